Context: an optimization exercise on an open-source flow, tuned for small area. The choices shown serve that exercise and are no tape-out recipe.
Where RTL was checked, it was by simulation tests only, not by an equivalence proof against the original.
The runs stand in the order in which they began. Some may have run side by side, so a run need not build on the results above it, and the first need not be the original design.
Some runs may be left out. An edit can pass the tests and still lose a function that they never use.
For runs 1 and 5, only the layout was checked, not whether the RTL still works.
Power figures rest on the tool's default switching activity, not on a simulated workload.

[constraint.sdc]
create_clock -name core_clock -period 6.0 [get_ports {clk}]
set_input_delay 1.2000 -clock core_clock [delete_from_list [all_inputs] [get_ports {clk}]]
set_output_delay 1.2000 -clock core_clock [all_outputs]
set_load 0.01 [all_outputs]
[config.mk]
export PLATFORM = sky130hd
export DESIGN_NAME = qed_top
export DESIGN_NICKNAME = qed_top
export VERILOG_FILES = /design/flow/design.v
export SDC_FILE = /design/flow/constraint.sdc
export NUM_CORES = 4
export LEC_CHECK = 0
export CAP_MARGIN = 20
export CORE_MARGIN = 2
export CORE_UTILIZATION = 40
export SLEW_MARGIN = 20
[design.v]
module qed_rotary (
    input  wire       clk,
    input  wire       rst,
    input  wire       step,       
    input  wire [1:0] sample,     
    output reg  [2:0] fsm,        
    output reg  [1:0] last,       
    output reg        ev_cw,      
    output reg        ev_ccw      
);
    localparam [2:0] S_START    = 3'd0,
                     S_CW_FINAL = 3'd1,
                     S_CW_BEGIN = 3'd2,
                     S_CW_NEXT  = 3'd3,
                     S_CCW_BEGIN = 3'd4,
                     S_CCW_FINAL = 3'd5,
                     S_CCW_NEXT  = 3'd6;
    reg [4:0] entry;
    always @(*) begin
        case (fsm)
            S_START: case (sample)
                2'b00: entry = {2'b00, S_START};
                2'b01: entry = {2'b00, S_CCW_BEGIN};
                2'b10: entry = {2'b00, S_CW_BEGIN};
                default: entry = {2'b00, S_START};
            endcase
            S_CW_FINAL: case (sample)
                2'b00: entry = {2'b01, S_START};
                2'b01: entry = {2'b00, S_CW_FINAL};
                2'b10: entry = {2'b00, S_START};
                default: entry = {2'b00, S_CW_NEXT};
            endcase
            S_CW_BEGIN: case (sample)
                2'b00: entry = {2'b00, S_START};
                2'b01: entry = {2'b00, S_START};
                2'b10: entry = {2'b00, S_CW_BEGIN};
                default: entry = {2'b00, S_CW_NEXT};
            endcase
            S_CW_NEXT: case (sample)
                2'b00: entry = {2'b00, S_START};
                2'b01: entry = {2'b00, S_CW_FINAL};
                2'b10: entry = {2'b00, S_CW_BEGIN};
                default: entry = {2'b00, S_CW_NEXT};
            endcase
            S_CCW_BEGIN: case (sample)
                2'b00: entry = {2'b00, S_START};
                2'b01: entry = {2'b00, S_CCW_BEGIN};
                2'b10: entry = {2'b00, S_START};
                default: entry = {2'b00, S_CCW_NEXT};
            endcase
            S_CCW_FINAL: case (sample)
                2'b00: entry = {2'b10, S_START};
                2'b01: entry = {2'b00, S_START};
                2'b10: entry = {2'b00, S_CCW_FINAL};
                default: entry = {2'b00, S_CCW_NEXT};
            endcase
            S_CCW_NEXT: case (sample)
                2'b00: entry = {2'b00, S_START};
                2'b01: entry = {2'b00, S_CCW_BEGIN};
                2'b10: entry = {2'b00, S_CCW_FINAL};
                default: entry = {2'b00, S_CCW_NEXT};
            endcase
            default: entry = {2'b00, S_START};
        endcase
    end
    wire change = step && (sample != last);
    always @(*) begin
        ev_cw  = change && (entry[4:3] == 2'b01);
        ev_ccw = change && (entry[4:3] == 2'b10);
    end
    always @(posedge clk) begin
        if (rst) begin
            fsm  <= S_START;
            last <= 2'b00;
        end else if (change) begin
            fsm  <= entry[2:0];
            last <= sample;
        end
    end
endmodule
module qed_button #(
    parameter integer DEBOUNCE_TICKS = 20
) (
    input  wire clk,
    input  wire rst,
    input  wire step,           
    input  wire btn,            
    output reg  level,          
    output wire ev_down,        
    output wire ev_up           
);
    reg [31:0] tick_cnt;        
    reg [31:0] btn_last;        
    reg        btn_seen;        
    wire [31:0] elapsed = tick_cnt - btn_last;
    wire        accept  = step && (btn != level) &&
                          (!btn_seen || elapsed >= DEBOUNCE_TICKS);
    assign ev_down = accept && !btn;
    assign ev_up   = accept &&  btn;
    always @(posedge clk) begin
        if (rst) begin
            tick_cnt <= 32'd0;
            btn_last <= 32'd0;
            btn_seen <= 1'b0;
            level    <= 1'b1;
        end else if (step) begin
            tick_cnt <= tick_cnt + 32'd1;
            if (accept) begin
                level    <= btn;
                btn_last <= tick_cnt;
                btn_seen <= 1'b1;
            end
        end
    end
endmodule
module qed_fifo #(
    parameter integer DEPTH = 16,
    parameter integer AW    = 4         
) (
    input  wire         clk,
    input  wire         rst,
    input  wire         flush,
    input  wire         pop,
    input  wire         push0,
    input  wire [2:0]   data0,
    input  wire         push1,
    input  wire [2:0]   data1,
    input  wire         ovf_clr,
    output wire [2:0]   head,
    output reg  [AW:0]  count,
    output reg          ovf
);
    reg [2:0]    mem [0:DEPTH-1];
    reg [AW-1:0] rd_ptr;
    reg [AW-1:0] wr_ptr;
    assign head = (count != 0) ? mem[rd_ptr] : 3'd0;
    wire          do_pop  = pop && (count != 0) && !flush;
    wire [AW:0]   cnt_h   = flush ? {(AW+1){1'b0}} : (count - {{AW{1'b0}}, do_pop});
    wire [AW-1:0] rd_h    = flush ? wr_ptr : (rd_ptr + {{(AW-1){1'b0}}, do_pop});
    wire          ok0     = push0 && (cnt_h < DEPTH);
    wire [AW:0]   cnt_0   = cnt_h + {{AW{1'b0}}, ok0};
    wire [AW-1:0] wr_0    = wr_ptr + {{(AW-1){1'b0}}, ok0};
    wire          ok1     = push1 && (cnt_0 < DEPTH);
    wire          drop    = (push0 && !ok0) || (push1 && !ok1);
    always @(posedge clk) begin
        if (ok0)
            mem[wr_ptr] <= data0;
        if (ok1)
            mem[wr_0] <= data1;
    end
    always @(posedge clk) begin
        if (rst) begin
            rd_ptr <= {AW{1'b0}};
            wr_ptr <= {AW{1'b0}};
            count  <= {(AW+1){1'b0}};
            ovf    <= 1'b0;
        end else begin
            rd_ptr <= rd_h;
            wr_ptr <= wr_0 + {{(AW-1){1'b0}}, ok1};
            count  <= cnt_0 + {{AW{1'b0}}, ok1};
            if (drop)
                ovf <= 1'b1;
            else if (ovf_clr)
                ovf <= 1'b0;
        end
    end
endmodule
module qed_top (
    input  wire        clk,
    input  wire        rst,           
    input  wire        tick,          
    input  wire        enc_a,
    input  wire        enc_b,
    input  wire        btn,           
    input  wire        host_en,       
    input  wire        host_we,       
    input  wire [7:0]  host_addr,
    input  wire [15:0] host_wdata,
    output reg  [15:0] host_rdata,    
    output wire        irq
);
    localparam [7:0] A_EVQ_DATA   = 8'h10,
                     A_EVQ_STATUS = 8'h11,
                     A_ENC_CTRL   = 8'h12,
                     A_ENC_STATE  = 8'h13;
    localparam [2:0] EV_CW = 3'd1, EV_CCW = 3'd2, EV_DOWN = 3'd3, EV_UP = 3'd4;
    wire rd = host_en && !host_we;
    wire wr = host_en &&  host_we;
    wire [2:0] fsm;
    wire [1:0] enc_last;
    wire       ev_cw, ev_ccw;
    wire       btn_level;
    wire       ev_down, ev_up;
    qed_rotary u_rot (
        .clk(clk), .rst(rst), .step(tick), .sample({enc_a, enc_b}),
        .fsm(fsm), .last(enc_last), .ev_cw(ev_cw), .ev_ccw(ev_ccw)
    );
    qed_button #(.DEBOUNCE_TICKS(20)) u_btn (
        .clk(clk), .rst(rst), .step(tick), .btn(btn),
        .level(btn_level), .ev_down(ev_down), .ev_up(ev_up)
    );
    reg irq_en;
    always @(posedge clk) begin
        if (rst)
            irq_en <= 1'b0;
        else if (wr && host_addr == A_ENC_CTRL)
            irq_en <= host_wdata[0];
    end
    wire [2:0] head;
    wire [4:0] count;
    wire       ovf;
    qed_fifo #(.DEPTH(16), .AW(4)) u_fifo (
        .clk(clk), .rst(rst),
        .flush(wr && host_addr == A_ENC_CTRL && host_wdata[1]),
        .pop(rd && host_addr == A_EVQ_DATA),
        .push0(ev_cw || ev_ccw), .data0(ev_cw ? EV_CW : EV_CCW),
        .push1(ev_down || ev_up), .data1(ev_down ? EV_DOWN : EV_UP),
        .ovf_clr(wr && host_addr == A_EVQ_STATUS && host_wdata[15]),
        .head(head), .count(count), .ovf(ovf)
    );
    assign irq = irq_en && (count != 5'd0);
    reg [15:0] rdata_next;
    always @(*) begin
        case (host_addr)
            A_EVQ_DATA:   rdata_next = {13'd0, head};
            A_EVQ_STATUS: rdata_next = {ovf, 7'd0, 3'd0, count};
            A_ENC_CTRL:   rdata_next = {15'd0, irq_en};
            A_ENC_STATE:  rdata_next = {9'd0, enc_last, btn_level, 1'b0, fsm};
            default:      rdata_next = 16'd0;
        endcase
    end
    always @(posedge clk) begin
        if (rst)
            host_rdata <= 16'd0;
        else if (rd)
            host_rdata <= rdata_next;
    end
endmodule
[run.sh]
#!/bin/bash
# synth_recipe.tcl (not shown) runs the flow's synth.tcl, then flattens the netlist and writes it again
# the make line also repeats each setting of config.mk as NAME=value (left out here)
make -C /OpenROAD-flow-scripts/flow DESIGN_CONFIG=/design/flow/config.mk WORK_HOME=/design/flow/orfs CLKGATE_MAP_FILE= SYNTH_SCRIPT=/design/flow/synth_recipe.tcl finish
==> summary.txt, run 1 <==
gpl congestion: 0.916
count of filler cells inserted in the layout: 2,271
root buffer selected by CTS: sky130_fd_sc_hd__clkbuf_16
count of pins on the block boundary: 49
CTS H-tree lvls: 4
Mapped Area: 0.00944 mm2
Top Family by Delay on Critical Path: simple AND/OR/NAND/NOR gates
DIE AREA: 0.0248 mm2
via count of the routed design: 8,057
highest clock rate: 0.181 GHz
minimum clock period: 5.54 ns
initial core utilization: 0.405
distinct cell type count of the synthesized netlist: 83
Least-Margin Pin Slew: 1.02 ns
fin crit share: 0.923
# resized after CTS: 0
wirelength, routed: 24.7 mm
first drt pass iteration count: 5
setup_tns: 0 ns
flip-flop and latch count after synthesis: 142
fraction of final layout cells sized beyond drive strength 1: 0.0951
setup repair after global routing missed its margin: false
crit path kind: input pin to flop
Area Growth Syn to Fin: 12.2%
total of warnings raised by yosys: 4
number of enable-type register cells in the synthesized netlist: 48
CP max FO: 17
max capacitance violation total: 0
CTS buffer count: 17
largest net degree at the start of global routing: 96
DR iter-0 viols: 546
Setup Fix Bufs, Post-CTS: 0
ys async rst share: 0
largest area contributor in the synthesized netlist: sky130_fd_sc_hd__dfxtp_1
most used standard cells in the synthesized netlist: 108 x sky130_fd_sc_hd__nor2_1, 94 x sky130_fd_sc_hd__dfxtp_1, 88 x sky130_fd_sc_hd__a21oi_1, 87 x sky130_fd_sc_hd__o21ai_0, 80 x sky130_fd_sc_hd__nand2_1
total power density per cell area: 220 mW/mm2
via count of the first global-routing pass: 7,655
grt ovf: 0
Hold Crit Class: flop to flop
Setup crit end kind: flop
buffer levels on the longest clock path: 2
TritonCTS clock tree: done
global-route wire length before repair: 40.0 mm
dominant cells by area after synthesis: sky130_fd_sc_hd__dfxtp_1 20%, sky130_fd_sc_hd__edfxtp_1 15%, sky130_fd_sc_hd__ha_1 5.8%, sky130_fd_sc_hd__a21oi_1 4.7%, sky130_fd_sc_hd__o21ai_0 4.6%
HPWL reported at the end of detailed placement: 17.7 mm
total of endpoints with negative setup slack in the final report: 0
post-DR wirelength/cell: 17.2 um
slew margin rel.: 0.322
Final Net Count: 1,179
sequential-to-total area share from yosys stat: 0.352
final cell utilization of the core: 0.454
Setup WS post-layout: 0.462 ns
Via-to-Cell Ratio: 5.62
post-placement worst setup slack: -0.00929 ns
outcome: timing/DRC/antenna clean
remaining antenna violation count after routing: 0
Post-Synthesis Mean Instance Area: 8.59 um2
CP peak stage delay: 0.62 ns
placed inst area: 0.00997 mm2
height of the die: 158 um
CTS clk-pin slew, worst paths: 0.07 ns
required time of the critical path: 6.08 ns
x dimension of the die: 158 um
series of cell instances along the critical path: clkdlybuf4s50_1 > or4b_1 > nor3_2 > or4b_2 > nor2_1 > ha_1 > ha_1 > nand2_1 > xor2_1 > nor2_1 > nor2_1 > buf_4 > ha_1 > ha_1 > nand3_1 > xor2_2 > buf_4 > nand4_2 > o21ai_0
Arr. time, crit path: 5.62 ns
Main synth FF type: sky130_fd_sc_hd__dfxtp_1
number of antenna violations at the first check in global routing: 0
clock network latency to the later pin of the worst-skew pair: 0.44 ns
summed area of non-filler cells in the final layout: 0.0106 mm2
count of endpoints failing hold in the final timing report: 0
DRC violations left: 0
aggregate global-route resource usage: 0.203
Ant. Diodes: 0
row count: 56
clock sinks: 142
Max VDD drop: 0.000158 V
cell with the most instances after synthesis: sky130_fd_sc_hd__nor2_1
Hold-fix buffers, CTS: 0
Post-Route Skew: 0.0158 ns
port buffer count: 27
buffers plus inverters on the worst setup path: 3
Core Region: 0.0233 mm2
proportion of netlist area held by the largest area contributor: 0.199
number of instances in the synthesized netlist: 1,099
Max stage delay cell, worst path: sky130_fd_sc_hd__or4b_2
cell seen most often among critical-path stages: sky130_fd_sc_hd__ha_1
Leakage Power: 0.00420 uW
type of element launching the critical path: input pin
number of slew-limit violations in the final report: 0
## tightest hold or removal path: stages (launching register included)
cell	delay, ns
sky130_fd_sc_hd__dfxtp_1	0.31
sky130_fd_sc_hd__nand2_1	0.05
sky130_fd_sc_hd__a21oi_1	0.05
## layout by cell type, fill, tap and decap left out, types with 18 or more instances in the layout
| cell | count |
|---|---|
| sky130_fd_sc_hd__a21oi_1 | 88 |
| sky130_fd_sc_hd__buf_4 | 25 |
| sky130_fd_sc_hd__clkdlybuf4s50_1 | 26 |
| sky130_fd_sc_hd__dfxtp_1 | 94 |
| sky130_fd_sc_hd__edfxtp_1 | 48 |
| sky130_fd_sc_hd__ha_1 | 44 |
| sky130_fd_sc_hd__inv_1 | 48 |
| sky130_fd_sc_hd__mux2i_1 | 43 |
| sky130_fd_sc_hd__nand2_1 | 80 |
| sky130_fd_sc_hd__nand3_1 | 72 |
| sky130_fd_sc_hd__nand4_1 | 18 |
| sky130_fd_sc_hd__nor2_1 | 108 |
| sky130_fd_sc_hd__o21ai_0 | 87 |
| sky130_fd_sc_hd__xnor2_1 | 25 |
| sky130_fd_sc_hd__xor2_1 | 34 |
## cell type report
class                           instances  area (um2)  share of cell area
Clock buffer                           17         425              0.0401
Clock inverter                         15         198              0.0187
Inverter                               48         180              0.0170
Multi-Input combinational cell        842        5620               0.531
Sequential cell                       142        3320               0.314
Tap cell                              319         399              0.0377
Timing Repair Buffer                   51         448              0.0423
## metal layers
metal | global-route usage | part of all wire | vias up
li1 | - | - | 4001
met1 | 0.292 | 0.50 | 3853
met2 | 0.319 | 0.45 | 176
met3 | 0.0334 | 0.040 | 27
met4 | 0.0459 | 0.010 | 0
met5 | 0 | 0 | -
## registers in the layout, indices dropped and copies added, names as in the netlist
signal and flops:
u_fifo.ovf 1, u_fifo.wr_ptr 4, irq_en 1, u_fifo.rd_ptr 4
host_rdata 8, u_fifo.mem 48, u_rot.fsm 3, u_rot.last 2
u_btn.level 1, u_fifo.count 5, u_btn.btn_seen 1, u_btn.tick_cnt 32
u_btn.btn_last 32
## report_power, final
group	switching (uW)	internal [uW]	total (uW)
clock network	520	570	1090
logic	145	91.0	236
registers	10.7	998	1010
total	676	1660	2330
## logic make-up (layout without fill, tap and decap cells)
| kind of cell | after synthesis | in the layout | share of synthesized area |
|---|---|---|---|
| AOI/OAI and AO/OA | 278 | 278 | 0.182 |
| xor gates and xnor gates | 60 | 60 | 0.0557 |
| adders and majority gates | 45 | 45 | 0.0604 |
| buffers and inverters | 122 | 131 | 0.0559 |
| DFF | 142 | 142 | 0.352 |
| muxes | 58 | 58 | 0.0778 |
| other | 1 | 8 | 0.000397 |
| and+or+nand+nor | 393 | 393 | 0.215 |
## per-stage QoR
stage	hold slack (ns)	total power, uW	instances
3_3_place_gp	0.442	1260	1402
3_5_place_dp	0.447	1260	1402
4_1_cts	0.455	2350	1434
5_1_grt	0.478	2420	1434
2_1_floorplan	0.448	1200	1106
6_report	0.453	2330	1434
## path summary, 6_finish.rpt
kind,slack (ns),to,start,depth (start not counted)
worst max-delay path,0.46,u_fifo.mem[11][0]$_DFFE_PP_,host_addr[5],19
worst min-delay path,0.45,host_rdata[0]$_SDFFE_PP0P_,host_rdata[0]$_SDFFE_PP0P_,2
worst max register to register,1.65,u_fifo.mem[11][0]$_DFFE_PP_,u_fifo.count[2]$_SDFF_PP0_,18
worst min register to register,0.45,host_rdata[0]$_SDFFE_PP0P_,host_rdata[0]$_SDFFE_PP0P_,2
==> inputs of run 2 (changes only) <==
--- a/design.v
+++ b/design.v
@@ -87,76 +87,74 @@
     input  wire btn,            
     output reg  level,          
-    output wire ev_down,        
-    output wire ev_up           
-);
-    reg [31:0] tick_cnt;        
-    reg [31:0] btn_last;        
-    reg        btn_seen;        
-    wire [31:0] elapsed = tick_cnt - btn_last;
-    wire        accept  = step && (btn != level) &&
-                          (!btn_seen || elapsed >= DEBOUNCE_TICKS);
-    assign ev_down = accept && !btn;
-    assign ev_up   = accept &&  btn;
+    output wire accept          
+);
+    reg [4:0] wait_cnt;
+    wire ready = (wait_cnt == 5'd0);
+    assign accept = step && (btn != level) && ready;
     always @(posedge clk) begin
         if (rst) begin
-            tick_cnt <= 32'd0;
-            btn_last <= 32'd0;
-            btn_seen <= 1'b0;
+            wait_cnt <= 5'd0;
             level    <= 1'b1;
         end else if (step) begin
-            tick_cnt <= tick_cnt + 32'd1;
             if (accept) begin
                 level    <= btn;
-                btn_last <= tick_cnt;
-                btn_seen <= 1'b1;
+                wait_cnt <= DEBOUNCE_TICKS - 1;
+            end else if (!ready) begin
+                wait_cnt <= wait_cnt - 5'd1;
             end
         end
     end
 endmodule
-module qed_fifo #(
-    parameter integer DEPTH = 16,
-    parameter integer AW    = 4         
-) (
+module qed_fifo (
     input  wire         clk,
     input  wire         rst,
     input  wire         flush,
     input  wire         pop,
-    input  wire         push0,
-    input  wire [2:0]   data0,
-    input  wire         push1,
-    input  wire [2:0]   data1,
+    input  wire         push0,      
+    input  wire         kind0,      
+    input  wire         push1,      
+    input  wire         kind1,      
     input  wire         ovf_clr,
-    output wire [2:0]   head,
-    output reg  [AW:0]  count,
+    output wire [2:0]   head,       
+    output reg  [4:0]   count,
     output reg          ovf
 );
-    reg [2:0]    mem [0:DEPTH-1];
-    reg [AW-1:0] rd_ptr;
-    reg [AW-1:0] wr_ptr;
-    assign head = (count != 0) ? mem[rd_ptr] : 3'd0;
-    wire          do_pop  = pop && (count != 0) && !flush;
-    wire [AW:0]   cnt_h   = flush ? {(AW+1){1'b0}} : (count - {{AW{1'b0}}, do_pop});
-    wire [AW-1:0] rd_h    = flush ? wr_ptr : (rd_ptr + {{(AW-1){1'b0}}, do_pop});
-    wire          ok0     = push0 && (cnt_h < DEPTH);
-    wire [AW:0]   cnt_0   = cnt_h + {{AW{1'b0}}, ok0};
-    wire [AW-1:0] wr_0    = wr_ptr + {{(AW-1){1'b0}}, ok0};
-    wire          ok1     = push1 && (cnt_0 < DEPTH);
-    wire          drop    = (push0 && !ok0) || (push1 && !ok1);
-    always @(posedge clk) begin
-        if (ok0)
-            mem[wr_ptr] <= data0;
-        if (ok1)
-            mem[wr_0] <= data1;
+    reg [1:0] mem_e [0:7];          
+    reg [1:0] mem_o [0:7];          
+    reg [3:0] rd_ptr;
+    wire       nonempty = (count != 5'd0);
+    wire [1:0] hd = rd_ptr[0] ? mem_o[rd_ptr[3:1]] : mem_e[rd_ptr[3:1]];
+    assign head = nonempty ? {hd[1] & hd[0], hd[1] ^ hd[0], ~hd[0]} : 3'd0;
+    wire       do_pop = pop && nonempty && !flush;
+    wire [4:0] cnt_h  = flush ? 5'd0 : (count - {4'd0, do_pop});
+    wire       ok0   = push0 && !cnt_h[4];
+    wire [4:0] cnt_0 = cnt_h + {4'd0, ok0};
+    wire       ok1   = push1 && !cnt_0[4];
+    wire       drop  = (push0 && !ok0) || (push1 && !ok1);
+    wire [3:0] wr0   = rd_ptr + (flush ? 4'd0 : count[3:0]);
+    wire       fv    = ok0 || ok1;
+    wire [1:0] fdata = push0 ? {1'b0, kind0} : {1'b1, kind1};
+    wire       sv    = ok0 && ok1;
+    wire [1:0] sdata = {1'b1, kind1};
+    wire       we_e   = wr0[0] ? sv : fv;
+    wire [1:0] wd_e   = wr0[0] ? sdata : fdata;
+    wire [2:0] wa_e   = wr0[3:1] + {2'd0, wr0[0]};
+    wire       we_o   = wr0[0] ? fv : sv;
+    wire [1:0] wd_o   = wr0[0] ? fdata : sdata;
+    wire [2:0] wa_o   = wr0[3:1];
+    always @(posedge clk) begin
+        if (we_e)
+            mem_e[wa_e] <= wd_e;
+        if (we_o)
+            mem_o[wa_o] <= wd_o;
     end
     always @(posedge clk) begin
         if (rst) begin
-            rd_ptr <= {AW{1'b0}};
-            wr_ptr <= {AW{1'b0}};
-            count  <= {(AW+1){1'b0}};
+            rd_ptr <= 4'd0;
+            count  <= 5'd0;
             ovf    <= 1'b0;
         end else begin
-            rd_ptr <= rd_h;
-            wr_ptr <= wr_0 + {{(AW-1){1'b0}}, ok1};
-            count  <= cnt_0 + {{AW{1'b0}}, ok1};
+            rd_ptr <= rd_ptr + {3'd0, do_pop};
+            count  <= cnt_0 + {4'd0, ok1};
             if (drop)
                 ovf <= 1'b1;
@@ -177,19 +175,19 @@
     input  wire [7:0]  host_addr,
     input  wire [15:0] host_wdata,
-    output reg  [15:0] host_rdata,    
+    output wire [15:0] host_rdata,    
     output wire        irq
 );
-    localparam [7:0] A_EVQ_DATA   = 8'h10,
-                     A_EVQ_STATUS = 8'h11,
-                     A_ENC_CTRL   = 8'h12,
-                     A_ENC_STATE  = 8'h13;
-    localparam [2:0] EV_CW = 3'd1, EV_CCW = 3'd2, EV_DOWN = 3'd3, EV_UP = 3'd4;
     wire rd = host_en && !host_we;
     wire wr = host_en &&  host_we;
+    wire in_blk = (host_addr[7:2] == 6'b000100);
+    wire a_data   = in_blk && (host_addr[1:0] == 2'd0);
+    wire a_status = in_blk && (host_addr[1:0] == 2'd1);
+    wire a_ctrl   = in_blk && (host_addr[1:0] == 2'd2);
+    wire a_state  = in_blk && (host_addr[1:0] == 2'd3);
     wire [2:0] fsm;
     wire [1:0] enc_last;
     wire       ev_cw, ev_ccw;
     wire       btn_level;
-    wire       ev_down, ev_up;
+    wire       ev_btn;
     qed_rotary u_rot (
         .clk(clk), .rst(rst), .step(tick), .sample({enc_a, enc_b}),
@@ -198,5 +196,5 @@
     qed_button #(.DEBOUNCE_TICKS(20)) u_btn (
         .clk(clk), .rst(rst), .step(tick), .btn(btn),
-        .level(btn_level), .ev_down(ev_down), .ev_up(ev_up)
+        .level(btn_level), .accept(ev_btn)
     );
     reg irq_en;
@@ -204,5 +202,5 @@
         if (rst)
             irq_en <= 1'b0;
-        else if (wr && host_addr == A_ENC_CTRL)
+        else if (wr && a_ctrl)
             irq_en <= host_wdata[0];
     end
@@ -210,29 +208,25 @@
     wire [4:0] count;
     wire       ovf;
-    qed_fifo #(.DEPTH(16), .AW(4)) u_fifo (
+    qed_fifo u_fifo (
         .clk(clk), .rst(rst),
-        .flush(wr && host_addr == A_ENC_CTRL && host_wdata[1]),
-        .pop(rd && host_addr == A_EVQ_DATA),
-        .push0(ev_cw || ev_ccw), .data0(ev_cw ? EV_CW : EV_CCW),
-        .push1(ev_down || ev_up), .data1(ev_down ? EV_DOWN : EV_UP),
-        .ovf_clr(wr && host_addr == A_EVQ_STATUS && host_wdata[15]),
+        .flush(wr && a_ctrl && host_wdata[1]),
+        .pop(rd && a_data),
+        .push0(ev_cw || ev_ccw), .kind0(ev_ccw),
+        .push1(ev_btn), .kind1(btn),
+        .ovf_clr(wr && a_status && host_wdata[15]),
         .head(head), .count(count), .ovf(ovf)
     );
     assign irq = irq_en && (count != 5'd0);
-    reg [15:0] rdata_next;
+    reg [7:0] rdata_next;
     always @(*) begin
-        case (host_addr)
-            A_EVQ_DATA:   rdata_next = {13'd0, head};
-            A_EVQ_STATUS: rdata_next = {ovf, 7'd0, 3'd0, count};
-            A_ENC_CTRL:   rdata_next = {15'd0, irq_en};
-            A_ENC_STATE:  rdata_next = {9'd0, enc_last, btn_level, 1'b0, fsm};
-            default:      rdata_next = 16'd0;
-        endcase
-    end
-    always @(posedge clk) begin
-        if (rst)
-            host_rdata <= 16'd0;
-        else if (rd)
-            host_rdata <= rdata_next;
-    end
-endmodule
+        rdata_next = 8'd0;
+        if (a_data)   rdata_next = {5'd0, head};
+        if (a_status) rdata_next = {ovf, 2'd0, count};
+        if (a_ctrl)   rdata_next = {7'd0, irq_en};
+        if (a_state)  rdata_next = {1'b0, enc_last, btn_level, 1'b0, fsm};
+    end
+    reg [7:0] rdata_q;                
+    always @(posedge clk)
+        rdata_q <= rdata_next;
+    assign host_rdata = {rdata_q[7], 8'd0, rdata_q[6:0]};
+endmodule
==> run 2 against run 1 <==
First-iteration DRC count shrank 77%; fmax up 1.3%; hold slack better by 0.022 ns; utilization rose by 2.5 points; synthesized area decreased by 64%; sequential share of layout area is 8.1 points higher; clock skew down 0.0077 ns; via count shrank 70%; synthesized cell count decreased by 71%; critical path depth rose by 2; critical endpoint is now u_fifo.count[4]$_SDFF_PP0_; largest power group is now sequential cells.
==> summary.txt, run 2 <==
dominant cells by area after synthesis: sky130_fd_sc_hd__edfxtp_1 28%, sky130_fd_sc_hd__dfxtp_1 17%, sky130_fd_sc_hd__mux4_2 5.9%, sky130_fd_sc_hd__ha_1 5.5%, sky130_fd_sc_hd__nor2_1 3.1%
# resized after CTS: 0 (unchanged)
flip-flop and latch count after synthesis: 62 (-56%)
number of antenna violations at the first check in global routing: 0 (unchanged)
cell with the most instances after synthesis: sky130_fd_sc_hd__edfxtp_1
CP max FO: 4 (-13)
CTS buffer count: 9 (-8)
minimum clock period: 5.47 ns (-0.0711 ns)
wirelength, routed: 7.15 mm (-71%)
crit path kind: input pin to flop
outcome: timing/DRC/antenna clean
Main synth FF type: sky130_fd_sc_hd__edfxtp_1
top flop regs: u_fifo.mem_e (16), u_fifo.mem_o (16), rdata_q (8)
most used standard cells in the synthesized netlist: 32 x sky130_fd_sc_hd__edfxtp_1, 30 x sky130_fd_sc_hd__dfxtp_1, 28 x sky130_fd_sc_hd__nor2_1, 23 x sky130_fd_sc_hd__nand2_1
DRC violations left: 0 (unchanged)
port buffer count: 27 (unchanged)
global routing met1 resource utilization: 0.223 (-0.0693)
DR iter-0 viols: 128 (-77%)
fin crit share: 0.911 (-0.0119)
Hold Crit Class: flop to flop
post-DR wirelength/cell: 15.6 um (-9.4%)
post-synthesis share of cell area spent on xor and xnor gates: 0.0520 (-0.00366)
largest net degree at the start of global routing: 23 (-76%)
Area Growth Syn to Fin: 15.0%
Core Region: 0.00826 mm2 (-65%)
height of the die: 96.7 um (-39%)
CTS H-tree lvls: 3 (-1)
clock sinks: 62 (-56%)
area used by multi-input combinational logic: 0.00172 mm2 (-69%)
Via-to-Cell Ratio: 5.21 (-7.4%)
Arr. time, crit path: 5.73 ns (+0.11 ns)
CTS clk-pin slew, worst paths: 0.07 ns (about the same)
Setup crit end kind: flop
via count of the first global-routing pass: 2,283 (-70%)
remaining antenna violation count after routing: 0 (unchanged)
setup repair after global routing missed its margin: false
sequential-to-total area share from yosys stat: 0.454 (+0.102)
number of instances in the synthesized netlist: 316 (-71%)
count of pins on the block boundary: 49 (unchanged)
number of slew-limit violations in the final report: 0 (unchanged)
simple-gate share of the synthesized area: 0.205 (-0.0100)
met3 GRT Util: 0.0368 (+0.00345)
root buffer selected by CTS: sky130_fd_sc_hd__clkbuf_8
Hold-fix buffers, CTS: 0 (unchanged)
row count: 33 (-41%)
distinct cell type count of the synthesized netlist: 62 (-25%)
Compound-Gate Fraction of Synth Area: 0.0796 (-0.103)
Final Net Count: 396 (-66%)
Mapped Area: 0.00344 mm2 (-64%)
GR peak layer: met2
slew margin rel.: 0.409 (+0.0871)
Max VDD drop: 0.000118 V (-26%)
initial core utilization: 0.417 (+0.0120)
setup_tns: 0 ns (unchanged)
TritonCTS clock tree: done
count of filler cells inserted in the layout: 770 (-66%)
Reg area: 0.00156 mm2 (-53%)
proportion of netlist area held by the largest area contributor: 0.279 (+0.0800)
ys async rst share: 0 (unchanged)
aggregate global-route resource usage: 0.158 (-0.0443)
total power density per cell area: 238 mW/mm2 (+8.0%)
type of element launching the critical path: input pin
grt ovf: 0 (unchanged)
required time of the critical path: 6.26 ns (+0.18 ns)
Critical Path Source: host_addr[3]
most frequent cells in the layout: 32 x sky130_fd_sc_hd__edfxtp_1, 30 x sky130_fd_sc_hd__dfxtp_1, 28 x sky130_fd_sc_hd__nor2_1, 27 x sky130_fd_sc_hd__clkdlybuf4s50_1, 23 x sky130_fd_sc_hd__nand2_1
total of warnings raised by yosys: 4 (unchanged)
total of endpoints with negative setup slack in the final report: 0 (unchanged)
largest family of logic cells by synthesized area: simple AND/OR/NAND/NOR gates
Post-Synthesis Mean Instance Area: 10.9 um2 (+27%)
Leakage Power: 0.00150 uW (-64%)
largest area contributor in the synthesized netlist: sky130_fd_sc_hd__edfxtp_1
Adder-Cell Fraction of Synth Area: 0.0662 (+0.00575)
reg2reg setup slack: 1.37 ns (-0.28 ns)
Ant. Diodes: 0 (unchanged)
global-route wire length before repair: 11.6 mm (-71%)
number of enable-type register cells in the synthesized netlist: 32 (-33%)
start of the worst register-to-register path: u_fifo.count[2]$_SDFF_PP0_
Least-Margin Pin Slew: 0.884 ns (-0.133 ns)
launch point of the worst hold path: u_fifo.ovf$_SDFFE_PP0P_
first drt pass iteration count: 4 (-1)
most common cell after layout, fill and taps aside: sky130_fd_sc_hd__edfxtp_1
Post-Route Skew: 0.00810 ns (-0.00768 ns)
fraction of final layout cells sized beyond drive strength 1: 0.139 (+0.0437)
via count of the routed design: 2,384 (-70%)
Setup Fix Bufs, Post-CTS: 0 (unchanged)
power after layout: 941 uW (-60%)
DIE AREA: 0.00936 mm2 (-62%)
clock network latency to the later pin of the worst-skew pair: 0.35 ns (-0.09 ns)
buffer levels on the longest clock path: 2 (unchanged)
max capacitance violation total: 0 (unchanged)
count of endpoints failing hold in the final timing report: 0 (unchanged)
met2 Use GR: 0.236 (-0.0835)
share of cell area taken by muxes after synthesis: 0.0876 (+0.00985)
gpl congestion: 0.797 (-13%)
x dimension of the die: 96.7 um (-39%)
highest clock rate: 0.183 GHz (+1.3%)
HPWL reported at the end of detailed placement: 5.11 mm (-71%)
[run 2: routing by layer]
layer,vias up,wire length [um]
met3,10,293
met4,0,130
met5,-,0
met1,1113,3550
li1,1204,-
met2,57,3170
[run 2: worst paths after layout]
| path | cells past startpoint | end |
|---|---|---|
| max | 21 | u_fifo.count[4]$_SDFF_PP0_ |
| min | 1 | rdata_q[7]$_SDFF_PP0_ |
| max reg2reg | 21 | u_fifo.count[4]$_SDFF_PP0_ |
| min reg2reg | 1 | rdata_q[7]$_SDFF_PP0_ |
[run 2: worst max-delay path, cell delays in order]
cell and delay [ns]:
sky130_fd_sc_hd__clkdlybuf4s50_1 0.44, sky130_fd_sc_hd__nor4b_4 0.31, sky130_fd_sc_hd__nand3_1 0.18, sky130_fd_sc_hd__nor3_1 0.36, sky130_fd_sc_hd__ha_1 0.24, sky130_fd_sc_hd__ha_1 0.18
sky130_fd_sc_hd__nor3b_2 0.25, sky130_fd_sc_hd__xnor2_1 0.13, sky130_fd_sc_hd__nor2_2 0.18, sky130_fd_sc_hd__nor2_1 0.07, sky130_fd_sc_hd__ha_1 0.23, sky130_fd_sc_hd__ha_1 0.20
sky130_fd_sc_hd__and3_2 0.17, sky130_fd_sc_hd__a31o_2 0.25, sky130_fd_sc_hd__mux2_4 0.33, sky130_fd_sc_hd__nor2_1 0.10, sky130_fd_sc_hd__ha_1 0.20, sky130_fd_sc_hd__ha_1 0.19
sky130_fd_sc_hd__nand2_1 0.06, sky130_fd_sc_hd__or3_1 0.31, sky130_fd_sc_hd__a21oi_1 0.13
[run 2: final cells by class]
| type | count | area share |
|---|---|---|
| multi-input cells | 233 | 0.434 |
| flip-flops and latches | 62 | 0.395 |
| repair buffers | 35 | 0.0835 |
| well taps | 105 | 0.0332 |
| inverters | 7 | 0.00664 |
| clock inverters | 6 | 0.0155 |
| clock buffers | 10 | 0.0322 |
[run 2: through the flow]
stage / utilization / instances / setup slack [ns] / hold WS [ns] / cell area [um2]
floorplan: - / 323 / 0.979 / 0.431 / 3470
global placement: 0.456 / 442 / 0.283 / 0.472 / 3770
detailed placement: 0.456 / 442 / 0.192 / 0.455 / 3770
CTS: 0.479 / 458 / 0.519 / 0.473 / 3960
global route: 0.479 / 458 / 0.210 / 0.496 / 3960
finish: 0.479 / 458 / 0.533 / 0.475 / 3960
[run 2: logic make-up after synthesis]
logic type / after synthesis
AND/OR/NAND/NOR: 126
flip-flops: 62
AO/OA/AOI/OAI: 45
buffers and inverters: 28
adder cells (fa/ha/maj): 18
XOR/XNOR: 18
multiplexers: 18
other: 1
[run 2: power by group]
group / total, uW / switching [uW] / internal (uW)
clock: 362 / 172 / 190
sequential: 469 / 12.4 / 456
combinational: 110 / 60.3 / 50.2
==> inputs of run 3 (changes only) <==
--- a/config.mk
+++ b/config.mk
@@ -6,4 +6,5 @@
 export NUM_CORES = 4
 export LEC_CHECK = 0
+export ABC_AREA = 1
 export CAP_MARGIN = 20
 export CORE_MARGIN = 2
==> run 3 against run 2 <==
Sequential cell count unchanged; critical path depth up 7; clock power up 7.7%; synthesized area up 1.6%; fmax up 8.5%; first-iteration DRC count down 54%; utilization down 0.82 points.
==> summary.txt, run 3 <==
outcome: timing/DRC/antenna clean
clock power share: 0.398 (+0.013)
count of cells along the worst hold path: 2 (+1)
height of the die: 97.5 um (+0.75%)
remaining antenna violation count after routing: 0 (unchanged)
Ant. Diodes: 0 (unchanged)
Area Growth Syn to Fin: 15.8%
switching power total: 245 uW (about the same)
flip-flop and latch count after synthesis: 62 (unchanged)
number of enable-type register cells in the synthesized netlist: 32 (unchanged)
Hold Crit Class: flop to flop
DR iter-0 viols: 59 (-54%)
proportion of netlist area held by the largest area contributor: 0.275 (-0.00430)
fraction of final layout cells sized beyond drive strength 1: 0.119 (-0.0197)
worst-case reg-to-reg path depth: 25 (+19%)
CTS clk-pin slew, worst paths: 0.07 ns (about the same)
final cell utilization of the core: 0.471 (-0.00822)
Mapped Area: 0.00349 mm2 (+1.6%)
CTS H-tree lvls: 3 (unchanged)
gpl congestion: 0.808 (+1.5%)
Setup Fix Bufs, Post-CTS: 0 (unchanged)
wirelength, routed: 7.07 mm (-1.1%)
required time of the critical path: 6.24 ns (-0.02 ns)
post-placement worst setup slack: 0.573 ns (+0.380 ns)
post-DR wirelength/cell: 12.8 um (-18%)
sequential-to-total area share from yosys stat: 0.447 (-0.00699)
cell with the most instances after synthesis: sky130_fd_sc_hd__nand2_1
count of pins on the block boundary: 49 (unchanged)
fin crit share: 0.840 (-0.0712)
clock sinks: 62 (unchanged)
number of slew-limit violations in the final report: 0 (unchanged)
aggregate global-route resource usage: 0.157 (-0.00165)
most frequent cells in the layout: 71 x sky130_fd_sc_hd__nand2_1, 57 x sky130_fd_sc_hd__inv_1, 32 x sky130_fd_sc_hd__nor2_1, 32 x sky130_fd_sc_hd__edfxtp_1, 29 x sky130_fd_sc_hd__dfxtp_1
ys async rst share: 0 (unchanged)
buffer levels on the longest clock path: 2 (unchanged)
x dimension of the die: 97.5 um (+0.75%)
Core Region: 0.00859 mm2 (+4.1%)
Final Net Count: 488 (+23%)
clock network latency to the later pin of the worst-skew pair: 0.34 ns (about the same)
setup repair after global routing missed its margin: false
crit path kind: input pin to flop
Max VDD drop: 0.000198 V (+68%)
Leakage Power: 0.00161 uW (+7.1%)
DRC violations left: 0 (unchanged)
Post-Synthesis Mean Instance Area: 8.54 um2 (-22%)
largest net degree at the start of global routing: 29 (+26%)
count of endpoints failing hold in the final timing report: 0 (unchanged)
Setup crit end kind: flop
CTS buffer count: 9 (unchanged)
TritonCTS clock tree: done
DIE AREA: 0.00950 mm2 (+1.5%)
via count of the routed design: 2,722 (+14%)
max capacitance violation total: 0 (unchanged)
# resized after CTS: 0 (unchanged)
dominant cells by area after synthesis: sky130_fd_sc_hd__edfxtp_1 27%, sky130_fd_sc_hd__dfxtp_1 17%, sky130_fd_sc_hd__nand2_1 7.6%, sky130_fd_sc_hd__inv_1 6.1%, sky130_fd_sc_hd__ha_1 5.4%
Post-Route Skew: 0.00975 ns (+0.00165 ns)
port buffer count: 27 (unchanged)
Via-to-Cell Ratio: 4.92 (-5.4%)
largest area contributor in the synthesized netlist: sky130_fd_sc_hd__edfxtp_1
slew margin rel.: 0.327 (-0.0820)
distinct cell type count of the synthesized netlist: 41 (-34%)
type of element launching the critical path: input pin
Main synth FF type: sky130_fd_sc_hd__edfxtp_1
minimum clock period: 5.04 ns (-0.427 ns)
number of antenna violations at the first check in global routing: 0 (unchanged)
CP max FO: 3 (-1)
root buffer selected by CTS: sky130_fd_sc_hd__clkbuf_8
grt ovf: 0 (unchanged)
Switching Fraction: 0.250 (-0.0101)
global-route wire length before repair: 11.9 mm (+2.0%)
Least-Margin Pin Slew: 0.999 ns (+0.115 ns)
most used standard cells in the synthesized netlist: 71 x sky130_fd_sc_hd__nand2_1, 57 x sky130_fd_sc_hd__inv_1, 32 x sky130_fd_sc_hd__edfxtp_1, 32 x sky130_fd_sc_hd__nor2_1, 30 x sky130_fd_sc_hd__dfxtp_1
initial core utilization: 0.407 (-0.0100)
combinational group share of total power: 0.123 (+0.006)
power after layout: 980 uW (+4.1%)
Hold-fix buffers, CTS: 0 (unchanged)
count of filler cells inserted in the layout: 828 (+7.5%)
sequential share of power: 0.479 (-0.019)
row count: 34 (+3.0%)
internal power summed over all cells: 735 uW (+5.5%)
HPWL reported at the end of detailed placement: 5.37 mm (+5.2%)
number of instances in the synthesized netlist: 409 (+29%)
Arr. time, crit path: 5.28 ns (-0.45 ns)
total power density per cell area: 242 mW/mm2 (+1.8%)
setup_tns: 0 ns (unchanged)
total of endpoints with negative setup slack in the final report: 0 (unchanged)
highest clock rate: 0.198 GHz (+8.5%)
Setup WS post-layout: 0.960 ns (+0.427 ns)
first drt pass iteration count: 5 (+1)
total of warnings raised by yosys: 4 (unchanged)
via count of the first global-routing pass: 2,597 (+14%)
top flop regs: u_fifo.mem_e (16), u_fifo.mem_o (16), rdata_q (8)
most common cell after layout, fill and taps aside: sky130_fd_sc_hd__nand2_1
## run 3: changes by cell type in the layout (fill, tap and decap cells not counted), moves of 5 or more
cell / change
sky130_fd_sc_hd__nor2b_1: -12
sky130_fd_sc_hd__buf_4: -8
sky130_fd_sc_hd__a21oi_1: +13
sky130_fd_sc_hd__nand2_1: +48
sky130_fd_sc_hd__inv_2: +5
sky130_fd_sc_hd__nor3_1: -9
sky130_fd_sc_hd__mux4_2: -9
sky130_fd_sc_hd__nand3_1: +12
sky130_fd_sc_hd__nand2_2: +7
sky130_fd_sc_hd__o211ai_1: +7
sky130_fd_sc_hd__inv_1: +50
sky130_fd_sc_hd__xnor2_1: -5
sky130_fd_sc_hd__a21oi_2: +10
sky130_fd_sc_hd__o21ai_0: +15
## run 3: layout make-up
class,instances,area [um2],area share
Tap cell,108,135,0.0334
Multi-Input combinational cell,276,1620,0.400
Inverter,64,248,0.0612
Clock buffer,9,124,0.0306
Sequential cell,62,1560,0.386
Clock inverter,7,88.8,0.0219
Timing Repair Buffer,27,270,0.0668
## run 3: critical path: stages
cell	delay (ns)
sky130_fd_sc_hd__clkdlybuf4s50_1	0.47
sky130_fd_sc_hd__inv_2	0.03
sky130_fd_sc_hd__nor2_2	0.08
sky130_fd_sc_hd__nand3_2	0.11
sky130_fd_sc_hd__nor3_1	0.16
sky130_fd_sc_hd__nand2_1	0.09
sky130_fd_sc_hd__nor3b_1	0.34
sky130_fd_sc_hd__ha_1	0.25
sky130_fd_sc_hd__ha_1	0.18
sky130_fd_sc_hd__nand3_1	0.13
sky130_fd_sc_hd__xor2_1	0.26
sky130_fd_sc_hd__nor2_4	0.09
sky130_fd_sc_hd__inv_2	0.07
sky130_fd_sc_hd__nand2_2	0.07
sky130_fd_sc_hd__inv_2	0.09
sky130_fd_sc_hd__ha_1	0.17
sky130_fd_sc_hd__ha_1	0.21
sky130_fd_sc_hd__nand4_1	0.17
sky130_fd_sc_hd__nand2_4	0.11
sky130_fd_sc_hd__nand3_4	0.09
sky130_fd_sc_hd__inv_4	0.07
sky130_fd_sc_hd__ha_1	0.17
sky130_fd_sc_hd__ha_1	0.14
sky130_fd_sc_hd__inv_1	0.05
sky130_fd_sc_hd__nor3_1	0.27
sky130_fd_sc_hd__nand2_1	0.09
sky130_fd_sc_hd__nand2_1	0.06
sky130_fd_sc_hd__nor2_1	0.04
## run 3: worst paths after layout
kind / from / to / slack [ns]
max: host_addr[4] / u_fifo.count[4]$_SDFF_PP0_ / 0.96
min: u_fifo.ovf$_SDFFE_PP0P_ / rdata_q[7]$_SDFF_PP0_ / 0.42
max reg2reg: u_fifo.count[2]$_SDFF_PP0_ / u_fifo.count[4]$_SDFF_PP0_ / 2.13
min reg2reg: u_fifo.ovf$_SDFFE_PP0P_ / rdata_q[7]$_SDFF_PP0_ / 0.42
## run 3: power groups by stage
stage               Clock, uW  Combinational [uW]  Sequential, uW
floorplan                   0                91.2             476
global route              417                 140             471
global placement            0                 118             478
detailed placement          0                 121             479
CTS                       403                 122             469
finish                    390                 120             470
## run 3: cells by family (layout without fill, tap and decap cells)
| logic type | Yosys count | in the layout | synth area share |
|---|---|---|---|
| other | 1 | 8 | 0.00107 |
| buffers and inverters | 78 | 107 | 0.0974 |
| AOI/OAI and AO/OA | 80 | 80 | 0.136 |
| muxes | 8 | 8 | 0.0229 |
| DFF | 62 | 62 | 0.447 |
| xor gates and xnor gates | 8 | 8 | 0.0222 |
| adders and majority gates | 16 | 16 | 0.0594 |
| and+or+nand+nor | 156 | 156 | 0.214 |
## run 3: per-stage QoR
stage	hold slack (ns)	cell area, um2	cells
final	0.422	4050	553
after global routing	0.459	4050	553
after CTS	0.425	4050	553
after detailed placement	0.417	3830	537
after global placement	0.414	3830	537
after floorplan	0.405	3520	416
## run 3: metal layers
| metal | track usage | vias up | wire length, um |
|---|---|---|---|
| met3 | 0.0381 | 11 | 197 |
| li1 | - | 1411 | - |
| met5 | 0 | - | 0 |
| met2 | 0.251 | 37 | 3280 |
| met4 | 0.0588 | 0 | 126 |
| met1 | 0.206 | 1263 | 3460 |
==> inputs of run 4 (changes only) <==
--- a/config.mk
+++ b/config.mk
@@ -6,7 +6,8 @@
 export NUM_CORES = 4
 export LEC_CHECK = 0
-export ABC_AREA = 1
 export CAP_MARGIN = 20
 export CORE_MARGIN = 2
 export CORE_UTILIZATION = 40
+export CTS_CLUSTER_DIAMETER = 200
+export CTS_CLUSTER_SIZE = 64
 export SLEW_MARGIN = 20
==> run 4 against run 3 <==
Clock-buffer cell count rose by 1; hold slack improved by 0.053 ns; via count fell by 12%; sequential share of layout area rose by 0.85 points; fmax fell by 7.8%; cell area fell by 2.2%; combinational power fell by 8%; register-to-register slack got worse by 0.76 ns.
==> summary.txt, run 4 <==
first drt pass iteration count: 4 (-1)
reg2reg setup slack: 1.37 ns (-0.76 ns)
total of endpoints with negative setup slack in the final report: 0 (unchanged)
DRC violations left: 0 (unchanged)
top flop regs: u_fifo.mem_e (16), u_fifo.mem_o (16), rdata_q (8)
# resized after CTS: 0 (unchanged)
ys async rst share: 0 (unchanged)
start of the worst register-to-register path: u_fifo.count[2]$_SDFF_PP0_
initial core utilization: 0.417 (+0.0100)
distinct cell type count of the synthesized netlist: 62 (+51%)
Hold-fix buffers, CTS: 0 (unchanged)
max capacitance violation total: 0 (unchanged)
Setup Fix Bufs, Post-CTS: 0 (unchanged)
setup repair after global routing missed its margin: false
largest area contributor in the synthesized netlist: sky130_fd_sc_hd__edfxtp_1
Max VDD drop: 0.000118 V (-40%)
root buffer selected by CTS: sky130_fd_sc_hd__clkbuf_8
DIE AREA: 0.00936 mm2 (-1.5%)
CTS H-tree lvls: 3 (unchanged)
combinational group share of total power: 0.117 (-0.006)
row count: 33 (-2.9%)
Post-Route Skew: 0.00810 ns (-0.00165 ns)
worst-case reg-to-reg path depth: 21 (-16%)
Core Region: 0.00826 mm2 (-3.9%)
most common cell after layout, fill and taps aside: sky130_fd_sc_hd__edfxtp_1
largest net degree at the start of global routing: 23 (-21%)
CP max FO: 4 (+1)
total of warnings raised by yosys: 4 (unchanged)
clock sinks: 62 (unchanged)
minimum clock period: 5.47 ns (+0.427 ns)
Area Growth Syn to Fin: 15.0%
most used standard cells in the synthesized netlist: 32 x sky130_fd_sc_hd__edfxtp_1, 30 x sky130_fd_sc_hd__dfxtp_1, 28 x sky130_fd_sc_hd__nor2_1, 23 x sky130_fd_sc_hd__nand2_1
Via-to-Cell Ratio: 5.21 (+5.7%)
Arr. time, crit path: 5.73 ns (+0.45 ns)
number of instances in the synthesized netlist: 316 (-23%)
port buffer count: 27 (unchanged)
buffer levels on the longest clock path: 2 (unchanged)
switching power total: 245 uW (about the same)
cell with the most instances after synthesis: sky130_fd_sc_hd__edfxtp_1
x dimension of the die: 96.7 um (-0.74%)
clock network latency to the later pin of the worst-skew pair: 0.35 ns (about the same)
count of endpoints failing hold in the final timing report: 0 (unchanged)
launch point of the worst hold path: u_fifo.ovf$_SDFFE_PP0P_
crit path kind: input pin to flop
Ant. Diodes: 0 (unchanged)
number of enable-type register cells in the synthesized netlist: 32 (unchanged)
sequential share of power: 0.498 (+0.019)
CTS clk-pin slew, worst paths: 0.07 ns (about the same)
Post-Synthesis Mean Instance Area: 10.9 um2 (+27%)
via count of the routed design: 2,384 (-12%)
internal power summed over all cells: 697 uW (-5.2%)
post-DR wirelength/cell: 15.6 um (+22%)
via count of the first global-routing pass: 2,283 (-12%)
sink of the worst hold path: rdata_q[7]$_SDFF_PP0_
clock power share: 0.385 (-0.013)
Final Net Count: 396 (-19%)
total power density per cell area: 238 mW/mm2 (-1.7%)
wirelength, routed: 7.15 mm (+1.1%)
required time of the critical path: 6.26 ns (+0.02 ns)
DR iter-0 viols: 128 (+120%)
Setup crit end kind: flop
aggregate global-route resource usage: 0.158 (+0.00165)
Switching Fraction: 0.260 (+0.0101)
Mapped Area: 0.00344 mm2 (-1.5%)
global-route wire length before repair: 11.6 mm (-1.9%)
CTS buffer count: 9 (unchanged)
dominant cells by area after synthesis: sky130_fd_sc_hd__edfxtp_1 28%, sky130_fd_sc_hd__dfxtp_1 17%, sky130_fd_sc_hd__mux4_2 5.9%, sky130_fd_sc_hd__ha_1 5.5%, sky130_fd_sc_hd__nor2_1 3.1%
TritonCTS clock tree: done
flip-flop and latch count after synthesis: 62 (unchanged)
Main synth FF type: sky130_fd_sc_hd__edfxtp_1
Leakage Power: 0.00150 uW (-6.6%)
count of filler cells inserted in the layout: 770 (-7.0%)
remaining antenna violation count after routing: 0 (unchanged)
type of element launching the critical path: input pin
sequential-to-total area share from yosys stat: 0.454 (+0.00699)
highest clock rate: 0.183 GHz (-7.8%)
critical register-to-register path endpoint: u_fifo.count[4]$_SDFF_PP0_
most frequent cells in the layout: 32 x sky130_fd_sc_hd__edfxtp_1, 30 x sky130_fd_sc_hd__dfxtp_1, 28 x sky130_fd_sc_hd__nor2_1, 27 x sky130_fd_sc_hd__clkdlybuf4s50_1, 23 x sky130_fd_sc_hd__nand2_1
gpl congestion: 0.797 (-1.4%)
count of cells along the worst hold path: 1 (-1)
fraction of final layout cells sized beyond drive strength 1: 0.139 (+0.0197)
setup_tns: 0 ns (unchanged)
number of slew-limit violations in the final report: 0 (unchanged)
slew margin rel.: 0.409 (+0.0820)
fin crit share: 0.911 (+0.0712)
number of antenna violations at the first check in global routing: 0 (unchanged)
grt ovf: 0 (unchanged)
Least-Margin Pin Slew: 0.884 ns (-0.115 ns)
worst hold slack: 0.475 ns (+0.0535 ns)
height of the die: 96.7 um (-0.74%)
Hold Crit Class: flop to flop
HPWL reported at the end of detailed placement: 5.11 mm (-4.9%)
outcome: timing/DRC/antenna clean
proportion of netlist area held by the largest area contributor: 0.279 (+0.00430)
count of pins on the block boundary: 49 (unchanged)
## run 4: how the worst max path moves through the flow
stage / from / to / cells after the start
3_3_place_gp: host_addr[3] / u_fifo.count[4]$_SDFF_PP0_ / 21
6_report: host_addr[3] / u_fifo.count[4]$_SDFF_PP0_ / 21
4_1_cts: host_addr[3] / u_fifo.count[4]$_SDFF_PP0_ / 21
5_1_grt: host_addr[3] / u_fifo.count[4]$_SDFF_PP0_ / 21
3_5_place_dp: host_addr[3] / u_fifo.count[4]$_SDFF_PP0_ / 21
2_1_floorplan: host_addr[3] / u_fifo.count[4]$_SDFF_PP0_ / 20
## run 4: stage by stage
stage | std cells | cell area (um2) | total power (uW) | worst slack [ns] | util
global route | 458 | 3960 | 980 | 0.210 | 0.479
CTS | 458 | 3960 | 946 | 0.519 | 0.479
global placement | 442 | 3770 | 585 | 0.283 | 0.456
finish | 458 | 3960 | 941 | 0.533 | 0.479
detailed placement | 442 | 3770 | 588 | 0.192 | 0.456
floorplan | 323 | 3470 | 559 | 0.979 | -
## run 4: area by class of cell
cell class / count / area, um2 / area share
clock buffers: 10 / 128 / 0.0322
repair buffers: 35 / 330 / 0.0835
well taps: 105 / 131 / 0.0332
clock inverters: 6 / 61.3 / 0.0155
multi-input cells: 233 / 1720 / 0.434
flip-flops and latches: 62 / 1560 / 0.395
inverters: 7 / 26.3 / 0.00664
## run 4: critical path, stage by stage
cell and delay, ns:
sky130_fd_sc_hd__clkdlybuf4s50_1 0.44, sky130_fd_sc_hd__nor4b_4 0.31, sky130_fd_sc_hd__nand3_1 0.18, sky130_fd_sc_hd__nor3_1 0.36
sky130_fd_sc_hd__ha_1 0.24, sky130_fd_sc_hd__ha_1 0.18, sky130_fd_sc_hd__nor3b_2 0.25, sky130_fd_sc_hd__xnor2_1 0.13
sky130_fd_sc_hd__nor2_2 0.18, sky130_fd_sc_hd__nor2_1 0.07, sky130_fd_sc_hd__ha_1 0.23, sky130_fd_sc_hd__ha_1 0.20
sky130_fd_sc_hd__and3_2 0.17, sky130_fd_sc_hd__a31o_2 0.25, sky130_fd_sc_hd__mux2_4 0.33, sky130_fd_sc_hd__nor2_1 0.10
sky130_fd_sc_hd__ha_1 0.20, sky130_fd_sc_hd__ha_1 0.19, sky130_fd_sc_hd__nand2_1 0.06, sky130_fd_sc_hd__or3_1 0.31
sky130_fd_sc_hd__a21oi_1 0.13
## run 4: logic make-up (layout without fill, tap and decap cells)
logic type,after synthesis,after routing,share of synthesized area
and+or+nand+nor,126,126,0.205
DFF,62,62,0.454
AOI/OAI and AO/OA,45,45,0.0796
buffers and inverters,28,58,0.0542
adders and majority gates,18,18,0.0662
xor gates and xnor gates,18,18,0.0520
muxes,18,18,0.0876
other,1,8,0.00109
## run 4: power groups by stage
stage / Combinational (uW) / Clock [uW] / Sequential, uW
CTS: 111 / 367 / 469
detailed placement: 110 / 0 / 478
global placement: 108 / 0 / 477
finish: 110 / 362 / 469
floorplan: 84.6 / 0 / 475
global route: 125 / 384 / 471
## run 4: layer usage
layer | part of all wire | track usage | vias to the layer above
met5 | 0 | 0 | -
met4 | 0.018 | 0.0661 | 0
met3 | 0.041 | 0.0368 | 10
met2 | 0.44 | 0.236 | 57
met1 | 0.50 | 0.223 | 1113
li1 | - | - | 1204
==> inputs of run 5 (changes only) <==
--- a/design.v
+++ b/design.v
@@ -120,9 +120,7 @@
     output reg          ovf
 );
-    reg [1:0] mem_e [0:7];          
-    reg [1:0] mem_o [0:7];          
-    reg [3:0] rd_ptr;
+    reg [1:0] mem [0:15];
     wire       nonempty = (count != 5'd0);
-    wire [1:0] hd = rd_ptr[0] ? mem_o[rd_ptr[3:1]] : mem_e[rd_ptr[3:1]];
+    wire [1:0] hd = mem[0];
     assign head = nonempty ? {hd[1] & hd[0], hd[1] ^ hd[0], ~hd[0]} : 3'd0;
     wire       do_pop = pop && nonempty && !flush;
@@ -132,5 +130,5 @@
     wire       ok1   = push1 && !cnt_0[4];
     wire       drop  = (push0 && !ok0) || (push1 && !ok1);
-    wire [3:0] wr0   = rd_ptr + (flush ? 4'd0 : count[3:0]);
+    wire [3:0] wr0   = cnt_h[3:0];
     wire       fv    = ok0 || ok1;
     wire [1:0] fdata = push0 ? {1'b0, kind0} : {1'b1, kind1};
@@ -143,17 +141,18 @@
     wire [1:0] wd_o   = wr0[0] ? fdata : sdata;
     wire [2:0] wa_o   = wr0[3:1];
-    always @(posedge clk) begin
-        if (we_e)
-            mem_e[wa_e] <= wd_e;
-        if (we_o)
-            mem_o[wa_o] <= wd_o;
+    integer i;
+    always @(posedge clk) begin
+        for (i = 0; i < 16; i = i + 1) begin
+            if ((i % 2 == 0) ? (we_e && wa_e == i / 2) : (we_o && wa_o == i / 2))
+                mem[i] <= (i % 2 == 0) ? wd_e : wd_o;
+            else if (do_pop && i < 15)
+                mem[i] <= mem[i + 1];
+        end
     end
     always @(posedge clk) begin
         if (rst) begin
-            rd_ptr <= 4'd0;
             count  <= 5'd0;
             ovf    <= 1'b0;
         end else begin
-            rd_ptr <= rd_ptr + {3'd0, do_pop};
             count  <= cnt_0 + {4'd0, ok1};
             if (drop)
--- a/config.mk
+++ b/config.mk
@@ -9,5 +9,4 @@
 export CORE_MARGIN = 2
 export CORE_UTILIZATION = 40
-export CTS_CLUSTER_DIAMETER = 200
-export CTS_CLUSTER_SIZE = 64
+export CTS_BUF_LIST = sky130_fd_sc_hd__clkbuf_4
 export SLEW_MARGIN = 20
==> run 5 against run 4 <==
Die area is 1.6% lower; clock skew up 0.017 ns; final cell count rose by 5.7%; worst setup slack improved by 0.034 ns; register-to-register slack gained 0.04 ns; hold slack better by 0.0019 ns; synthesized cell count rose by 8.9%; critical endpoint is now u_fifo.mem[0][0]$_DFFE_PP_.
==> summary.txt, run 5 <==
slew margin rel.: 0.443 (+0.0347)
outcome: timing/DRC/antenna clean
Area Growth Syn to Fin: 15.4%
Post-Route Skew: 0.0247 ns (+0.0166 ns)
distinct cell type count of the synthesized netlist: 55 (-11%)
type of element launching the critical path: input pin
row count: 33 (unchanged)
CTS H-tree lvls: 3 (unchanged)
max capacitance violation total: 0 (unchanged)
GR peak layer: met2
total power density per cell area: 216 mW/mm2 (-9.0%)
fin crit share: 0.906 (-0.00561)
sequential-to-total area share from yosys stat: 0.438 (-0.0159)
Switching Fraction: 0.267 (+0.00719)
largest net degree at the start of global routing: 19 (-17%)
ys async rst share: 0 (unchanged)
flip-flop and latch count after synthesis: 58 (-6.5%)
Mapped Area: 0.00338 mm2 (-1.7%)
Hold Crit Class: flop to flop
Via-to-Cell Ratio: 5.32 (+2.2%)
clock sinks: 58 (-6.5%)
DRC violations left: 0 (unchanged)
setup repair after global routing missed its margin: false
Max VDD drop: 0.000107 V (-8.9%)
count of filler cells inserted in the layout: 783 (+1.7%)
minimum clock period: 5.43 ns (-0.0337 ns)
via count of the first global-routing pass: 2,388 (+4.6%)
crit path kind: input pin to flop
x dimension of the die: 96.0 um (-0.81%)
post-DR wirelength/cell: 15.1 um (-3.2%)
highest clock rate: 0.184 GHz (+0.62%)
buffer levels on the longest clock path: 2 (unchanged)
initial core utilization: 0.412 (-0.00491)
global-route wire length before repair: 11.7 mm (+0.95%)
required time of the critical path: 6.14 ns (-0.12 ns)
proportion of netlist area held by the largest area contributor: 0.284 (+0.00475)
total of warnings raised by yosys: 5 (+1)
summed area of non-filler cells in the final layout: 0.00391 mm2 (-1.3%)
dominant cells by area after synthesis: sky130_fd_sc_hd__edfxtp_1 28%, sky130_fd_sc_hd__dfxtp_1 15%, sky130_fd_sc_hd__mux2_2 9.7%, sky130_fd_sc_hd__nor2_1 4.0%, sky130_fd_sc_hd__ha_1 3.7%
gpl congestion: 0.817 (+2.6%)
via count of the routed design: 2,574 (+8.0%)
height of the die: 96.0 um (-0.81%)
Core Region: 0.00822 mm2 (-0.50%)
final std cells w/o fill: 484 (+5.7%)
wirelength, routed: 7.31 mm (+2.3%)
DR iter-0 viols: 131 (+2.3%)
port buffer count: 27 (unchanged)
total placed cells including tap cells: 468 (+5.9%)
first drt pass iteration count: 4 (unchanged)
flip-flop count of the largest register, all copies and words added: 32
met2 Use GR: 0.265 (+0.0290)
most frequent cells in the layout: 36 x sky130_fd_sc_hd__nor2_1, 32 x sky130_fd_sc_hd__edfxtp_1, 29 x sky130_fd_sc_hd__mux2_2, 27 x sky130_fd_sc_hd__nand2_1, 27 x sky130_fd_sc_hd__clkdlybuf4s50_1
sequential share of power: 0.521 (+0.023)
cell with the most instances after synthesis: sky130_fd_sc_hd__nor2_1
largest area contributor in the synthesized netlist: sky130_fd_sc_hd__edfxtp_1
grt ovf: 0 (unchanged)
number of enable-type register cells in the synthesized netlist: 32 (unchanged)
placed inst area: 0.00377 mm2 (about the same)
fraction of final layout cells sized beyond drive strength 1: 0.179 (+0.0406)
CTS clk-pin slew, worst paths: 0.10 ns (+0.03 ns)
combinational group share of total power: 0.145 (+0.028)
# resized after CTS: 0 (unchanged)
total of endpoints with negative setup slack in the final report: 0 (unchanged)
met3 GRT Util: 0.0431 (+0.00622)
register with the highest flop count: u_fifo.mem
Main synth FF type: sky130_fd_sc_hd__edfxtp_1
number of antenna violations at the first check in global routing: 0 (unchanged)
switching power total: 226 uW (-7.7%)
aggregate global-route resource usage: 0.169 (+0.0108)
global routing met1 resource utilization: 0.230 (+0.00744)
Setup crit end kind: flop
clock network latency to the later pin of the worst-skew pair: 0.40 ns (+0.05 ns)
Setup Fix Bufs, Post-CTS: 0 (unchanged)
power after layout: 845 uW (-10%)
Arr. time, crit path: 5.58 ns (-0.15 ns)
remaining antenna violation count after routing: 0 (unchanged)
count of endpoints failing hold in the final timing report: 0 (unchanged)
Post-Synthesis Mean Instance Area: 9.84 um2 (-9.7%)
Leakage Power: 0.00150 uW (about the same)
Hold-fix buffers, CTS: 0 (unchanged)
Least-Margin Pin Slew: 0.831 ns (-0.0529 ns)
setup_tns: 0 ns (unchanged)
top flop regs: u_fifo.mem (32), rdata_q (8)
clock power share: 0.335 (-0.050)
number of slew-limit violations in the final report: 0 (unchanged)
DIE AREA: 0.00921 mm2 (-1.6%)
HPWL reported at the end of detailed placement: 5.41 mm (+5.9%)
most used standard cells in the synthesized netlist: 36 x sky130_fd_sc_hd__nor2_1, 32 x sky130_fd_sc_hd__edfxtp_1, 29 x sky130_fd_sc_hd__mux2_2, 27 x sky130_fd_sc_hd__nand2_1, 26 x sky130_fd_sc_hd__dfxtp_1
count of pins on the block boundary: 49 (unchanged)
Ant. Diodes: 0 (unchanged)
root buffer selected by CTS: sky130_fd_sc_hd__clkbuf_4
TritonCTS clock tree: done
internal power summed over all cells: 620 uW (-11%)
number of instances in the synthesized netlist: 344 (+8.9%)
CP max FO: 8 (+4)
CTS buffer count: 9 (unchanged)
most common cell after layout, fill and taps aside: sky130_fd_sc_hd__nor2_1
Final Net Count: 416 (+5.1%)
run 5: worst max-delay path, cell delays in order:
cell,delay (ns)
sky130_fd_sc_hd__clkdlybuf4s50_1,0.41
sky130_fd_sc_hd__nor4b_1,0.44
sky130_fd_sc_hd__and2_0,0.23
sky130_fd_sc_hd__nand3_1,0.12
sky130_fd_sc_hd__inv_1,0.16
sky130_fd_sc_hd__ha_1,0.19
sky130_fd_sc_hd__ha_1,0.16
sky130_fd_sc_hd__nor3b_1,0.22
sky130_fd_sc_hd__xnor2_1,0.18
sky130_fd_sc_hd__nor2_1,0.06
sky130_fd_sc_hd__nor2_1,0.09
sky130_fd_sc_hd__ha_1,0.19
sky130_fd_sc_hd__ha_1,0.16
sky130_fd_sc_hd__inv_1,0.06
sky130_fd_sc_hd__o32ai_1,0.28
sky130_fd_sc_hd__buf_4,0.21
sky130_fd_sc_hd__o21ai_0,0.10
sky130_fd_sc_hd__and3_1,0.30
sky130_fd_sc_hd__o211ai_1,0.40
sky130_fd_sc_hd__mux2_2,0.39
run 5: worst paths after layout:
| path | startpoint | to | slack [ns] | cells past startpoint |
|---|---|---|---|---|
| worst max-delay path | host_addr[5] | u_fifo.mem[0][0]$_DFFE_PP_ | 0.57 | 20 |
| worst min-delay path | irq_en$_SDFFE_PP0N_ | irq_en$_SDFFE_PP0N_ | 0.48 | 2 |
| worst max register to register | u_fifo.count[2]$_SDFF_PP0_ | u_fifo.mem[0][0]$_DFFE_PP_ | 1.41 | 20 |
| worst min register to register | irq_en$_SDFFE_PP0N_ | irq_en$_SDFFE_PP0N_ | 0.48 | 2 |
run 5: logic make-up (layout without fill, tap and decap cells):
| group | Yosys count | after routing | share of synthesized area |
|---|---|---|---|
| flip-flops | 58 | 58 | 0.438 |
| buffers and inverters | 38 | 66 | 0.0518 |
| other | 1 | 8 | 0.00111 |
| multiplexers | 35 | 35 | 0.117 |
| adder cells (fa/ha/maj) | 10 | 10 | 0.0370 |
| AO/OA/AOI/OAI | 58 | 58 | 0.114 |
| AND/OR/NAND/NOR | 129 | 129 | 0.203 |
| XOR/XNOR | 15 | 15 | 0.0388 |
run 5: area by class of cell:
| class | instances | area, um2 | share of cell area |
|---|---|---|---|
| Clock buffer | 11 | 82.6 | 0.0211 |
| Clock inverter | 5 | 55.1 | 0.0141 |
| Inverter | 11 | 41.3 | 0.0106 |
| Multi-Input combinational cell | 255 | 1750 | 0.449 |
| Sequential cell | 58 | 1480 | 0.379 |
| Tap cell | 105 | 131 | 0.0336 |
| Timing Repair Buffer | 39 | 360 | 0.0923 |
run 5: metal layers:
layer  wire length [um]  up-vias
met5                  0        -
met4                 78        0
met3                338        6
met2               3330       53
met1               3560     1222
li1                   -     1293
run 5: metrics by stage:
step / hold WS (ns) / utilization / worst slack [ns]
after global placement: 0.460 / 0.459 / 0.276
after floorplan: 0.444 / - / 0.113
after CTS: 0.479 / 0.475 / 0.565
after detailed placement: 0.466 / 0.459 / 0.179
after global routing: 0.505 / 0.475 / 0.165
final: 0.477 / 0.475 / 0.566
run 5: power by group through the flow:
stage,Clock (uW),Sequential (uW),Combinational (uW)
floorplan,0,444,92.9
global placement,0,448,119
detailed placement,0,449,122
CTS,288,440,123
global route,306,442,138
finish,283,440,122
==> inputs of run 6 (changes only) <==
--- a/design.v
+++ b/design.v
@@ -79,7 +79,5 @@
     end
 endmodule
-module qed_button #(
-    parameter integer DEBOUNCE_TICKS = 20
-) (
+module qed_button (
     input  wire clk,
     input  wire rst,
@@ -89,17 +87,18 @@
     output wire accept          
 );
-    reg [4:0] wait_cnt;
-    wire ready = (wait_cnt == 5'd0);
+    reg [4:0] wait_q;
+    wire ready = (wait_q == 5'd0);
     assign accept = step && (btn != level) && ready;
+    wire [4:0] wait_next = {wait_q[3:0], ~(wait_q[4] ^ wait_q[2])};
     always @(posedge clk) begin
         if (rst) begin
-            wait_cnt <= 5'd0;
-            level    <= 1'b1;
+            wait_q <= 5'd0;
+            level  <= 1'b1;
         end else if (step) begin
             if (accept) begin
-                level    <= btn;
-                wait_cnt <= DEBOUNCE_TICKS - 1;
+                level  <= btn;
+                wait_q <= 5'b00101;
             end else if (!ready) begin
-                wait_cnt <= wait_cnt - 5'd1;
+                wait_q <= wait_next;
             end
         end
@@ -120,5 +119,5 @@
     output reg          ovf
 );
-    reg [1:0] mem [0:15];
+    reg [1:0] mem [0:15];           
     wire       nonempty = (count != 5'd0);
     wire [1:0] hd = mem[0];
@@ -139,5 +138,5 @@
     wire [2:0] wa_e   = wr0[3:1] + {2'd0, wr0[0]};
     wire       we_o   = wr0[0] ? fv : sv;
-    wire [1:0] wd_o   = wr0[0] ? fdata : sdata;
+    wire [1:0] wd_o   = ~(wr0[0] ? fdata : sdata);
     wire [2:0] wa_o   = wr0[3:1];
     integer i;
@@ -147,5 +146,5 @@
                 mem[i] <= (i % 2 == 0) ? wd_e : wd_o;
             else if (do_pop && i < 15)
-                mem[i] <= mem[i + 1];
+                mem[i] <= ~mem[i + 1];
         end
     end
@@ -193,5 +192,5 @@
         .fsm(fsm), .last(enc_last), .ev_cw(ev_cw), .ev_ccw(ev_ccw)
     );
-    qed_button #(.DEBOUNCE_TICKS(20)) u_btn (
+    qed_button u_btn (
         .clk(clk), .rst(rst), .step(tick), .btn(btn),
         .level(btn_level), .accept(ev_btn)
==> run 6 against run 5 <==
Wire length down 0.92%; sequential share of layout area down 0.55 points; critical endpoint unchanged; critical path type unchanged; hold slack worse by 0.0067 ns; sequential power down 2%; still clean on timing, DRC and antenna; power down 1.9%; critical path depth unchanged; largest cell class unchanged; clock-buffer cell count down 2; fmax down 2.3%.
==> summary.txt, run 6 <==
ys async rst share: 0 (unchanged)
outcome: timing/DRC/antenna clean
Final Net Count: 407 (-2.2%)
remaining antenna violation count after routing: 0 (unchanged)
reg2reg setup slack: 1.36 ns (-0.05 ns)
initial core utilization: 0.405 (-0.00638)
count of filler cells inserted in the layout: 790 (+0.89%)
final std cells w/o fill: 476 (-1.7%)
critical register-to-register path endpoint: u_fifo.mem[0][0]$_DFFE_PP_
flip-flop and latch count after synthesis: 58 (unchanged)
global-route wire length before repair: 11.4 mm (-2.9%)
DIE AREA: 0.00894 mm2 (-2.9%)
via count of the first global-routing pass: 2,241 (-6.2%)
CTS clk-pin slew, worst paths: 0.09 ns (about the same)
TritonCTS clock tree: done
total power density per cell area: 209 mW/mm2 (-3.3%)
Critical Path Source: host_addr[3]
distinct cell type count of the synthesized netlist: 57 (+3.6%)
power after layout: 830 uW (-1.9%)
minimum clock period: 5.56 ns (+0.130 ns)
Area Growth Syn to Fin: 20.8%
setup repair after global routing missed its margin: false
series of cell instances along the critical path: clkdlybuf4s50_1 > nor4b_4 > nand2_1 > nor4_1 > nand3b_1 > inv_1 > ha_1 > ha_1 > nor3b_1 > xnor2_1 > o21ai_0 > inv_1 > ha_1 > ha_1 > a21boi_0 > o2111ai_1 > nor4_1 > a21oi_1 > a2111oi_4 > or2_2
number of slew-limit violations in the final report: 0 (unchanged)
top flop regs: u_fifo.mem (32), rdata_q (8)
Hold Crit Class: flop to flop
port buffer count: 27 (unchanged)
Core Region: 0.00809 mm2 (-1.5%)
grt ovf: 0 (unchanged)
first drt pass iteration count: 4 (unchanged)
dominant cells by area after synthesis: sky130_fd_sc_hd__edfxtp_1 29%, sky130_fd_sc_hd__dfxtp_1 16%, sky130_fd_sc_hd__mux2i_1 13%, sky130_fd_sc_hd__ha_1 3.4%, sky130_fd_sc_hd__nor2_1 3.1%
Mapped Area: 0.00328 mm2 (-3.0%)
count of pins on the block boundary: 49 (unchanged)
required time of the critical path: 6.13 ns (about the same)
buffers plus inverters on the worst setup path: 3 (-1)
aggregate global-route resource usage: 0.170 (+0.000672)
number of enable-type register cells in the synthesized netlist: 32 (unchanged)
HPWL reported at the end of detailed placement: 5.32 mm (-1.6%)
largest net degree at the start of global routing: 19 (unchanged)
Top Family by Delay on Critical Path: simple AND/OR/NAND/NOR gates
Ant. Diodes: 0 (unchanged)
CTS H-tree lvls: 3 (unchanged)
largest area contributor in the synthesized netlist: sky130_fd_sc_hd__edfxtp_1
number of antenna violations at the first check in global routing: 0 (unchanged)
via count of the routed design: 2,526 (-1.9%)
crit path kind: input pin to flop
flip-flop count of the largest register, all copies and words added: 32 (unchanged)
total of warnings raised by yosys: 5 (unchanged)
height of the die: 94.6 um (-1.5%)
Arr. time, crit path: 5.70 ns (+0.12 ns)
total placed cells including tap cells: 460 (-1.7%)
buffer levels on the longest clock path: 2 (unchanged)
root buffer selected by CTS: sky130_fd_sc_hd__clkbuf_4
worst-case reg-to-reg path depth: 19 (-5.0%)
count of endpoints failing hold in the final timing report: 0 (unchanged)
Via-to-Cell Ratio: 5.31 (-0.22%)
Setup crit end kind: flop
proportion of netlist area held by the largest area contributor: 0.293 (+0.00888)
x dimension of the die: 94.6 um (-1.5%)
Least-Margin Pin Slew: 0.780 ns (-0.0509 ns)
register with the highest flop count: u_fifo.mem
critical path endpoint: u_fifo.mem[0][0]$_DFFE_PP_
Setup Fix Bufs, Post-CTS: 0 (unchanged)
Hold-fix buffers, CTS: 0 (unchanged)
most used standard cells in the synthesized netlist: 43 x sky130_fd_sc_hd__mux2i_1, 32 x sky130_fd_sc_hd__edfxtp_1, 27 x sky130_fd_sc_hd__nor2_1, 26 x sky130_fd_sc_hd__dfxtp_1, 24 x sky130_fd_sc_hd__nand2_1
CP peak stage delay: 0.51 ns (+0.07 ns)
row count: 33 (unchanged)
setup_tns: 0 ns (unchanged)
number of instances in the synthesized netlist: 311 (-9.6%)
fraction of final layout cells sized beyond drive strength 1: 0.140 (-0.0393)
Main synth FF type: sky130_fd_sc_hd__edfxtp_1
cell seen most often among critical-path stages: sky130_fd_sc_hd__ha_1
Leakage Power: 0.00172 uW (+15%)
most common cell after layout, fill and taps aside: sky130_fd_sc_hd__mux2i_1
clock network latency to the later pin of the worst-skew pair: 0.41 ns (about the same)
CP max FO: 4 (-4)
CTS buffer count: 9 (unchanged)
DR iter-0 viols: 116 (-11%)
Max stage delay cell, worst path: sky130_fd_sc_hd__a2111oi_4
post-DR wirelength/cell: 15.2 um (+0.75%)
sequential-to-total area share from yosys stat: 0.452 (+0.0137)
cell depth of the worst setup path: 20 (unchanged)
total of endpoints with negative setup slack in the final report: 0 (unchanged)
start of the worst register-to-register path: u_fifo.count[2]$_SDFF_PP0_
Post-Synthesis Mean Instance Area: 10.5 um2 (+7.3%)
slew margin rel.: 0.476 (+0.0326)
highest clock rate: 0.180 GHz (-2.3%)
DRC violations left: 0 (unchanged)
type of element launching the critical path: input pin
cell with the most instances after synthesis: sky130_fd_sc_hd__mux2i_1
max capacitance violation total: 0 (unchanged)
gpl congestion: 0.848 (+3.7%)
Post-Route Skew: 0.0102 ns (-0.0145 ns)
most frequent cells in the layout: 43 x sky130_fd_sc_hd__mux2i_1, 32 x sky130_fd_sc_hd__edfxtp_1, 28 x sky130_fd_sc_hd__buf_4, 27 x sky130_fd_sc_hd__nor2_1, 27 x sky130_fd_sc_hd__clkdlybuf4s50_1
# resized after CTS: 0 (unchanged)
Max VDD drop: 0.000120 V (+12%)
wirelength, routed: 7.25 mm (-0.92%)
fin crit share: 0.927 (+0.0217)
clock sinks: 58 (unchanged)
## run 6: cell types whose count changed in the layout (fill, tap and decap cells not counted), sizes merged, moves of 7 or more
cell / delta
mux2i: +39
mux2: -30
buf: +16
nand3: -10
nor2: -8
o2111ai: +7
## run 6: metal layers
layer	global-route usage	part of all wire	vias up	routed length (um)
met5	0	0	-	0
met4	0.0543	0.012	0	90
met3	0.0503	0.048	9	347
met2	0.266	0.46	53	3300
met1	0.227	0.48	1201	3510
li1	-	-	1263	-
## run 6: kinds of logic after synthesis
kind of cell | after synthesis | synth area share
flops | 58 | 0.452
buf+inv | 30 | 0.0465
mux | 44 | 0.135
compound gates | 56 | 0.131
fa+ha+maj | 9 | 0.0343
xor+xnor | 13 | 0.0347
simple gates | 100 | 0.166
other cells | 1 | 0.00114
## run 6: worst min path at each step
stage	slack, ns	start	to	depth (start not counted)
detailed placement	0.46	u_fifo.ovf$_SDFFE_PP0P_	u_fifo.ovf$_SDFFE_PP0P_	2
global route	0.48	u_fifo.ovf$_SDFFE_PP0P_	rdata_q[7]$_SDFF_PP0_	1
global placement	0.45	u_fifo.ovf$_SDFFE_PP0P_	u_fifo.ovf$_SDFFE_PP0P_	2
floorplan	0.44	u_fifo.ovf$_SDFFE_PP0P_	u_fifo.ovf$_SDFFE_PP0P_	2
CTS	0.47	u_fifo.ovf$_SDFFE_PP0P_	u_fifo.ovf$_SDFFE_PP0P_	2
finish	0.47	u_fifo.ovf$_SDFFE_PP0P_	u_fifo.ovf$_SDFFE_PP0P_	2
## run 6: final cells by class
cell class,count,area (um2),area share
timing repair buffer,55,480,0.121
multi-input combinational,230,1670,0.422
clock buffer,9,67.6,0.0171
sequential,58,1480,0.374
inverter,12,45.0,0.0114
tap,105,131,0.0332
clock inverter,7,83.8,0.0212
## run 6: through the flow
| stage | hold slack (ns) | cell area [um2] | utilization | setup slack, ns |
|---|---|---|---|---|
| 2_1_floorplan | 0.439 | 3310 | - | 0.473 |
| 3_3_place_gp | 0.451 | 3810 | 0.471 | 0.0455 |
| 3_5_place_dp | 0.456 | 3810 | 0.471 | 0.0203 |
| 4_1_cts | 0.468 | 3960 | 0.490 | 0.433 |
| 5_1_grt | 0.482 | 3960 | 0.490 | 0.0356 |
| 6_report | 0.470 | 3960 | 0.490 | 0.436 |
## run 6: worst reg2reg max path, delay by kind of cell, from the launching register on
family / cells / cell delay [ns]
xor gates and xnor gates: 1 / 0.24
AOI/OAI and AO/OA: 5 / 1.31
and+or+nand+nor: 7 / 1.50
DFF: 1 / 0.41
adders and majority gates: 4 / 0.71
buffers and inverters: 2 / 0.16
## run 6: report_power, final
part           internal [uW]  switching (uW)
registers                423            7.36
clock network            164             147
logic                   39.4            48.7
total                    626             203
==> inputs of run 7 (changes only) <==
--- a/config.mk
+++ b/config.mk
@@ -9,4 +9,3 @@
 export CORE_MARGIN = 2
 export CORE_UTILIZATION = 40
-export CTS_BUF_LIST = sky130_fd_sc_hd__clkbuf_4
 export SLEW_MARGIN = 20
==> run 7 against run 6 <==
Sequential cell count unchanged; combinational power up 1%; fmax down 1.0%; die area unchanged; wire length up 1.0%; clock power up 23%; global-route usage about the same; synthesized cell count unchanged; clock-buffer cell count unchanged; non-clock buffer count unchanged; synthesized area unchanged; highest routed layer unchanged.
==> summary.txt, run 7 <==
outcome: timing/DRC/antenna clean
sequential share of power: 0.476 (-0.042)
internal power summed over all cells: 691 uW (+10%)
largest net degree at the start of global routing: 19 (unchanged)
DR iter-0 viols: 147 (+27%)
total of warnings raised by yosys: 5 (unchanged)
clock sinks: 58 (unchanged)
total of endpoints with negative setup slack in the final report: 0 (unchanged)
CTS clk-pin slew, worst paths: 0.06 ns (-0.03 ns)
Ant. Diodes: 0 (unchanged)
Max VDD drop: 0.000133 V (+11%)
number of instances in the synthesized netlist: 311 (unchanged)
cell with the most instances after synthesis: sky130_fd_sc_hd__mux2i_1
Switching Fraction: 0.235 (-0.00990)
count of filler cells inserted in the layout: 784 (-0.76%)
top flop regs: u_fifo.mem (32), rdata_q (8)
fin crit share: 0.937 (+0.00963)
Hold Crit Class: flop to flop
post-DR wirelength/cell: 15.4 um (+1.0%)
power after layout: 904 uW (+8.9%)
most used standard cells in the synthesized netlist: 43 x sky130_fd_sc_hd__mux2i_1, 32 x sky130_fd_sc_hd__edfxtp_1, 27 x sky130_fd_sc_hd__nor2_1, 26 x sky130_fd_sc_hd__dfxtp_1, 24 x sky130_fd_sc_hd__nand2_1
fraction of final layout cells sized beyond drive strength 1: 0.143 (+0.00270)
grt ovf: 0 (unchanged)
Reg area: 0.00148 mm2 (unchanged)
sequential-to-total area share from yosys stat: 0.452 (unchanged)
global-route wire length before repair: 11.5 mm (+0.67%)
TritonCTS clock tree: done
remaining antenna violation count after routing: 0 (unchanged)
Hold-fix buffers, CTS: 0 (unchanged)
switching power total: 213 uW (+4.5%)
gpl congestion: 0.848 (unchanged)
DIE AREA: 0.00894 mm2 (unchanged)
highest clock rate: 0.178 GHz (-1.0%)
minimum clock period: 5.62 ns (+0.0578 ns)
number of antenna violations at the first check in global routing: 0 (unchanged)
most common cell after layout, fill and taps aside: sky130_fd_sc_hd__mux2i_1
Least-Margin Pin Slew: 0.779 ns (-0.00157 ns)
wirelength, routed: 7.32 mm (+1.0%)
x dimension of the die: 94.6 um (unchanged)
HPWL reported at the end of detailed placement: 5.32 mm (unchanged)
row count: 33 (unchanged)
area used by multi-input combinational logic: 0.00168 mm2 (+0.37%)
number of enable-type register cells in the synthesized netlist: 32 (unchanged)
via count of the first global-routing pass: 2,256 (+0.67%)
Leakage Power: 0.00174 uW (+1.4%)
Area Growth Syn to Fin: 22.7%
count of pins on the block boundary: 49 (unchanged)
Main synth FF type: sky130_fd_sc_hd__edfxtp_1
Critical Path Source: host_addr[3]
launch point of the worst hold path: u_fifo.ovf$_SDFFE_PP0P_
start of the worst register-to-register path: u_fifo.count[2]$_SDFF_PP0_
first drt pass iteration count: 4 (unchanged)
count of endpoints failing hold in the final timing report: 0 (unchanged)
required time of the critical path: 6.06 ns (-0.07 ns)
clock network latency to the later pin of the worst-skew pair: 0.34 ns (-0.07 ns)
Post-Synthesis Mean Instance Area: 10.5 um2 (unchanged)
slew margin rel.: 0.477 (+0.00106)
flip-flop and latch count after synthesis: 58 (unchanged)
register with the highest flop count: u_fifo.mem
Via-to-Cell Ratio: 5.30 (about the same)
most frequent cells in the layout: 43 x sky130_fd_sc_hd__mux2i_1, 32 x sky130_fd_sc_hd__edfxtp_1, 28 x sky130_fd_sc_hd__buf_4, 27 x sky130_fd_sc_hd__nor2_1, 27 x sky130_fd_sc_hd__clkdlybuf4s50_1
clock power share: 0.425 (+0.050)
crit path kind: input pin to flop
Core Region: 0.00809 mm2 (unchanged)
Setup crit end kind: flop
ys async rst share: 0 (unchanged)
CTS buffer count: 9 (unchanged)
Final Net Count: 407 (unchanged)
port buffer count: 27 (unchanged)
dominant cells by area after synthesis: sky130_fd_sc_hd__edfxtp_1 29%, sky130_fd_sc_hd__dfxtp_1 16%, sky130_fd_sc_hd__mux2i_1 13%, sky130_fd_sc_hd__ha_1 3.4%, sky130_fd_sc_hd__nor2_1 3.1%
number of slew-limit violations in the final report: 0 (unchanged)
CP max FO: 4 (unchanged)
buffer levels on the longest clock path: 2 (unchanged)
flip-flop count of the largest register, all copies and words added: 32 (unchanged)
type of element launching the critical path: input pin
DRC violations left: 0 (unchanged)
distinct cell type count of the synthesized netlist: 57 (unchanged)
largest area contributor in the synthesized netlist: sky130_fd_sc_hd__edfxtp_1
Post-Route Skew: 0.00701 ns (-0.00322 ns)
aggregate global-route resource usage: 0.170 (+0.000338)
total power density per cell area: 225 mW/mm2 (+7.3%)
root buffer selected by CTS: sky130_fd_sc_hd__clkbuf_8
height of the die: 94.6 um (unchanged)
Mapped Area: 0.00328 mm2 (unchanged)
setup repair after global routing missed its margin: false
initial core utilization: 0.405 (unchanged)
CTS H-tree lvls: 3 (unchanged)
setup_tns: 0 ns (unchanged)
proportion of netlist area held by the largest area contributor: 0.293 (unchanged)
combinational group share of total power: 0.099 (-0.007)
via count of the routed design: 2,524 (-0.079%)
max capacitance violation total: 0 (unchanged)
Arr. time, crit path: 5.68 ns (-0.02 ns)
==> run 7: through the flow <==
stage / util / instances / worst slack, ns / hold WS [ns] / area (um2)
finish: 0.497 / 476 / 0.379 / 0.466 / 4030
global route: 0.497 / 476 / 0.0259 / 0.477 / 4030
CTS: 0.497 / 476 / 0.350 / 0.463 / 4020
detailed placement: 0.471 / 460 / 0.0203 / 0.456 / 3810
global placement: 0.471 / 460 / 0.0455 / 0.451 / 3810
floorplan: - / 318 / 0.473 / 0.439 / 3310
==> run 7: worst paths after layout <==
path                                end  slack (ns)  depth (start not counted)
max          u_fifo.mem[0][1]$_DFFE_PP_        0.38                         20
max reg2reg  u_fifo.mem[0][1]$_DFFE_PP_        1.23                         19
min             u_fifo.ovf$_SDFFE_PP0P_        0.47                          2
min reg2reg     u_fifo.ovf$_SDFFE_PP0P_        0.47                          2
==> run 7: cells by family (layout without fill, tap and decap cells) <==
kind of cell | after synthesis | count (layout) | share of synthesized area
mux | 44 | 44 | 0.135
simple gates | 100 | 100 | 0.166
xor+xnor | 13 | 13 | 0.0347
other cells | 1 | 8 | 0.00114
compound gates | 56 | 56 | 0.131
flops | 58 | 58 | 0.452
buf+inv | 30 | 83 | 0.0465
fa+ha+maj | 9 | 9 | 0.0343
==> run 7: timing repair <==
item / CTS / global route
setup buffers: 0 / 0
gates resized for setup: 0 / 1
hold endpoints to repair: 0 / 0
setup endpoints to repair: 0 / 5
==> run 7: cell type report <==
type                    instances  area share
inverters                      12      0.0112
clock buffers                   9      0.0308
well taps                     105      0.0326
flip-flops and latches         58       0.368
repair buffers                 55       0.119
multi-input cells             230       0.417
clock inverters                 7      0.0208
==> run 7: metal layers <==
| layer | track usage | wire length (um) |
|---|---|---|
| met5 | 0 | 0 |
| met3 | 0.0479 | 330 |
| met4 | 0.0568 | 108 |
| met2 | 0.267 | 3390 |
| met1 | 0.227 | 3500 |
==> run 7: critical path: stages <==
cell and delay [ns]:
sky130_fd_sc_hd__clkdlybuf4s50_1 0.45, sky130_fd_sc_hd__nor4b_4 0.34, sky130_fd_sc_hd__nand2_1 0.13, sky130_fd_sc_hd__nor4_2 0.27
sky130_fd_sc_hd__nand3b_1 0.14, sky130_fd_sc_hd__inv_1 0.12, sky130_fd_sc_hd__ha_1 0.19, sky130_fd_sc_hd__ha_1 0.16
sky130_fd_sc_hd__nor3b_1 0.22, sky130_fd_sc_hd__xnor2_1 0.19, sky130_fd_sc_hd__o21ai_0 0.14, sky130_fd_sc_hd__inv_1 0.07
sky130_fd_sc_hd__ha_1 0.15, sky130_fd_sc_hd__ha_1 0.16, sky130_fd_sc_hd__a21boi_0 0.19, sky130_fd_sc_hd__o2111ai_1 0.21
sky130_fd_sc_hd__nor4_1 0.33, sky130_fd_sc_hd__a21oi_1 0.27, sky130_fd_sc_hd__a2111oi_4 0.52, sky130_fd_sc_hd__or2_2 0.21
==> run 7: power by group through the flow <==
stage | logic, uW | clock network [uW] | registers [uW]
after floorplan | 61.9 | 0 | 436
after CTS | 88.3 | 392 | 431
after detailed placement | 87.7 | 0 | 439
final | 89.1 | 384 | 430
after global placement | 86.6 | 0 | 439
after global routing | 98.4 | 408 | 432

[separate check: timing with driven ports]
In the flow no input, the clock included, has a driving cell. The finished layouts below were timed again as built, in two steps. Step 1, drivers: a clkbuf_16 drives clk and a buf_2 each remaining input, both assumed. Step 2 adds t to the input delays and takes it off the output delays; t is the mean of the earliest and latest rising clock arrival at the registers after step 1. Input paths then give back, and output paths get back, about the clock's delay inside the block. Slacks: ideal / step 1 / step 2; pairs: ideal / step 1.
run	t, ns	setup WS [ns]	hold WS [ns]	clock arrival spread, ns	worst register clock-pin slew, ns
run 1	0.476	0.462 / 0.484 / 0.008	0.453 / 0.453 / 0.453	0.016 / 0.016	0.08 / 0.08
run 2	0.372	0.533 / 0.536 / 0.163	0.475 / 0.475 / 0.475	0.009 / 0.009	0.07 / 0.07
run 3	0.365	0.960 / 0.963 / 0.598	0.422 / 0.422 / 0.422	0.010 / 0.010	0.07 / 0.07
run 4	0.372	0.533 / 0.536 / 0.163	0.475 / 0.475 / 0.475	0.009 / 0.009	0.07 / 0.07
run 5	0.416	0.566 / 0.576 / 0.159	0.477 / 0.477 / 0.477	0.025 / 0.025	0.11 / 0.11
run 6	0.436	0.436 / 0.442 / 0.005	0.470 / 0.470 / 0.470	0.011 / 0.011	0.10 / 0.10
run 7	0.370	0.379 / 0.386 / 0.015	0.466 / 0.466 / 0.466	0.007 / 0.007	0.07 / 0.07
After both steps setup and hold are still met in every run listed. The setup slack of run 1, which loses most, moves by +0.022 ns with the drivers and by -0.454 ns with both steps.
